Background: an optimization exercise with open tools, aiming at small area, a short achievable clock period and few clock cycles. Do not read the settings as production practice.
The RTL was checked by simulation tests, not by an equivalence proof against the original design.
Runs are listed by start time; runs that overlapped did not see each other's results, and the first one shown may already differ from the original design.
Not every run is shown, and edits may drop behaviour that the tests do not exercise.
Power figures rest on the tool's default switching activity, not on a simulated workload.

`flow/run.sh`:
```
#!/bin/bash
# synth_recipe.tcl (not shown) runs the flow's synth.tcl, then flattens the netlist and writes it again
# the make line also repeats each setting of config.mk as NAME=value (left out here)
make -C /OpenROAD-flow-scripts/flow DESIGN_CONFIG=/design/flow/config.mk WORK_HOME=/design/flow/orfs CLKGATE_MAP_FILE= SYNTH_SCRIPT=/design/flow/synth_recipe.tcl finish
```
`flow/constraint.sdc`:
```
create_clock -name core_clock -period 10.0 [get_ports {clk}]
set_input_delay 2.0000 -clock core_clock [delete_from_list [all_inputs] [get_ports {clk}]]
set_output_delay 2.0000 -clock core_clock [all_outputs]
set_load 0.01 [all_outputs]
```
`flow/config.mk`:
```
export PLATFORM = sky130hd
export DESIGN_NAME = vgc_topo
export DESIGN_NICKNAME = vgc_topo
export VERILOG_FILES = /design/flow/design.v
export SDC_FILE = /design/flow/constraint.sdc
export NUM_CORES = 4
export LEC_CHECK = 0
export CAP_MARGIN = 20
export CORE_MARGIN = 2
export CORE_UTILIZATION = 40
export PLACE_DENSITY = 0.6
export SLEW_MARGIN = 20
```
`flow/design.v`:
```
module vgc_topo (
    input  wire        clk,
    input  wire        rst,
    input  wire        cfg_we,
    input  wire [7:0]  cfg_addr,
    input  wire [31:0] cfg_wdata,
    input  wire        cmd_valid,
    output wire        cmd_ready,
    input  wire [31:0] cmd,
    output wire        rsp_valid,
    input  wire        rsp_ready,
    output wire [63:0] rsp
);
    localparam NC_MAX = 4;
    localparam NG_MAX = 8;
    localparam OP_BUILD  = 8'h01;
    localparam OP_RESCOM = 8'h04;
    localparam OP_RESGRP = 8'h05;
    localparam OP_REGOFF = 8'h06;
    localparam OP_MAPPIN = 8'h07;
    localparam OP_GETST  = 8'h08;
    localparam ST_OK       = 8'h00;
    localparam ST_NOTFOUND = 8'h01;
    localparam ST_INVTOPO  = 8'h02;
    localparam ST_NOREG    = 8'h05;
    localparam ST_STATE    = 8'h06;
    localparam ST_ILLEGAL  = 8'h07;
    localparam ST_RESOURCE = 8'h08;
    localparam S_IDLE  = 3'd0;
    localparam S_BUILD = 3'd1;
    localparam S_FCOM  = 3'd2;
    localparam S_FGRP  = 3'd3;
    localparam S_MAP   = 3'd4;
    localparam S_RESP  = 3'd5;
    reg        d_present  [0:NC_MAX-1];
    reg        d_explicit [0:NC_MAX-1];
    reg        d_deb      [0:NC_MAX-1];
    reg [3:0]  d_ngrp     [0:NC_MAX-1];
    reg [7:0]  d_gpp      [0:NC_MAX-1];
    reg [7:0]  d_barno    [0:NC_MAX-1];
    reg [15:0] d_pin_base [0:NC_MAX-1];
    reg [15:0] d_npins    [0:NC_MAX-1];
    reg [31:0] d_padregs  [0:NC_MAX-1];
    reg [15:0] d_gbase    [0:NC_MAX*NG_MAX-1];
    reg [7:0]  d_gsize    [0:NC_MAX*NG_MAX-1];
    reg [15:0] d_ggpio    [0:NC_MAX*NG_MAX-1];
    reg [3:0]  t_ng   [0:NC_MAX-1];
    reg [16:0] t_base [0:NC_MAX*NG_MAX-1];
    reg [5:0]  t_size [0:NC_MAX*NG_MAX-1];
    reg [16:0] t_gpio [0:NC_MAX*NG_MAX-1];
    reg [1:0]  lc;             
    reg [2:0]  state;
    reg [7:0]  q_op;
    reg [7:0]  q_sel;
    reg [15:0] q_pin;
    reg [1:0]  ci;
    reg [2:0]  gi;
    reg [16:0] b_base;         
    reg [16:0] b_rem;          
    reg [7:0]  r_status;
    reg [7:0]  r_aux;
    reg [15:0] r_pinf;
    reg [31:0] r_val;
    reg [15:0] err_count;
    reg [7:0]  err_code;
    reg [15:0] err_pin;
    integer i;
    reg [2:0] nc;
    always @(*) begin
        if (!d_present[0])      nc = 3'd0;
        else if (!d_present[1]) nc = 3'd1;
        else if (!d_present[2]) nc = 3'd2;
        else if (!d_present[3]) nc = 3'd3;
        else                    nc = 3'd4;
    end
    wire [7:0]  c_op  = cmd[7:0];
    wire [7:0]  c_sel = cmd[15:8];
    wire [15:0] c_pin = cmd[31:16];
    reg c_illegal;
    always @(*) begin
        case (c_op)
            OP_BUILD, OP_GETST:   c_illegal = (c_sel != 8'd0) || (c_pin != 16'd0);
            OP_RESCOM, OP_MAPPIN: c_illegal = (c_sel != 8'd0);
            OP_RESGRP:            c_illegal = 1'b0;
            OP_REGOFF:            c_illegal = (c_sel >= 8'd3);
            default:              c_illegal = 1'b1;
        endcase
    end
    wire c_refused = (c_op == OP_BUILD) ? (lc != 2'd0) :
                     (c_op == OP_GETST) ? 1'b0 : (lc != 2'd1);
    wire [4:0]  tidx     = {ci, gi};
    wire [16:0] com_end  = {1'b0, d_pin_base[ci]} + {1'b0, d_npins[ci]};
    wire        com_hit  = ({1'b0, q_pin} >= {1'b0, d_pin_base[ci]}) && ({1'b0, q_pin} < com_end);
    wire [17:0] grp_end  = {1'b0, t_base[tidx]} + {12'd0, t_size[tidx]};
    wire        grp_hit  = ({2'b0, q_pin} >= {1'b0, t_base[tidx]}) && ({2'b0, q_pin} < grp_end);
    wire [17:0] gpio_end = {1'b0, t_gpio[tidx]} + {12'd0, t_size[tidx]};
    wire        gpio_hit = ({2'b0, q_pin} >= {1'b0, t_gpio[tidx]}) && ({2'b0, q_pin} < gpio_end);
    wire        grp_in   = ({1'b0, gi} < t_ng[ci]);
    wire [16:0] map_pin  = t_base[tidx] + ({1'b0, q_pin} - t_gpio[tidx]);
    wire [15:0] padno    = q_pin - d_pin_base[ci];
    wire [31:0] cfg_off  = d_padregs[ci] + {28'd0, q_sel[1:0], 2'b00}
                         + (d_deb[ci] ? {12'd0, padno, 4'b0000} : {13'd0, padno, 3'b000});
    wire [16:0] b_size   = (b_rem < {9'd0, d_gpp[ci]}) ? b_rem : {9'd0, d_gpp[ci]};
    wire [4:0]  e_idx    = {ci, gi};
    wire last_com = ({1'b0, ci} == nc - 3'd1);
    assign cmd_ready = (state == S_IDLE);
    assign rsp_valid = (state == S_RESP);
    assign rsp       = {r_val, r_pinf, r_aux, r_status};
    always @(posedge clk) begin
        if (rst) begin
            lc        <= 2'd0;
            state     <= S_IDLE;
            q_op      <= 8'd0;
            q_sel     <= 8'd0;
            q_pin     <= 16'd0;
            ci        <= 2'd0;
            gi        <= 3'd0;
            b_base    <= 17'd0;
            b_rem     <= 17'd0;
            r_status  <= 8'd0;
            r_aux     <= 8'd0;
            r_pinf    <= 16'd0;
            r_val     <= 32'd0;
            err_count <= 16'd0;
            err_code  <= 8'd0;
            err_pin   <= 16'd0;
            for (i = 0; i < NC_MAX; i = i + 1) begin
                d_present[i]  <= 1'b0;
                d_explicit[i] <= 1'b0;
                d_deb[i]      <= 1'b0;
                d_ngrp[i]     <= 4'd0;
                d_gpp[i]      <= 8'd0;
                d_barno[i]    <= 8'd0;
                d_pin_base[i] <= 16'd0;
                d_npins[i]    <= 16'd0;
                d_padregs[i]  <= 32'd0;
                t_ng[i]       <= 4'd0;
            end
            for (i = 0; i < NC_MAX*NG_MAX; i = i + 1) begin
                d_gbase[i] <= 16'd0;
                d_gsize[i] <= 8'd0;
                d_ggpio[i] <= 16'd0;
                t_base[i]  <= 17'd0;
                t_size[i]  <= 6'd0;
                t_gpio[i]  <= 17'd0;
            end
        end else begin
            if (cfg_we && lc == 2'd0) begin
                case (cfg_addr[5:0])
                    6'h00: begin
                        d_present[cfg_addr[7:6]]  <= cfg_wdata[0];
                        d_explicit[cfg_addr[7:6]] <= cfg_wdata[1];
                        d_deb[cfg_addr[7:6]]      <= cfg_wdata[2];
                        d_ngrp[cfg_addr[7:6]]     <= cfg_wdata[11:8];
                        d_gpp[cfg_addr[7:6]]      <= cfg_wdata[23:16];
                        d_barno[cfg_addr[7:6]]    <= cfg_wdata[31:24];
                    end
                    6'h01: begin
                        d_pin_base[cfg_addr[7:6]] <= cfg_wdata[15:0];
                        d_npins[cfg_addr[7:6]]    <= cfg_wdata[31:16];
                    end
                    6'h02: d_padregs[cfg_addr[7:6]] <= cfg_wdata;
                    6'h10, 6'h11, 6'h12, 6'h13, 6'h14, 6'h15, 6'h16, 6'h17: begin
                        d_gbase[{cfg_addr[7:6], cfg_addr[2:0]}] <= cfg_wdata[15:0];
                        d_gsize[{cfg_addr[7:6], cfg_addr[2:0]}] <= cfg_wdata[23:16];
                    end
                    6'h20, 6'h21, 6'h22, 6'h23, 6'h24, 6'h25, 6'h26, 6'h27:
                        d_ggpio[{cfg_addr[7:6], cfg_addr[2:0]}] <= cfg_wdata[15:0];
                    default: ;
                endcase
            end
            case (state)
                S_IDLE: begin
                    if (cmd_valid) begin
                        q_op     <= c_op;
                        q_sel    <= c_sel;
                        q_pin    <= c_pin;
                        ci       <= 2'd0;
                        gi       <= 3'd0;
                        r_status <= ST_OK;
                        r_aux    <= 8'd0;
                        r_pinf   <= 16'd0;
                        r_val    <= 32'd0;
                        if (c_illegal) begin
                            r_status <= ST_ILLEGAL;
                            state    <= S_RESP;
                        end else if (c_refused) begin
                            r_status <= ST_STATE;
                            state    <= S_RESP;
                        end else begin
                            case (c_op)
                                OP_BUILD: begin
                                    if (nc == 3'd0) begin
                                        lc    <= 2'd1;
                                        state <= S_RESP;
                                    end else begin
                                        for (i = 0; i < NC_MAX; i = i + 1) t_ng[i] <= 4'd0;
                                        b_base <= {1'b0, d_pin_base[0]};
                                        b_rem  <= {1'b0, d_npins[0]};
                                        state  <= S_BUILD;
                                    end
                                end
                                OP_RESCOM, OP_REGOFF, OP_MAPPIN: begin
                                    if (nc == 3'd0) begin
                                        r_status  <= ST_NOTFOUND;
                                        err_count <= (err_count == 16'hFFFF) ? err_count : err_count + 16'd1;
                                        err_code  <= ST_NOTFOUND;
                                        err_pin   <= c_pin;
                                        state     <= S_RESP;
                                    end else begin
                                        state <= (c_op == OP_MAPPIN) ? S_MAP : S_FCOM;
                                    end
                                end
                                OP_RESGRP: begin
                                    if ({3'd0, c_sel} >= {8'd0, nc} || t_ng[c_sel[1:0]] == 4'd0) begin
                                        r_status  <= ST_NOTFOUND;
                                        err_count <= (err_count == 16'hFFFF) ? err_count : err_count + 16'd1;
                                        err_code  <= ST_NOTFOUND;
                                        err_pin   <= c_pin;
                                        state     <= S_RESP;
                                    end else begin
                                        ci    <= c_sel[1:0];
                                        state <= S_FGRP;
                                    end
                                end
                                default: begin  
                                    r_pinf <= err_pin;
                                    r_val  <= {err_count, err_code, 6'd0, lc};
                                    state  <= S_RESP;
                                end
                            endcase
                        end
                    end
                end
                S_BUILD: begin
                    if (d_explicit[ci]) begin
                        if (d_ngrp[ci] > 4'd8) begin
                            r_status <= ST_RESOURCE;
                            state    <= S_RESP;
                        end else if ({1'b0, gi} < d_ngrp[ci]) begin
                            if (d_gsize[e_idx] > 8'd32) begin
                                r_status <= ST_INVTOPO;
                                state    <= S_RESP;
                            end else begin
                                t_base[e_idx] <= {1'b0, d_gbase[e_idx]};
                                t_size[e_idx] <= d_gsize[e_idx][5:0];
                                t_gpio[e_idx] <= {1'b0, d_ggpio[e_idx]};
                                gi <= gi + 3'd1;
                                if (gi == 3'd7) begin
                                    t_ng[ci] <= 4'd8;
                                    if (last_com) begin
                                        lc    <= 2'd1;
                                        state <= S_RESP;
                                    end else begin
                                        ci     <= ci + 2'd1;
                                        b_base <= {1'b0, d_pin_base[ci + 2'd1]};
                                        b_rem  <= {1'b0, d_npins[ci + 2'd1]};
                                    end
                                end
                            end
                        end else begin
                            t_ng[ci] <= d_ngrp[ci];
                            gi <= 3'd0;
                            if (last_com) begin
                                lc    <= 2'd1;
                                state <= S_RESP;
                            end else begin
                                ci     <= ci + 2'd1;
                                b_base <= {1'b0, d_pin_base[ci + 2'd1]};
                                b_rem  <= {1'b0, d_npins[ci + 2'd1]};
                            end
                        end
                    end else begin
                        if (b_rem != 17'd0 && d_gpp[ci] == 8'd0) begin
                            r_status <= ST_RESOURCE;
                            state    <= S_RESP;
                        end else if (b_rem != 17'd0 && b_size > 17'd32) begin
                            r_status <= ST_INVTOPO;
                            state    <= S_RESP;
                        end else if (b_rem != 17'd0 && t_ng[ci] == 4'd8) begin
                            r_status <= ST_RESOURCE;
                            state    <= S_RESP;
                        end else if (b_rem != 17'd0) begin
                            t_base[tidx] <= b_base;
                            t_size[tidx] <= b_size[5:0];
                            t_gpio[tidx] <= b_base;
                            b_base <= b_base + b_size;
                            b_rem  <= b_rem - b_size;
                            gi     <= gi + 3'd1;
                            t_ng[ci] <= t_ng[ci] + 4'd1;
                        end else begin
                            gi <= 3'd0;
                            if (last_com) begin
                                lc    <= 2'd1;
                                state <= S_RESP;
                            end else begin
                                ci     <= ci + 2'd1;
                                b_base <= {1'b0, d_pin_base[ci + 2'd1]};
                                b_rem  <= {1'b0, d_npins[ci + 2'd1]};
                            end
                        end
                    end
                end
                S_FCOM: begin
                    if (com_hit) begin
                        if (q_op == OP_RESCOM) begin
                            r_aux <= {6'd0, ci};
                        end else if (q_sel[1:0] == 2'd2 && !d_deb[ci]) begin
                            r_status <= ST_NOREG;
                        end else begin
                            r_aux <= d_barno[ci];
                            r_val <= cfg_off;
                        end
                        state <= S_RESP;
                    end else if (last_com) begin
                        r_status  <= ST_NOTFOUND;
                        err_count <= (err_count == 16'hFFFF) ? err_count : err_count + 16'd1;
                        err_code  <= ST_NOTFOUND;
                        err_pin   <= q_pin;
                        state     <= S_RESP;
                    end else begin
                        ci <= ci + 2'd1;
                    end
                end
                S_FGRP: begin
                    if (grp_hit) begin
                        r_aux <= {5'd0, gi};
                        state <= S_RESP;
                    end else if ({1'b0, gi} == t_ng[ci] - 4'd1) begin
                        r_status  <= ST_NOTFOUND;
                        err_count <= (err_count == 16'hFFFF) ? err_count : err_count + 16'd1;
                        err_code  <= ST_NOTFOUND;
                        err_pin   <= q_pin;
                        state     <= S_RESP;
                    end else begin
                        gi <= gi + 3'd1;
                    end
                end
                S_MAP: begin
                    if (grp_in && gpio_hit) begin
                        r_val <= {15'd0, map_pin};
                        state <= S_RESP;
                    end else if (!grp_in || gi == 3'd7) begin
                        if (last_com) begin
                            r_status  <= ST_NOTFOUND;
                            err_count <= (err_count == 16'hFFFF) ? err_count : err_count + 16'd1;
                            err_code  <= ST_NOTFOUND;
                            err_pin   <= q_pin;
                            state     <= S_RESP;
                        end else begin
                            ci <= ci + 2'd1;
                            gi <= 3'd0;
                        end
                    end else begin
                        gi <= gi + 3'd1;
                    end
                end
                S_RESP: begin
                    if (rsp_ready) state <= S_IDLE;
                end
                default: state <= S_IDLE;
            endcase
        end
    end
endmodule
```
==> impl_results.md, run 1 <==
- Synthesis-stage register bit count: 3060
- Most frequent cells in the layout: 2892 x edfxtp_1, 1820 x nor2_1, 1312 x and2_1
- Nets: between 10000 and 15000
- Slew headroom: 0.139
- CP required: approximately 11000 ps
- Reg-to-Reg Start: gi[1]
- Most common cell on crit path: buf_4
- Post-synthesis sequential area ratio: 0.620
- Grt ovf: 0
- Placed instance count: 15186
- RD Place Congestion: 0.903
- YS warnings: 1
- Arr. time, crit path: about 8700 ps
- Largest net degree at the start of global routing: 151
- CP Max Fanout: 75
- Max Fclk: around 120 MHz
- Minimum clock period: approximately 8100 ps
- R2R Path End: t_base[0][11]
- Ordered list of cells on the worst path: buf_4, buf_12, buf_4, buf_4, o311a_1, a21oi_1, a21oi_1, o221ai_1, o21a_1, and2_1, nand3b_1, a21oi_2, nand2_4, buf_4, buf_4, nor2_1
- DRT iter0 DRCs: ~12000
- Hold Path Class: flop to flop
- Final core occ: 0.451
- Gr usage total: 0.252
- Via Count: 93209
- First-pass GRT wire length: 671 mm
- Worst Setup Start Kind: flop
- Layout cell share with drive strength beyond 1: 0.168
- CTS root buf: clkbuf_16
- Avg Inst Size Synth: ~14 µm²
- Fraction of registers with async set or reset after synthesis: 0
- Simple logic cell fraction of the synthesized area: 0.141
- Worst skew pair latency: between 900 and 1000 ps
- CP bufs+invs: 6
- Fin. Hold Viols: 0
- Max Root-Sink Buffers: 4
- Synth Flop Type: edfxtp_1
- CTS resizes: 0
- Die area: between 0.3 and 0.4 mm²
- Minimum hold slack: about 460 ps
- Cells after Synth: between 10000 and 15000
- Post-Syn Area: about 0.15 mm²
- Critical Path Stages: 16
- CTS sink cnt: between 3000 and 4000
- Fraction of synthesized area in multiplexers: 0.134
- Final Max Tran Viols: 0
- CTS tree: built
- Total setup buffers inserted after CTS: 0
- Die height: ~610 µm
- Worst Max-Slew Pin Slew: roughly 1300 ps
- Clock Skew: around 63 ps
- Crit Path Class: flop to flop
- CP startpoint: gi[1]
- Num CTS Buffers: approximately 330
- Largest family of logic cells by synthesized area: simple AND/OR/NAND/NOR gates
- Peak supply drop: 0.000209 V
- Tcrit/Tclk final: 0.809
- Max-cap violations: 0
- Setup violators final: 0
- XOR/XNOR share of the synthesized area: 0.00699
- Drt wl/cell: between 20 and 30 µm
- # DRC: 0
- P&R area growth vs syn: 12.2%
- Cell variety after synth: 90
- Slowest-stage cell, CP: dfxtp_4
- Core Footprint: between 0.3 and 0.4 mm²
- Worst-path clk slew: 60 ps
- DRT Pass-1 Iters: 5
- Pwr Density: 247 mW/mm²
- Commonest non-fill, non-tap cell in the layout: edfxtp_1
- IO Count: around 140
- Initial antenna violation count: 32
- Vias in the first global route: approximately 93000
- Buffers on Ports: 142
- Register-to-Register Path Depth: 16
- Compound-gate portion of the synthesized area: 0.0439
- Total wire length: about 470 mm
- Cts hold-fix bufs: 0
- Total negative slack: 0 ps
- Area share of fa/ha/maj cells after synthesis: 0.0227
- DP HPWL: 291 mm
- Row cnt: roughly 220
- Initial Util: 0.401
- Run status: complete, no violations
- Reg2reg setup slack: around 1900 ps
- H-Tree Depth: 5
- RSZ-0062 raised after global routing: no
- CP top delay family: buffers and inverters
- Worst Setup EP: t_base[0][11]
- Die width: 607 µm
- Worst setup EP type: flop
- Worst path max stage delay: 1010 ps
- Post-synth EDFFs: 2892
- P_leak: 57.2 nW
- Vias/cell: slightly below 6
- Non-Filler Instances: ~16000
- Post-DRT Antenna Nets: 0
## area by class of cell
type	instances	area [µm²]
Clock buffer	412	8700
Multi-Input combinational cell	6588	51600
Clock inverter	158	1420
Inverter	252	962
Antenna cell	16	40.0
Tap cell	4794	6000
Timing Repair Buffer	497	4290
Sequential cell	3060	90200
Fill cell	32008	199000
## cells in the mapped netlist, drive strengths merged, types with 41 or more instances
master  count  area share
a21o       46      0.0024
mux2i     118      0.0081
ha        225       0.019
xor2       41      0.0025
nand2     745       0.019
o21ai     206      0.0071
a21oi     230      0.0079
a211oi     80      0.0042
buf       321       0.012
clkbuf    492       0.013
and2     1316       0.057
a31oi      55      0.0025
nor2b      55      0.0024
edfxtp   2892        0.60
xnor2      75      0.0045
nand3      86      0.0030
mux4      801        0.12
a22oi     104      0.0054
nor2     1845       0.048
nor3       47      0.0018
dfxtp     168       0.023
inv       249      0.0064
## worst min-delay path by stage
stage	from	end	slack (ps)	cells past startpoint
final	q_op[2]	q_op[2]	460	2
after global routing	q_op[4]	q_op[4]	480	2
after CTS	q_op[3]	q_op[3]	460	2
after detailed placement	q_op[3]	q_op[3]	450	2
after global placement	q_op[2]	q_op[2]	440	2
after floorplan	q_op[2]	q_op[2]	430	2
## registers in the layout (all words and copies together), names as in the netlist, 16 cells and up, named ones only
signal      flops
d_barno        32
d_ngrp         16
err_count      16
err_pin        16
d_gsize       256
d_pin_base     64
d_gpp          32
t_base        543
r_pinf         16
b_rem          17
d_gbase       512
q_pin          16
b_base         17
d_padregs     128
t_size        192
d_npins        64
r_val          32
t_ng           16
t_gpio        513
d_ggpio       512
## cell families (layout without fill, tap and decap cells)
logic type	Yosys count	after routing
simple gates	4309	4309
fa+ha+maj	249	249
buf+inv	1065	1319
mux	940	940
xor+xnor	116	116
flops	3060	3060
other cells	1	23
compound gates	967	967
## report_power, final
group          switching (mW)  leakage, nW  internal [mW]
sequential              0.431         31.9           14.5
combinational            8.65         20.3           4.95
clock                    5.08         4.95           6.75
## worst register-to-register path, cell delays in order (launching register included)
cell	delay (ps)
dfxtp_4	1010
buf_4	440
buf_12	350
buf_4	440
buf_4	840
o311a_1	360
a21oi_1	60
a21oi_1	200
o221ai_1	290
o21a_1	400
and2_1	260
nand3b_1	120
a21oi_2	180
nand2_4	790
buf_4	920
buf_4	990
nor2_1	190
## routing by layer
layer  GRT usage  wire [µm]
met1       0.337     181000
met5           0         92
met3      0.0464      45100
met2       0.410     225000
met4      0.0975      19700
## stage by stage
stage	total power, mW	setup slack [ps]	instance area, µm²
5_1_grt	41.8	1590	163000
3_5_place_dp	28.5	2050	153000
4_1_cts	40.3	2050	163000
3_3_place_gp	28.4	1980	153000
2_1_floorplan	23.5	2390	145000
6_report	40.4	1910	163000
Testbench counts, summed over its fixed seeds: cycles 73,956.
==> run 2: changes to the inputs <==
==> flow/design.v (replaced) <==
module vgc_topo (
    input  wire        clk,
    input  wire        rst,
    input  wire        cfg_we,
    input  wire [7:0]  cfg_addr,
    input  wire [31:0] cfg_wdata,
    input  wire        cmd_valid,
    output wire        cmd_ready,
    input  wire [31:0] cmd,
    output wire        rsp_valid,
    input  wire        rsp_ready,
    output wire [63:0] rsp
);
    localparam ST_OK       = 8'h00;
    localparam ST_NOTFOUND = 8'h01;
    localparam ST_INVTOPO  = 8'h02;
    localparam ST_NOREG    = 8'h05;
    localparam ST_STATE    = 8'h06;
    localparam ST_ILLEGAL  = 8'h07;
    localparam ST_RESOURCE = 8'h08;
    integer i, c, g;
    reg        d_present  [0:3];
    reg        d_explicit [0:3];
    reg        d_deb      [0:3];
    reg [3:0]  d_ngrp     [0:3];
    reg [5:0]  d_gpp      [0:3];
    reg [7:0]  d_barno    [0:3];
    reg [15:0] d_pin_base [0:3];
    reg [15:0] d_npins    [0:3];
    reg [31:0] d_padregs  [0:3];
    reg [15:0] d_gbase    [0:31];
    reg [5:0]  d_gsize    [0:31];
    reg [15:0] d_ggpio    [0:31];
    reg        lc;             
    reg [15:0] err_count;
    reg        err_code;       
    reg [15:0] err_pin;
    wire [5:0] w_gpp_sat  = (cfg_wdata[23:16] > 8'd32) ? 6'd33 : cfg_wdata[21:16];
    wire        wr    = cfg_we & ~lc;
    wire [31:0] wdat  = rst ? 32'd0 : cfg_wdata;
    wire [5:0]  wgpp  = rst ? 6'd0 : w_gpp_sat;
    always @(posedge clk) begin
        for (i = 0; i < 4; i = i + 1) begin
            if (rst || (wr && cfg_addr[7:6] == i && cfg_addr[5:0] == 6'h00)) begin
                d_present[i]  <= wdat[0];
                d_explicit[i] <= wdat[1];
                d_deb[i]      <= wdat[2];
                d_ngrp[i]     <= wdat[11:8];
                d_gpp[i]      <= wgpp;
                d_barno[i]    <= wdat[31:24];
            end
            if (rst || (wr && cfg_addr[7:6] == i && cfg_addr[5:0] == 6'h01)) begin
                d_pin_base[i] <= wdat[15:0];
                d_npins[i]    <= wdat[31:16];
            end
            if (rst || (wr && cfg_addr[7:6] == i && cfg_addr[5:0] == 6'h02))
                d_padregs[i]  <= wdat;
        end
        for (i = 0; i < 32; i = i + 1) begin
            if (rst || (wr && cfg_addr[7:6] == i / 8 && cfg_addr[5:3] == 3'b010 && cfg_addr[2:0] == i % 8)) begin
                d_gbase[i] <= wdat[15:0];
                d_gsize[i] <= rst ? 6'd0 : ((cfg_wdata[23:16] > 8'd32) ? 6'd33 : cfg_wdata[21:16]);
            end
            if (rst || (wr && cfg_addr[7:6] == i / 8 && cfg_addr[5:3] == 3'b100 && cfg_addr[2:0] == i % 8))
                d_ggpio[i] <= wdat[15:0];
        end
    end
    wire [3:0] act;    
    assign act[0] = d_present[0];
    assign act[1] = act[0] & d_present[1];
    assign act[2] = act[1] & d_present[2];
    assign act[3] = act[2] & d_present[3];
    reg  rv;           
    reg  s1_v, q_v;
    reg  sk_v;         
    wire hold  = rv & ~rsp_ready;
    assign cmd_ready = ~sk_v;
    wire acc   = cmd_valid & ~sk_v;
    wire [7:0]  c_op  = cmd[7:0];
    wire [7:0]  c_sel = cmd[15:8];
    wire [15:0] c_pin = cmd[31:16];
    reg  [5:0]  c_cls;
    reg         c_ill;
    always @(*) begin
        c_cls = 6'd0;
        c_ill = 1'b0;
        case (c_op)
            8'h01: begin c_cls[0] = 1'b1; c_ill = (c_sel != 8'd0) || (c_pin != 16'd0); end
            8'h04: begin c_cls[1] = 1'b1; c_ill = (c_sel != 8'd0); end
            8'h05: begin c_cls[2] = 1'b1; end
            8'h06: begin c_cls[3] = 1'b1; c_ill = (c_sel >= 8'd3); end
            8'h07: begin c_cls[4] = 1'b1; c_ill = (c_sel != 8'd0); end
            8'h08: begin c_cls[5] = 1'b1; c_ill = (c_sel != 8'd0) || (c_pin != 16'd0); end
            default: c_ill = 1'b1;
        endcase
    end
    wire [25:0] c_dec = {c_ill, c_cls, |c_sel[7:2], c_sel[1:0], c_pin};
    reg  [25:0] sk_dec;
    reg  [25:0] q_dec;
    wire        q_ill   = q_dec[25];
    wire [5:0]  q_cls   = q_dec[24:19];
    wire        q_selhi = q_dec[18];
    wire [1:0]  q_sel   = q_dec[17:16];
    wire [15:0] q_pin   = q_dec[15:0];
    reg [16:0] coff [0:3];
    reg [3:0]  chit;
    always @(*) begin
        for (c = 0; c < 4; c = c + 1) begin
            coff[c] = {1'b0, q_pin} - {1'b0, d_pin_base[c]};
            chit[c] = act[c] & ~coff[c][16] & (coff[c][15:0] < d_npins[c]);
        end
    end
    reg [1:0]  f_c;
    reg        f_cf;
    reg [15:0] f_off;
    always @(*) begin
        f_cf = |chit;
        f_c = chit[0] ? 2'd0 : chit[1] ? 2'd1 : chit[2] ? 2'd2 : 2'd3;
        f_off = coff[f_c][15:0];
    end
    reg [15:0] rg_base [0:7];
    reg [5:0]  rg_size [0:7];
    reg [16:0] rg_d    [0:7];
    reg [7:0]  rg_hit;
    reg [2:0]  rg_g;
    reg        rg_f;
    reg [5:0]  rg_gpp;
    reg [16:0] rg_off;
    reg [8:0]  mul [1:7];
    reg [2:0]  sg;
    always @(*) begin
        for (g = 0; g < 8; g = g + 1) begin
            rg_base[g] = d_gbase[{q_sel, g[2:0]}];
            rg_size[g] = d_gsize[{q_sel, g[2:0]}];
            rg_d[g]    = {1'b0, q_pin} - {1'b0, rg_base[g]};
            rg_hit[g]  = ~rg_d[g][16] && (rg_d[g][15:0] < {10'd0, rg_size[g]}) && (g < d_ngrp[q_sel]);
        end
        rg_gpp = d_gpp[q_sel];
        rg_off = coff[q_sel];
        for (g = 1; g < 8; g = g + 1) mul[g] = rg_gpp * g;
        sg = 3'd0;
        for (g = 1; g < 8; g = g + 1) if (rg_off[15:0] >= {7'd0, mul[g]}) sg = g;
        if (d_explicit[q_sel]) begin
            rg_f = |rg_hit;
            rg_g = 3'd0;
            for (g = 7; g >= 0; g = g - 1) if (rg_hit[g]) rg_g = g;
        end else begin
            rg_f = chit[q_sel];
            rg_g = sg;
        end
        if (q_selhi || !act[q_sel]) rg_f = 1'b0;
    end
    reg [16:0] mp_d   [0:31];
    reg [31:0] mp_hit;
    reg [3:0]  mp_ch;      
    reg [31:0] mp_oh;      
    reg [3:0]  mp_cf;      
    reg [7:0]  gf;
    reg        seen;
    always @(*) begin
        for (i = 0; i < 32; i = i + 1) begin
            mp_d[i]   = {1'b0, q_pin} - {1'b0, d_ggpio[i]};
            mp_hit[i] = ~mp_d[i][16] && (mp_d[i][15:0] < {10'd0, d_gsize[i]}) &&
                        ((i % 8) < d_ngrp[i / 8]) && d_explicit[i / 8] && act[i / 8];
        end
        for (c = 0; c < 4; c = c + 1)
            mp_ch[c] = d_explicit[c] ? |mp_hit[c*8 +: 8] : chit[c];
        seen = 1'b0;
        for (c = 0; c < 4; c = c + 1) begin
            mp_cf[c] = mp_ch[c] & ~seen;
            seen = seen | mp_ch[c];
        end
        for (c = 0; c < 4; c = c + 1) begin
            seen = 1'b0;
            for (g = 0; g < 8; g = g + 1) begin
                gf[g] = mp_hit[c*8+g] & ~seen;
                seen = seen | mp_hit[c*8+g];
            end
            mp_oh[c*8 +: 8] = gf & {8{mp_cf[c] & d_explicit[c]}};
        end
    end
    reg        s1_ill;
    reg [5:0]  s1_cls;
    reg [1:0]  s1_sel;
    reg [15:0] s1_pin;
    reg        s1_cf;
    reg [1:0]  s1_c;
    reg [15:0] s1_off;
    reg        s1_rgf;
    reg [2:0]  s1_rgg;
    reg        s1_mf;
    reg [31:0] s1_moh;
    reg [7:0] b_st;
    reg [7:0] cst;
    always @(*) begin
        b_st = ST_OK;
        for (c = 3; c >= 0; c = c - 1) begin
            cst = ST_OK;
            if (d_explicit[c]) begin
                if (d_ngrp[c] > 4'd8) cst = ST_RESOURCE;
                else begin
                    for (g = 0; g < 8; g = g + 1)
                        if (g < d_ngrp[c] && d_gsize[c*8+g] > 6'd32) cst = ST_INVTOPO;
                end
            end else if (d_npins[c] != 16'd0) begin
                if (d_gpp[c] == 6'd0) cst = ST_RESOURCE;
                else if (d_gpp[c] > 6'd32 && d_npins[c] > 16'd32) cst = ST_INVTOPO;
                else if ({3'd0, d_npins[c]} > {10'd0, d_gpp[c], 3'd0}) cst = ST_RESOURCE;
            end
            if (act[c] && cst != ST_OK) b_st = cst;
        end
    end
    reg [15:0] m_base, m_gpio;
    reg [16:0] m_val;
    reg [31:0] ro_val;
    reg [7:0]  n_st, n_aux;
    reg [15:0] n_pinf;
    reg [31:0] n_val;
    reg        n_nf;        
    reg        n_built;
    always @(*) begin
        m_base = 16'd0;
        m_gpio = 16'd0;
        for (i = 0; i < 32; i = i + 1) begin
            m_base = m_base | (d_gbase[i] & {16{s1_moh[i]}});
            m_gpio = m_gpio | (d_ggpio[i] & {16{s1_moh[i]}});
        end
        m_val = {1'b0, s1_pin} + {1'b0, m_base} - {1'b0, m_gpio};
        ro_val = d_padregs[s1_c] + {28'd0, s1_sel, 2'b00} +
                 (d_deb[s1_c] ? {12'd0, s1_off, 4'd0} : {13'd0, s1_off, 3'd0});
        n_st = ST_OK; n_aux = 8'd0; n_pinf = 16'd0; n_val = 32'd0;
        n_nf = 1'b0; n_built = 1'b0;
        if (s1_ill) n_st = ST_ILLEGAL;
        else if (s1_cls[0]) begin
            if (lc) n_st = ST_STATE;
            else begin
                n_st = b_st;
                n_built = (b_st == ST_OK);
            end
        end else if (s1_cls[5]) begin
            n_pinf = err_pin;
            n_val  = {err_count, 7'd0, err_code, 7'd0, lc};
        end else if (!lc) n_st = ST_STATE;
        else if (s1_cls[1]) begin
            if (s1_cf) n_aux = {6'd0, s1_c};
            else n_nf = 1'b1;
        end else if (s1_cls[2]) begin
            if (s1_rgf) n_aux = {5'd0, s1_rgg};
            else n_nf = 1'b1;
        end else if (s1_cls[3]) begin
            if (!s1_cf) n_nf = 1'b1;
            else if (s1_sel == 2'd2 && !d_deb[s1_c]) n_st = ST_NOREG;
            else begin
                n_aux = d_barno[s1_c];
                n_val = ro_val;
            end
        end else begin
            if (s1_mf) n_val = {15'd0, m_val};
            else n_nf = 1'b1;
        end
        if (n_nf) n_st = ST_NOTFOUND;
    end
    reg [7:0]  r_st, r_aux;
    reg [15:0] r_pinf;
    reg [31:0] r_val;
    assign rsp_valid = rv;
    assign rsp = {r_val, r_pinf, r_aux, r_st};
    always @(posedge clk) begin
        if (rst) begin
            rv        <= 1'b0;
            s1_v      <= 1'b0;
            q_v       <= 1'b0;
            sk_v      <= 1'b0;
            lc        <= 1'b0;
            err_count <= 16'd0;
            err_code  <= 1'b0;
            err_pin   <= 16'd0;
        end else if (!hold) begin
            rv   <= s1_v;
            s1_v <= q_v;
            q_v  <= sk_v | acc;
            sk_v <= 1'b0;
            if (s1_v) begin
                if (n_built) lc <= 1'b1;
                if (n_nf) begin
                    if (err_count != 16'hFFFF) err_count <= err_count + 16'd1;
                    err_code <= 1'b1;
                    err_pin  <= s1_pin;
                end
            end
        end else if (acc) begin
            sk_v <= 1'b1;
        end
    end
    always @(posedge clk) begin
        if (!hold) begin
            r_st   <= n_st;
            r_aux  <= n_aux;
            r_pinf <= n_pinf;
            r_val  <= n_val;
            s1_ill <= q_ill;
            s1_cls <= q_cls;
            s1_sel <= q_sel;
            s1_pin <= q_pin;
            s1_cf  <= f_cf;
            s1_c   <= f_c;
            s1_off <= f_off;
            s1_rgf <= rg_f;
            s1_rgg <= rg_g;
            s1_mf  <= |mp_ch;
            s1_moh <= mp_oh;
            q_dec  <= sk_v ? sk_dec : c_dec;
        end else if (acc) begin
            sk_dec <= c_dec;
        end
    end
endmodule
==> run 2 against run 1 <==
Effect of this change: non-clock buffer count is 47 lower; synthesized area shrank 21%; setup slack improved by 710 ps; fmax increased by 9.7%; sequential share of layout area decreased by 15 points; final area fell by 20%; core utilization up 0.40 points; power fell by 35%; wire length up 36%; critical endpoint is now s1_rgg[0].
==> impl_results.md, run 2 <==
- YS warnings: 19
- Initial antenna violation count: about 130
- Nets: 12074
- Post-Syn Area: 0.116 mm²
- CTS tree: built
- Hold Path Class: flop to flop
- Worst Setup EP: s1_rgg[0]
- Largest net degree at the start of global routing: 63
- Non-Filler Instances: 14824
- Slowest-stage cell, CP: o211ai_1
- Tcrit/Tclk final: 0.738
- Cts hold-fix bufs: 0
- Arr. time, crit path: between 8000 and 9000 ps
- Post-synthesis sequential area ratio: 0.460
- Grt ovf: 0
- # DRC: 0
- Num CTS Buffers: 207
- Vias in the first global route: just over 90000
- DP HPWL: around 500 mm
- Most frequent cells in the layout: 1746 x edfxtp_1, 1258 x inv_1, 1108 x ha_1
- Gr usage total: 0.427
- Fin area: 0.131 mm²
- Row cnt: 197
- Synth Flop Type: edfxtp_1
- P&R area growth vs syn: 13.2%
- Placed instance count: 14389
- Post-DRT Antenna Nets: 0
- Synth area leaders: edfxtp_1 45%, ha_1 12%, mux4_2 4.6%
- Ordered list of cells on the worst path: mux4_2, inv_1, ha_1, nor2b_1, o21ai_0, a21boi_0, a21oi_1, ha_1, nand3_1, o21ai_0, a2111oi_0, nand3_1, a2111oi_0, o21ai_0, nor4_1, nand3_1, nor4_1, a21oi_1, o211ai_1, and4_1
- CP startpoint: q_dec[17]
- Die height: 541 µm
- Total negative slack: 0 ps
- Buffers on Ports: around 140
- First-pass GRT wire length: 842 mm
- Reg2reg setup slack: between 2000 and 3000 ps
- Die width: around 540 µm
- P_leak: around 52 nW
- Worst slack at placement: 3030 ps
- Setup violators final: 0
- Register-to-Register Path Depth: 20
- Worst-path clk slew: approximately 60 ps
- Peak supply drop: roughly 0.00016 V
- Core Footprint: between 0.2 and 0.3 mm²
- RD Place Congestion: about 1.1
- CTS sink cnt: ~1800
- H-Tree Depth: 4
- Slew headroom: 0.0730
- Total setup buffers inserted after CTS: 0
- Clock Skew: 83.5 ps
- Area share of the largest cell type after synthesis: 0.454
- RSZ-0062 raised after global routing: no
- Die area: 0.293 mm²
- Synthesis-stage register bit count: ~1800
- Worst path max stage delay: approximately 840 ps
- Reg-to-Reg Start: q_dec[17]
- Total chip power: 26.1 mW
- Minimum hold slack: 422 ps
- Layout cell share with drive strength beyond 1: 0.103
- Post-synth EDFFs: ~1700
- Minimum clock period: around 7400 ps
- Most common cell in the netlist: edfxtp_1
- DRT iter0 DRCs: between 15000 and 20000
- Crit Path Class: flop to flop
- IO Count: roughly 140
- Avg Inst Size Synth: 11.1 µm²
- Pwr Density: approximately 200 mW/mm²
- Max Fclk: about 140 MHz
- Max Root-Sink Buffers: 4
- Initial Util: 0.402
- CTS root buf: clkbuf_16
- Worst Max-Slew Pin Slew: about 1400 ps
- Worst setup margin: between 2000 and 3000 ps
- Final core occ: 0.455
- Worst skew pair latency: 950 ps
- CP Max Fanout: 10
- Via Count: 100646
- Worst Setup Start Kind: flop
- Run status: complete, no violations
- DRT Pass-1 Iters: 11
- Placed Area: about 0.12 mm²
- Fraction of registers with async set or reset after synthesis: 0
- Cell variety after synth: about 110
- Total wire length: between 600 and 700 mm
- R2R Path End: s1_rgg[0]
- Fin. Hold Viols: 0
- Worst setup EP type: flop
- Max-cap violations: 0
- Drt wl/cell: between 40 and 50 µm
- CP required: ~11000 ps
- Top flop regs: d_gbase (512), d_ggpio (512), d_gsize (192)
- Commonest non-fill, non-tap cell in the layout: edfxtp_1
- Synth area leader: edfxtp_1
- Final Max Tran Viols: 0
- CTS resizes: 0
- Synth top cells by count: 1746 x edfxtp_1, 1259 x inv_1, 1108 x ha_1, 641 x nor2_1, 537 x a21oi_1
- Vias/cell: 6.79
- Cells after Synth: ~10000
[run 2: kinds of logic after synthesis]
| family | count (synthesis) | synth area share |
|---|---|---|
| AOI/OAI and AO/OA | 2780 | 0.165 |
| adders and majority gates | 1180 | 0.132 |
| buffers and inverters | 1505 | 0.0492 |
| xor gates and xnor gates | 311 | 0.0236 |
| DFF | 1784 | 0.460 |
| other | 1 | 0.0000325 |
| muxes | 406 | 0.0614 |
| and+or+nand+nor | 2435 | 0.108 |
[run 2: routing by layer]
metal / track usage / share of wire / up-vias
li1: - / - / 40671
met1: 0.520 / 0.36 / 50087
met2: 0.608 / 0.41 / 7782
met3: 0.169 / 0.14 / 2034
met4: 0.315 / 0.089 / 72
met5: 0.00658 / 0.0020 / -
[run 2: critical path: cells and delay by family, from the launching register on]
kind / cells / cell delay, ps
simple gates: 7 / 1860
flops: 1 / 750
compound gates: 9 / 3360
mux: 1 / 590
buf+inv: 1 / 100
fa+ha+maj: 2 / 560
[run 2: layout make-up]
type / instances / area (µm²)
clock buffers: 244 / 5390
repair buffers: 450 / 3880
clock inverters: 133 / 1470
inverters: 1260 / 4730
well taps: 3781 / 4730
fillers: 26551 / 157000
multi-input cells: 7116 / 57200
flip-flops and latches: 1784 / 53200
diodes: 56 / 140
[run 2: how the worst min path moves through the flow]
stage	startpoint	endpoint	slack [ps]	cells after the start
2_1_floorplan	q_dec[19]	s1_cls[0]	400	0
3_3_place_gp	q_dec[24]	s1_cls[5]	400	0
3_5_place_dp	q_dec[22]	s1_cls[3]	410	0
4_1_cts	q_dec[22]	s1_cls[3]	420	0
5_1_grt	q_dec[19]	s1_cls[0]	430	0
6_report	q_dec[22]	s1_cls[3]	420	0
[run 2: power breakdown]
part | internal, mW | total [mW] | switching (mW) | leakage [nW]
combinational | 2.99 | 8.45 | 5.46 | 31.6
sequential | 8.88 | 9.69 | 0.811 | 17.4
clock | 4.49 | 7.94 | 3.45 | 3.31
total | 16.4 | 26.1 | 9.73 | 52.3
Testbench counts for the RTL of run 2, summed over its fixed seeds: cycles 14,544.
==> run 3: changes to the inputs <==
==> flow/design.v (replaced) <==
module vgc_topo (
    input  wire        clk,
    input  wire        rst,
    input  wire        cfg_we,
    input  wire [7:0]  cfg_addr,
    input  wire [31:0] cfg_wdata,
    input  wire        cmd_valid,
    output wire        cmd_ready,
    input  wire [31:0] cmd,
    output wire        rsp_valid,
    input  wire        rsp_ready,
    output wire [63:0] rsp
);
    localparam ST_OK       = 8'h00;
    localparam ST_NOTFOUND = 8'h01;
    localparam ST_INVTOPO  = 8'h02;
    localparam ST_NOREG    = 8'h05;
    localparam ST_STATE    = 8'h06;
    localparam ST_ILLEGAL  = 8'h07;
    localparam ST_RESOURCE = 8'h08;
    integer i, c, g;
    function automatic lt6(input [5:0] a, input [5:0] b);
        integer k; reg r;
        begin
            r = 1'b0;
            for (k = 0; k < 6; k = k + 1) r = (~a[k] & b[k]) | (~(a[k] ^ b[k]) & r);
            lt6 = r;
        end
    endfunction
    function automatic ge8(input [7:0] a, input [7:0] b);
        integer k; reg r;
        begin
            r = 1'b1;
            for (k = 0; k < 8; k = k + 1) r = (a[k] & ~b[k]) | (~(a[k] ^ b[k]) & r);
            ge8 = r;
        end
    endfunction
    function automatic ghit(input [15:0] p, input [10:0] phm1, input phnz,
                            input [15:0] b, input [5:0] sz);
        reg [5:0] dl;
        begin
            dl = {1'b0, p[4:0]} - {1'b0, b[4:0]};
            ghit = lt6({1'b0, dl[4:0]}, sz) &
                   (dl[5] ? (phnz & (phm1 == b[15:5])) : (p[15:5] == b[15:5]));
        end
    endfunction
    reg        d_present  [0:3];
    reg        d_explicit [0:3];
    reg        d_deb      [0:3];
    reg [3:0]  d_ngrp     [0:3];
    reg [5:0]  d_gpp      [0:3];
    reg [7:0]  d_barno    [0:3];
    reg [15:0] d_pin_base [0:3];
    reg [16:0] d_end      [0:3];    
    reg [31:0] d_padregs  [0:3];
    reg [15:0] d_gbase    [0:31];
    reg [5:0]  d_gsize    [0:31];
    reg [15:0] d_ggpio    [0:31];
    reg        lc;             
    reg [15:0] err_count;
    reg        err_code;       
    reg [15:0] err_pin;
    wire        wr    = cfg_we & ~lc;
    wire [31:0] wdat  = rst ? 32'd0 : cfg_wdata;
    wire [16:0] w_end = rst ? 17'd0 : {1'b0, cfg_wdata[15:0]} + {1'b0, cfg_wdata[31:16]};
    wire [5:0]  wsat  = rst ? 6'd0 : ((cfg_wdata[23:16] > 8'd32) ? 6'd33 : cfg_wdata[21:16]);
    always @(posedge clk) begin
        for (i = 0; i < 4; i = i + 1) begin
            if (rst || (wr && cfg_addr[7:6] == i && cfg_addr[5:0] == 6'h00)) begin
                d_present[i]  <= wdat[0];
                d_explicit[i] <= wdat[1];
                d_deb[i]      <= wdat[2];
                d_ngrp[i]     <= wdat[11:8];
                d_gpp[i]      <= wsat;
                d_barno[i]    <= wdat[31:24];
            end
            if (rst || (wr && cfg_addr[7:6] == i && cfg_addr[5:0] == 6'h01)) begin
                d_pin_base[i] <= wdat[15:0];
                d_end[i]      <= w_end;
            end
            if (rst || (wr && cfg_addr[7:6] == i && cfg_addr[5:0] == 6'h02))
                d_padregs[i]  <= wdat;
        end
        for (i = 0; i < 32; i = i + 1) begin
            if (rst || (wr && cfg_addr[7:6] == i / 8 && cfg_addr[5:3] == 3'b010 && cfg_addr[2:0] == i % 8)) begin
                d_gbase[i] <= wdat[15:0];
                d_gsize[i] <= wsat;
            end
            if (rst || (wr && cfg_addr[7:6] == i / 8 && cfg_addr[5:3] == 3'b100 && cfg_addr[2:0] == i % 8))
                d_ggpio[i] <= wdat[15:0];
        end
    end
    wire [3:0] act;
    assign act[0] = d_present[0];
    assign act[1] = act[0] & d_present[1];
    assign act[2] = act[1] & d_present[2];
    assign act[3] = act[2] & d_present[3];
    wire [3:0] expl = {d_explicit[3], d_explicit[2], d_explicit[1], d_explicit[0]};
    reg [31:0] gval;
    always @(*)
        for (i = 0; i < 32; i = i + 1)
            gval[i] = act[i / 8] & expl[i / 8] & ((i % 8) < d_ngrp[i / 8]);
    reg  rv;           
    reg  s2_v, s1_v, q_v;
    reg  sk_v;         
    wire hold  = rv & ~rsp_ready;
    assign cmd_ready = ~sk_v;
    wire acc   = cmd_valid & ~sk_v;
    wire [7:0]  c_op  = cmd[7:0];
    wire [7:0]  c_sel = cmd[15:8];
    wire [15:0] c_pin = cmd[31:16];
    reg  [5:0]  c_cls;
    reg         c_ill;
    always @(*) begin
        c_cls = 6'd0;
        c_ill = 1'b0;
        case (c_op)
            8'h01: begin c_cls[0] = 1'b1; c_ill = (c_sel != 8'd0) || (c_pin != 16'd0); end
            8'h04: begin c_cls[1] = 1'b1; c_ill = (c_sel != 8'd0); end
            8'h05: begin c_cls[2] = 1'b1; end
            8'h06: begin c_cls[3] = 1'b1; c_ill = (c_sel >= 8'd3); end
            8'h07: begin c_cls[4] = 1'b1; c_ill = (c_sel != 8'd0); end
            8'h08: begin c_cls[5] = 1'b1; c_ill = (c_sel != 8'd0) || (c_pin != 16'd0); end
            default: c_ill = 1'b1;
        endcase
    end
    wire [25:0] c_dec = {c_ill, c_cls, |c_sel[7:2], c_sel[1:0], c_pin};
    reg  [25:0] sk_dec;
    reg  [25:0] q_dec;
    reg  [10:0] q_phm1;
    reg         q_phnz;
    wire [25:0] n_dec = sk_v ? sk_dec : c_dec;
    wire        q_ill   = q_dec[25];
    wire [5:0]  q_cls   = q_dec[24:19];
    wire        q_selhi = q_dec[18];
    wire [1:0]  q_sel   = q_dec[17:16];
    wire [15:0] q_pin   = q_dec[15:0];
    reg [3:0]  chit;
    reg [7:0]  rg_hit;
    reg [31:0] mp_hit;
    reg [16:0] sel_off;
    always @(*) begin
        for (c = 0; c < 4; c = c + 1)
            chit[c] = act[c] & (q_pin >= d_pin_base[c]) & ({1'b0, q_pin} < d_end[c]);
        for (g = 0; g < 8; g = g + 1)
            rg_hit[g] = ghit(q_pin, q_phm1, q_phnz, d_gbase[{q_sel, g[2:0]}], d_gsize[{q_sel, g[2:0]}]) &
                        (g < d_ngrp[q_sel]);
        for (i = 0; i < 32; i = i + 1)
            mp_hit[i] = ghit(q_pin, q_phm1, q_phnz, d_ggpio[i], d_gsize[i]) & gval[i];
        sel_off = {1'b0, q_pin} - {1'b0, d_pin_base[q_sel]};
    end
    reg        s1_ill;
    reg [5:0]  s1_cls;
    reg        s1_selhi;
    reg [1:0]  s1_sel;
    reg [15:0] s1_pin;
    reg [3:0]  s1_chit;
    reg [7:0]  s1_rghit;
    reg [31:0] s1_mphit;
    reg [7:0]  s1_soff;
    reg [5:0]  s1_gpp;
    reg [1:0]  f_c;
    reg [15:0] f_off;
    reg [19:0] f_x;
    reg [2:0]  rg_g;
    reg        rg_f;
    reg [5:0]  rg_gpp;
    reg [8:0]  mul [1:7];
    reg [2:0]  sg;
    reg [3:0]  mp_ch;      
    reg [3:0]  mp_cf;      
    reg [31:0] mp_oh;      
    reg [7:0]  gf;
    reg        seen;
    reg [15:0] m_base;
    reg [4:0]  m_glo;
    reg [15:0] cb [0:3];
    reg [4:0]  cl [0:3];
    always @(*) begin
        f_c = s1_chit[0] ? 2'd0 : s1_chit[1] ? 2'd1 : s1_chit[2] ? 2'd2 : 2'd3;
        f_off = s1_pin - d_pin_base[f_c];
        f_x   = d_deb[f_c] ? {f_off, s1_sel, 2'b00} : {1'b0, f_off, s1_sel[0], 2'b00};
        rg_gpp = s1_gpp;
        for (g = 1; g < 8; g = g + 1) mul[g] = rg_gpp * g;
        sg = 3'd0;
        for (g = 1; g < 8; g = g + 1) if (ge8(s1_soff, mul[g][7:0])) sg = g;
        if (expl[s1_sel]) begin
            rg_f = |s1_rghit;
            rg_g = 3'd0;
            for (g = 7; g >= 0; g = g - 1) if (s1_rghit[g]) rg_g = g;
        end else begin
            rg_f = s1_chit[s1_sel];
            rg_g = sg;
        end
        if (s1_selhi || !act[s1_sel]) rg_f = 1'b0;
        for (c = 0; c < 4; c = c + 1)
            mp_ch[c] = expl[c] ? |s1_mphit[c*8 +: 8] : s1_chit[c];
        seen = 1'b0;
        for (c = 0; c < 4; c = c + 1) begin
            mp_cf[c] = mp_ch[c] & ~seen;
            seen = seen | mp_ch[c];
        end
        for (c = 0; c < 4; c = c + 1) begin
            seen = 1'b0;
            for (g = 0; g < 8; g = g + 1) begin
                gf[g] = s1_mphit[c*8+g] & ~seen;
                seen = seen | s1_mphit[c*8+g];
            end
            mp_oh[c*8 +: 8] = gf;
        end
        m_base = 16'd0;
        m_glo  = 5'd0;
        for (c = 0; c < 4; c = c + 1) begin
            cb[c] = 16'd0;
            cl[c] = 5'd0;
            for (g = 0; g < 8; g = g + 1) begin
                cb[c] = cb[c] | (d_gbase[c*8+g] & {16{mp_oh[c*8+g]}});
                cl[c] = cl[c] | (d_ggpio[c*8+g][4:0] & {5{mp_oh[c*8+g]}});
            end
            m_base = m_base | (cb[c] & {16{mp_cf[c] & expl[c]}});
            m_glo  = m_glo  | (cl[c] & {5{mp_cf[c] & expl[c]}});
        end
    end
    reg        s2_ill;
    reg [5:0]  s2_cls;
    reg [1:0]  s2_sel;
    reg [15:0] s2_pin;
    reg        s2_cf;
    reg [1:0]  s2_c;
    reg [19:0] s2_x;
    reg [31:0] s2_pad;
    reg        s2_rgf;
    reg [2:0]  s2_rgg;
    reg        s2_mf;
    reg        s2_mx;
    reg [15:0] s2_mbase;
    reg [4:0]  s2_mglo;
    reg [7:0]  b_st;
    reg [7:0]  cst;
    reg [16:0] npins;
    always @(*) begin
        b_st = ST_OK;
        for (c = 3; c >= 0; c = c - 1) begin
            cst = ST_OK;
            npins = d_end[c] - {1'b0, d_pin_base[c]};
            if (d_explicit[c]) begin
                if (d_ngrp[c] > 4'd8) cst = ST_RESOURCE;
                else begin
                    for (g = 0; g < 8; g = g + 1)
                        if (g < d_ngrp[c] && d_gsize[c*8+g] > 6'd32) cst = ST_INVTOPO;
                end
            end else if (npins != 17'd0) begin
                if (d_gpp[c] == 6'd0) cst = ST_RESOURCE;
                else if (d_gpp[c] > 6'd32 && npins > 17'd32) cst = ST_INVTOPO;
                else if (npins > {8'd0, d_gpp[c], 3'd0}) cst = ST_RESOURCE;
            end
            if (act[c] && cst != ST_OK) b_st = cst;
        end
    end
    reg [4:0]  m_dl;
    reg [16:0] m_val;
    reg [31:0] ro_val;
    reg [7:0]  n_st, n_aux;
    reg [15:0] n_pinf;
    reg [31:0] n_val;
    reg        n_nf;        
    reg        n_built;
    always @(*) begin
        m_dl  = s2_pin[4:0] - s2_mglo;
        m_val = s2_mx ? {1'b0, s2_mbase} + {12'd0, m_dl} : {1'b0, s2_pin};
        ro_val = s2_pad + {12'd0, s2_x};
        n_st = ST_OK; n_aux = 8'd0; n_pinf = 16'd0; n_val = 32'd0;
        n_nf = 1'b0; n_built = 1'b0;
        if (s2_ill) n_st = ST_ILLEGAL;
        else if (s2_cls[0]) begin
            if (lc) n_st = ST_STATE;
            else begin
                n_st = b_st;
                n_built = (b_st == ST_OK);
            end
        end else if (s2_cls[5]) begin
            n_pinf = err_pin;
            n_val  = {err_count, 7'd0, err_code, 7'd0, lc};
        end else if (!lc) n_st = ST_STATE;
        else if (s2_cls[1]) begin
            if (s2_cf) n_aux = {6'd0, s2_c};
            else n_nf = 1'b1;
        end else if (s2_cls[2]) begin
            if (s2_rgf) n_aux = {5'd0, s2_rgg};
            else n_nf = 1'b1;
        end else if (s2_cls[3]) begin
            if (!s2_cf) n_nf = 1'b1;
            else if (s2_sel == 2'd2 && !d_deb[s2_c]) n_st = ST_NOREG;
            else begin
                n_aux = d_barno[s2_c];
                n_val = ro_val;
            end
        end else begin
            if (s2_mf) n_val = {15'd0, m_val};
            else n_nf = 1'b1;
        end
        if (n_nf) n_st = ST_NOTFOUND;
    end
    reg [7:0]  r_st, r_aux;
    reg [15:0] r_pinf;
    reg [31:0] r_val;
    assign rsp_valid = rv;
    assign rsp = {r_val, r_pinf, r_aux, r_st};
    always @(posedge clk) begin
        if (rst) begin
            rv        <= 1'b0;
            s2_v      <= 1'b0;
            s1_v      <= 1'b0;
            q_v       <= 1'b0;
            sk_v      <= 1'b0;
            lc        <= 1'b0;
            err_count <= 16'd0;
            err_code  <= 1'b0;
            err_pin   <= 16'd0;
        end else if (!hold) begin
            rv   <= s2_v;
            s2_v <= s1_v;
            s1_v <= q_v;
            q_v  <= sk_v | acc;
            sk_v <= 1'b0;
            if (s2_v) begin
                if (n_built) lc <= 1'b1;
                if (n_nf) begin
                    if (err_count != 16'hFFFF) err_count <= err_count + 16'd1;
                    err_code <= 1'b1;
                    err_pin  <= s2_pin;
                end
            end
        end else if (acc) begin
            sk_v <= 1'b1;
        end
    end
    always @(posedge clk) begin
        if (!hold) begin
            r_st   <= n_st;
            r_aux  <= n_aux;
            r_pinf <= n_pinf;
            r_val  <= n_val;
            s2_ill   <= s1_ill;
            s2_cls   <= s1_cls;
            s2_sel   <= s1_sel;
            s2_pin   <= s1_pin;
            s2_cf    <= |s1_chit;
            s2_c     <= f_c;
            s2_x     <= f_x;
            s2_pad   <= d_padregs[f_c];
            s2_rgf   <= rg_f;
            s2_rgg   <= rg_g;
            s2_mf    <= |mp_ch;
            s2_mx    <= |(mp_cf & expl);
            s2_mbase <= m_base;
            s2_mglo  <= m_glo;
            s1_ill   <= q_ill;
            s1_cls   <= q_cls;
            s1_selhi <= q_selhi;
            s1_sel   <= q_sel;
            s1_pin   <= q_pin;
            s1_chit  <= chit;
            s1_rghit <= rg_hit;
            s1_mphit <= mp_hit;
            s1_soff  <= sel_off[7:0];
            s1_gpp   <= d_gpp[q_sel];
            q_dec  <= n_dec;
            q_phm1 <= n_dec[15:5] - 11'd1;
            q_phnz <= |n_dec[15:5];
        end else if (acc) begin
            sk_dec <= c_dec;
        end
    end
endmodule
==> flow/flow/run.sh (new file) <==
#!/bin/bash
# The standard layout (standard.sh, unchanged synthesis and steps),
# with repair_timing asked for a larger setup margin so that the resizer
# keeps working below the 10 ns clock.
set -euo pipefail
bash standard.sh SETUP_SLACK_MARGIN=6.4 finish > standard.log 2>&1
==> flow/standard.sh (new file) <==
#!/bin/bash
# synth_recipe.tcl (not shown) runs the flow's synth.tcl, then flattens the netlist and writes it again
# the make line also repeats each setting of config.mk as NAME=value (left out here)
make -C /OpenROAD-flow-scripts/flow DESIGN_CONFIG=/design/flow/config.mk WORK_HOME=/design/flow/orfs CLKGATE_MAP_FILE= SYNTH_SCRIPT=/design/flow/synth_recipe.tcl "${@:-finish}"
--- a/flow/config.mk
+++ b/flow/config.mk
@@ -7,6 +7,6 @@
 export LEC_CHECK = 0
 export CAP_MARGIN = 20
 export CORE_MARGIN = 2
-export CORE_UTILIZATION = 40
-export PLACE_DENSITY = 0.6
+export CORE_UTILIZATION = 55
+export PLACE_DENSITY = 0.65
 export SLEW_MARGIN = 20
removed: flow/run.sh
==> run 3 against run 2 <==
Effect of this change: flip-flop and latch count is 123 higher; hold slack worse by 4.2 ps; clock-buffer cell count is 10 lower; final cell count is 25% lower.
==> impl_results.md, run 3 <==
- Post-DRT Antenna Nets: 0
- Total wire length: ~380 mm
- DP HPWL: 255 mm
- Area share of the largest cell type after synthesis: 0.535
- Via Count: about 74000
- Worst Max-Slew Pin Slew: between 1000 and 1500 ps
- Cts hold-fix bufs: 0
- Arr. time, crit path: ~4800 ps
- Synth top cells by count: 1868 x edfxtp_1, 1032 x xnor2_1, 699 x ha_1, 501 x inv_1, 351 x nor2_1
- Synthesis-stage register bit count: approximately 1900
- Fraction of registers with async set or reset after synthesis: 0
- Total negative slack: 0 ps
- Cells after Synth: roughly 8000
- Post-synth EDFFs: roughly 1900
- CTS sink cnt: about 1900
- Worst setup margin: around 5800 ps
- Minimum clock period: between 4000 and 5000 ps
- Run status: complete, no violations
- CP Max Fanout: 3
- H-Tree Depth: 4
- RD Place Congestion: ~1.0
- Most frequent cells in the layout: 1868 x edfxtp_1, 1029 x xnor2_1, 688 x ha_1
- Worst skew pair latency: roughly 890 ps
- Nets: just over 9000
- Most common cell in the netlist: edfxtp_1
- IO Count: approximately 140
- Hold Path Class: flop to flop
- Avg Inst Size Synth: 13.0 µm²
- Minimum hold slack: between 400 and 500 ps
- Num CTS Buffers: 200
- Slew headroom: 0.161
- DRT iter0 DRCs: 10038
- CTS tree: built
- Crit Path Class: flop to flop
- Die height: roughly 440 µm
- P_leak: 44.8 nW
- Max Fclk: 237 MHz
- Buffers on Ports: about 140
- Pwr Density: 194 mW/mm²
- Synth area leader: edfxtp_1
- P&R area growth vs syn: 14.4%
- DRT Pass-1 Iters: 6
- Tcrit/Tclk final: 0.422
- Setup violators final: 0
- Fin. Hold Viols: 0
- Clock Skew: around 57 ps
- # DRC: 0
- Worst-path clk slew: around 60 ps
- Worst setup EP type: flop
- Final Max Tran Viols: 0
- Vias in the first global route: 71411
- Worst Setup Start Kind: flop
- Die area: 0.194 mm²
- Drt wl/cell: ~35 µm
- Largest net degree at the start of global routing: 98
- Initial Util: 0.552
- Vias/cell: ~6.7
- Row cnt: between 150 and 200
- CTS root buf: clkbuf_16
- Post-synthesis sequential area ratio: 0.543
- Commonest non-fill, non-tap cell in the layout: edfxtp_1
- Gr usage total: 0.390
- YS warnings: 16
- Layout cell share with drive strength beyond 1: 0.141
- Worst slack at placement: between 4000 and 5000 ps
- Max Root-Sink Buffers: 3
- Post-Syn Area: approximately 0.10 mm²
- Grt ovf: 0
- Cell variety after synth: 95
- CP required: 10610 ps
- Core Footprint: about 0.19 mm²
- Synth area leaders: edfxtp_1 54%, xnor2_1 8.6%, ha_1 8.3%
- RSZ-0062 raised after global routing: yes
- Max-cap violations: 0
- Peak supply drop: approximately 0.00018 V
- First-pass GRT wire length: about 530 mm
- Synth Flop Type: edfxtp_1
- Top flop regs: d_gbase (512), d_ggpio (512), d_gsize (192)
- Initial antenna violation count: 28
- Die width: approximately 440 µm
==> run 3: changes by cell type after synthesis, sizes merged, moves of 208 or more <==
| cell | previous run | this run |
|---|---|---|
| a21oi | 538 | 330 |
| nor2 | 641 | 352 |
| inv | 1259 | 501 |
| ha | 1108 | 699 |
| a22oi | 335 | 79 |
| o21ai | 502 | 207 |
| xnor2 | 194 | 1032 |
==> run 3: worst paths after layout <==
check | from | cells after the start | endpoint | slack, ps
worst min-delay path | s1_cls[1] | 0 | s2_cls[1] | 420
worst max register to register | d_pin_base[2][0] | 17 | r_st[3] | 5780
worst min register to register | s1_cls[1] | 0 | s2_cls[1] | 420
worst max-delay path | d_pin_base[2][0] | 17 | r_st[3] | 5780
==> run 3: critical path, cell delays in order, from the launching register on <==
cell and delay [ps]:
edfxtp_1 510, ha_4 220, fa_2 390, nor2b_4 180
o2111ai_4 170, a41oi_2 180, xor2_1 100, ha_1 320
nand4_1 150, nor2_2 180, a211oi_2 60, o22ai_1 130
o31ai_1 110, a31oi_2 460, o21ai_2 140, mux2_4 330
a211oi_4 250, nor2_1 60
==> run 3: cells by family after synthesis <==
family	share of synthesized area
and+or+nand+nor	0.0717
DFF	0.543
buffers and inverters	0.0308
xor gates and xnor gates	0.0956
adders and majority gates	0.0947
other	0.0000358
muxes	0.0543
AOI/OAI and AO/OA	0.110
==> run 3: metrics by stage <==
step                std cells  instance area, µm²  utilization  power (mW)
floorplan                8039              105000            -        13.5
global placement        10542              110000        0.580        15.0
detailed placement      10546              110000        0.580        15.2
CTS                     11003              119000        0.627        23.1
global route            11045              120000        0.632        24.1
finish                  11054              120000        0.632        23.2
==> run 3: cell type report <==
class | count | area, µm²
fill | 14276 | 69900
inverter | 502 | 1910
timing repair buffer | 463 | 4810
clock buffer | 234 | 5180
tap | 2511 | 3140
sequential | 1907 | 56900
clock inverter | 132 | 1680
multi-input combinational | 5293 | 46200
antenna | 12 | 30.0
==> run 3: where the power goes <==
part	leakage (nW)	switching, mW	internal, mW
combinational	22.7	3.00	2.24
clock	3.35	3.32	4.53
sequential	18.8	0.600	9.56
total	44.8	6.92	16.3
==> run 3: routing by layer <==
metal | global-route usage | wire length [µm]
met5 | 0 | 267
met4 | 0.241 | 29800
met3 | 0.0969 | 43900
met2 | 0.602 | 171000
met1 | 0.496 | 138000
==> run 3: timing repair <==
action,4_1_cts,5_1_grt
setup buffers,69,36
gates resized for setup,308,135
pin swaps,80,64
endpoints found under the setup margin,1958,1202
gates cloned,22,2
Testbench counts for the RTL of run 3, summed over its fixed seeds: cycles 14,592.
==> run 4: changes to the inputs <==
--- a/flow/design.v
+++ b/flow/design.v
@@ -60,13 +60,21 @@
     reg [15:0] err_count;
     reg        err_code;       
     reg [15:0] err_pin;
-    wire        wr    = cfg_we & ~lc;
-    wire [31:0] wdat  = rst ? 32'd0 : cfg_wdata;
-    wire [16:0] w_end = rst ? 17'd0 : {1'b0, cfg_wdata[15:0]} + {1'b0, cfg_wdata[31:16]};
-    wire [5:0]  wsat  = rst ? 6'd0 : ((cfg_wdata[23:16] > 8'd32) ? 6'd33 : cfg_wdata[21:16]);
+    reg        w_v;
+    reg [7:0]  w_a;
+    reg [31:0] w_d;
+    always @(posedge clk) begin
+        w_v <= cfg_we & ~rst;
+        w_a <= cfg_addr;
+        w_d <= cfg_wdata;
+    end
+    wire        wr    = w_v & ~lc;
+    wire [31:0] wdat  = rst ? 32'd0 : w_d;
+    wire [16:0] w_end = rst ? 17'd0 : {1'b0, w_d[15:0]} + {1'b0, w_d[31:16]};
+    wire [5:0]  wsat  = rst ? 6'd0 : ((w_d[23:16] > 8'd32) ? 6'd33 : w_d[21:16]);
     always @(posedge clk) begin
         for (i = 0; i < 4; i = i + 1) begin
-            if (rst || (wr && cfg_addr[7:6] == i && cfg_addr[5:0] == 6'h00)) begin
+            if (rst || (wr && w_a[7:6] == i && w_a[5:0] == 6'h00)) begin
                 d_present[i]  <= wdat[0];
                 d_explicit[i] <= wdat[1];
                 d_deb[i]      <= wdat[2];
@@ -74,19 +82,19 @@
                 d_gpp[i]      <= wsat;
                 d_barno[i]    <= wdat[31:24];
             end
-            if (rst || (wr && cfg_addr[7:6] == i && cfg_addr[5:0] == 6'h01)) begin
+            if (rst || (wr && w_a[7:6] == i && w_a[5:0] == 6'h01)) begin
                 d_pin_base[i] <= wdat[15:0];
                 d_end[i]      <= w_end;
             end
-            if (rst || (wr && cfg_addr[7:6] == i && cfg_addr[5:0] == 6'h02))
+            if (rst || (wr && w_a[7:6] == i && w_a[5:0] == 6'h02))
                 d_padregs[i]  <= wdat;
         end
         for (i = 0; i < 32; i = i + 1) begin
-            if (rst || (wr && cfg_addr[7:6] == i / 8 && cfg_addr[5:3] == 3'b010 && cfg_addr[2:0] == i % 8)) begin
+            if (rst || (wr && w_a[7:6] == i / 8 && w_a[5:3] == 3'b010 && w_a[2:0] == i % 8)) begin
                 d_gbase[i] <= wdat[15:0];
                 d_gsize[i] <= wsat;
             end
-            if (rst || (wr && cfg_addr[7:6] == i / 8 && cfg_addr[5:3] == 3'b100 && cfg_addr[2:0] == i % 8))
+            if (rst || (wr && w_a[7:6] == i / 8 && w_a[5:3] == 3'b100 && w_a[2:0] == i % 8))
                 d_ggpio[i] <= wdat[15:0];
         end
     end
@@ -103,7 +111,8 @@
     reg  rv;           
     reg  s2_v, s1_v, q_v;
     reg  sk_v;         
-    wire hold  = rv & ~rsp_ready;
+    wire adv_rsp;      
+    wire hold;         
     assign cmd_ready = ~sk_v;
     wire acc   = cmd_valid & ~sk_v;
     wire [7:0]  c_op  = cmd[7:0];
@@ -128,6 +137,7 @@
     reg  [25:0] sk_dec;
     reg  [25:0] q_dec;
     reg  [10:0] q_phm1;
+    reg         q_rg, q_nrg;   
     reg         q_phnz;
     wire [25:0] n_dec = sk_v ? sk_dec : c_dec;
     wire        q_ill   = q_dec[25];
@@ -136,17 +146,14 @@
     wire [1:0]  q_sel   = q_dec[17:16];
     wire [15:0] q_pin   = q_dec[15:0];
     reg [3:0]  chit;
-    reg [7:0]  rg_hit;
-    reg [31:0] mp_hit;
+    reg [31:0] hit;
     reg [16:0] sel_off;
     always @(*) begin
         for (c = 0; c < 4; c = c + 1)
             chit[c] = act[c] & (q_pin >= d_pin_base[c]) & ({1'b0, q_pin} < d_end[c]);
-        for (g = 0; g < 8; g = g + 1)
-            rg_hit[g] = ghit(q_pin, q_phm1, q_phnz, d_gbase[{q_sel, g[2:0]}], d_gsize[{q_sel, g[2:0]}]) &
-                        (g < d_ngrp[q_sel]);
         for (i = 0; i < 32; i = i + 1)
-            mp_hit[i] = ghit(q_pin, q_phm1, q_phnz, d_ggpio[i], d_gsize[i]) & gval[i];
+            hit[i] = ghit(q_pin, q_phm1, q_phnz,
+                          (i < 16 ? q_rg : ~q_nrg) ? d_gbase[i] : d_ggpio[i], d_gsize[i]);
         sel_off = {1'b0, q_pin} - {1'b0, d_pin_base[q_sel]};
     end
     reg        s1_ill;
@@ -155,10 +162,12 @@
     reg [1:0]  s1_sel;
     reg [15:0] s1_pin;
     reg [3:0]  s1_chit;
-    reg [7:0]  s1_rghit;
-    reg [31:0] s1_mphit;
+    reg [1:0]  s1_fc;
+    reg [31:0] s1_hit;
     reg [7:0]  s1_soff;
     reg [5:0]  s1_gpp;
+    reg [7:0]  rg_hit;
+    reg [31:0] mp_hit;
     reg [1:0]  f_c;
     reg [15:0] f_off;
     reg [19:0] f_x;
@@ -177,7 +186,10 @@
     reg [15:0] cb [0:3];
     reg [4:0]  cl [0:3];
     always @(*) begin
-        f_c = s1_chit[0] ? 2'd0 : s1_chit[1] ? 2'd1 : s1_chit[2] ? 2'd2 : 2'd3;
+        for (g = 0; g < 8; g = g + 1)
+            rg_hit[g] = s1_hit[{s1_sel, g[2:0]}] & (g < d_ngrp[s1_sel]);
+        mp_hit = s1_hit & gval;
+        f_c = s1_fc;
         f_off = s1_pin - d_pin_base[f_c];
         f_x   = d_deb[f_c] ? {f_off, s1_sel, 2'b00} : {1'b0, f_off, s1_sel[0], 2'b00};
         rg_gpp = s1_gpp;
@@ -185,16 +197,16 @@
         sg = 3'd0;
         for (g = 1; g < 8; g = g + 1) if (ge8(s1_soff, mul[g][7:0])) sg = g;
         if (expl[s1_sel]) begin
-            rg_f = |s1_rghit;
+            rg_f = |rg_hit;
             rg_g = 3'd0;
-            for (g = 7; g >= 0; g = g - 1) if (s1_rghit[g]) rg_g = g;
+            for (g = 7; g >= 0; g = g - 1) if (rg_hit[g]) rg_g = g;
         end else begin
             rg_f = s1_chit[s1_sel];
             rg_g = sg;
         end
         if (s1_selhi || !act[s1_sel]) rg_f = 1'b0;
         for (c = 0; c < 4; c = c + 1)
-            mp_ch[c] = expl[c] ? |s1_mphit[c*8 +: 8] : s1_chit[c];
+            mp_ch[c] = expl[c] ? |mp_hit[c*8 +: 8] : s1_chit[c];
         seen = 1'b0;
         for (c = 0; c < 4; c = c + 1) begin
             mp_cf[c] = mp_ch[c] & ~seen;
@@ -203,8 +215,8 @@
         for (c = 0; c < 4; c = c + 1) begin
             seen = 1'b0;
             for (g = 0; g < 8; g = g + 1) begin
-                gf[g] = s1_mphit[c*8+g] & ~seen;
-                seen = seen | s1_mphit[c*8+g];
+                gf[g] = mp_hit[c*8+g] & ~seen;
+                seen = seen | mp_hit[c*8+g];
             end
             mp_oh[c*8 +: 8] = gf;
         end
@@ -235,28 +247,31 @@
     reg        s2_mx;
     reg [15:0] s2_mbase;
     reg [4:0]  s2_mglo;
-    reg [7:0]  b_st;
+    reg [3:0]  b_step;
+    reg [16:0] b_np;
+    reg [7:0]  b_res;
     reg [7:0]  cst;
-    reg [16:0] npins;
+    reg [16:0] bnp;
+    reg [1:0]  bc;
+    reg [7:0]  bbig;
     always @(*) begin
-        b_st = ST_OK;
-        for (c = 3; c >= 0; c = c - 1) begin
-            cst = ST_OK;
-            npins = d_end[c] - {1'b0, d_pin_base[c]};
-            if (d_explicit[c]) begin
-                if (d_ngrp[c] > 4'd8) cst = ST_RESOURCE;
-                else begin
-                    for (g = 0; g < 8; g = g + 1)
-                        if (g < d_ngrp[c] && d_gsize[c*8+g] > 6'd32) cst = ST_INVTOPO;
-                end
-            end else if (npins != 17'd0) begin
-                if (d_gpp[c] == 6'd0) cst = ST_RESOURCE;
-                else if (d_gpp[c] > 6'd32 && npins > 17'd32) cst = ST_INVTOPO;
-                else if (npins > {8'd0, d_gpp[c], 3'd0}) cst = ST_RESOURCE;
-            end
-            if (act[c] && cst != ST_OK) b_st = cst;
+        bc  = b_step[2:1];
+        bnp = d_end[bc] - {1'b0, d_pin_base[bc]};
+        for (g = 0; g < 8; g = g + 1)
+            bbig[g] = (d_gsize[{bc, g[2:0]}] > 6'd32) && (g < d_ngrp[bc]);
+        cst = ST_OK;
+        if (d_explicit[bc]) begin
+            if (d_ngrp[bc] > 4'd8) cst = ST_RESOURCE;
+            else if (|bbig) cst = ST_INVTOPO;
+        end else if (b_np != 17'd0) begin
+            if (d_gpp[bc] == 6'd0) cst = ST_RESOURCE;
+            else if (d_gpp[bc] > 6'd32 && b_np > 17'd32) cst = ST_INVTOPO;
+            else if (b_np > {8'd0, d_gpp[bc], 3'd0}) cst = ST_RESOURCE;
         end
+        if (!act[bc]) cst = ST_OK;
     end
+    wire s2_bld = s2_v & s2_cls[0] & ~s2_ill & ~lc;
+    wire s3_wait = s2_bld & ~b_step[3];
     reg [4:0]  m_dl;
     reg [16:0] m_val;
     reg [31:0] ro_val;
@@ -275,8 +290,8 @@
         else if (s2_cls[0]) begin
             if (lc) n_st = ST_STATE;
             else begin
-                n_st = b_st;
-                n_built = (b_st == ST_OK);
+                n_st = b_res;
+                n_built = (b_res == ST_OK);
             end
         end else if (s2_cls[5]) begin
             n_pinf = err_pin;
@@ -306,6 +321,8 @@
     reg [31:0] r_val;
     assign rsp_valid = rv;
     assign rsp = {r_val, r_pinf, r_aux, r_st};
+    assign adv_rsp = ~rv | rsp_ready;
+    assign hold    = ~adv_rsp | s3_wait;
     always @(posedge clk) begin
         if (rst) begin
             rv        <= 1'b0;
@@ -317,30 +334,46 @@
             err_count <= 16'd0;
             err_code  <= 1'b0;
             err_pin   <= 16'd0;
-        end else if (!hold) begin
-            rv   <= s2_v;
-            s2_v <= s1_v;
-            s1_v <= q_v;
-            q_v  <= sk_v | acc;
-            sk_v <= 1'b0;
-            if (s2_v) begin
-                if (n_built) lc <= 1'b1;
-                if (n_nf) begin
-                    if (err_count != 16'hFFFF) err_count <= err_count + 16'd1;
-                    err_code <= 1'b1;
-                    err_pin  <= s2_pin;
+            b_step    <= 4'd0;
+            b_res     <= ST_OK;
+        end else begin
+            if (adv_rsp) begin
+                rv <= s2_v & ~s3_wait;
+                if (s2_v & ~s3_wait) begin
+                    if (n_built) lc <= 1'b1;
+                    if (n_nf) begin
+                        if (err_count != 16'hFFFF) err_count <= err_count + 16'd1;
+                        err_code <= 1'b1;
+                        err_pin  <= s2_pin;
+                    end
                 end
             end
-        end else if (acc) begin
-            sk_v <= 1'b1;
+            if (!hold) begin
+                s2_v <= s1_v;
+                s1_v <= q_v;
+                q_v  <= sk_v | acc;
+                sk_v <= 1'b0;
+            end else if (acc) begin
+                sk_v <= 1'b1;
+            end
+            if (s3_wait) begin
+                b_step <= b_step + 4'd1;
+                if (b_step[0] && b_res == ST_OK) b_res <= cst;
+            end else if (!hold) begin
+                b_step <= 4'd0;
+                b_res  <= ST_OK;
+            end
         end
     end
+    always @(posedge clk) b_np <= bnp;
     always @(posedge clk) begin
-        if (!hold) begin
+        if (adv_rsp) begin
             r_st   <= n_st;
             r_aux  <= n_aux;
             r_pinf <= n_pinf;
             r_val  <= n_val;
+        end
+        if (!hold) begin
             s2_ill   <= s1_ill;
             s2_cls   <= s1_cls;
             s2_sel   <= s1_sel;
@@ -361,13 +394,15 @@
             s1_sel   <= q_sel;
             s1_pin   <= q_pin;
             s1_chit  <= chit;
-            s1_rghit <= rg_hit;
-            s1_mphit <= mp_hit;
+            s1_fc    <= chit[0] ? 2'd0 : chit[1] ? 2'd1 : chit[2] ? 2'd2 : 2'd3;
+            s1_hit   <= hit;
             s1_soff  <= sel_off[7:0];
             s1_gpp   <= d_gpp[q_sel];
             q_dec  <= n_dec;
             q_phm1 <= n_dec[15:5] - 11'd1;
             q_phnz <= |n_dec[15:5];
+            q_rg   <= n_dec[21];
+            q_nrg  <= ~n_dec[21];
         end else if (acc) begin
             sk_dec <= c_dec;
         end
==> run 4 against run 3 <==
Effect of this change: clock skew fell by 14 ps; global-route usage fell by 1.3 points; non-clock buffer count fell by 45; setup slack improved by 540 ps; clock-buffer cell count rose by 32; die area fell by 3.9%; hold slack improved by 3.6 ps; fmax rose by 15%; clock power rose by 2%; final cell count fell by 7.5%; sequential power barely moved; critical path type is now input port to flop; largest cell class unchanged.
==> impl_results.md, run 4 <==
- Total chip power: between 20 and 25 mW
- CTS root buf: clkbuf_16
- Post-synth EDFFs: about 1900
- Commonest non-fill, non-tap cell in the layout: edfxtp_1
- Pwr Density: between 150 and 200 mW/mm²
- YS warnings: 16
- Max Fclk: approximately 270 MHz
- Avg Inst Size Synth: 13.7 µm²
- Worst-path clk slew: 60 ps
- Arr. time, crit path: about 4200 ps
- CTS tree: built
- Post-Syn Area: around 0.10 mm²
- H-Tree Depth: 4
- Fraction of registers with async set or reset after synthesis: 0
- Fin. Hold Viols: 0
- Drt wl/cell: ~35 µm
- Grt ovf: 0
- Row cnt: roughly 160
- Hold Path Class: flop to flop
- Crit Path Class: input port to flop
- Largest net degree at the start of global routing: 86
- Layout cell share with drive strength beyond 1: 0.129
- Non-Filler Instances: roughly 10000
- Placed instance count: roughly 10000
- Clock Skew: roughly 43 ps
- P&R area growth vs syn: 13.7%
- Synthesis-stage register bit count: a little under 2000
- Cells after Synth: 7359
- Initial antenna violation count: 28
- Worst skew pair latency: between 800 and 900 ps
- Tcrit/Tclk final: 0.369
- Area share of the largest cell type after synthesis: 0.556
- RSZ-0062 raised after global routing: yes
- Max Root-Sink Buffers: 3
- Synth area leader: edfxtp_1
- Worst setup EP type: flop
- # DRC: 0
- P_leak: between 40 and 50 nW
- Minimum clock period: 3690 ps
- Die height: around 430 µm
- Nets: between 8000 and 9000
- Max-cap violations: 0
- Total wire length: between 300 and 400 mm
- Synth top cells by count: 1863 x edfxtp_1, 645 x xor2_1, 563 x ha_1, 511 x mux2i_1, 312 x nand2_1
- RD Place Congestion: between 0.9 and 1
- CP Max Fanout: 85
- Slew headroom: 0.221
- IO Count: 143
- Gr usage total: 0.378
- Top flop regs: d_gbase (512), d_ggpio (512), d_gsize (192)
- Synth area leaders: edfxtp_1 56%, ha_1 7.0%, xor2_1 5.6%
- First-pass GRT wire length: about 490 mm
- Core Footprint: around 0.18 mm²
- Post-synthesis sequential area ratio: 0.577
- Num CTS Buffers: between 200 and 250
- Via Count: 67919
- Peak supply drop: ~0.00016 V
- Cts hold-fix bufs: 0
- DP HPWL: ~240 mm
- DRT iter0 DRCs: slightly below 10000
- CP required: ~10000 ps
- DRT Pass-1 Iters: 10
- Most frequent cells in the layout: 1863 x edfxtp_1, 645 x xor2_1, 563 x ha_1
- Total negative slack: 0 ps
- Vias/cell: approximately 6.6
- Post-DRT Antenna Nets: 0
- Synth Flop Type: edfxtp_1
- Initial Util: 0.555
- Cell variety after synth: 87
- Run status: complete, no violations
- Worst Max-Slew Pin Slew: ~1200 ps
- Die width: about 430 µm
- Vias in the first global route: roughly 65000
- Die area: 0.186 mm²
- Most common cell in the netlist: edfxtp_1
- Final Max Tran Viols: 0
- CTS sink cnt: between 1500 and 2000
- Setup violators final: 0
- Buffers on Ports: around 140
- Worst Setup Start Kind: input port
==> run 4: cell types whose count changed after synthesis, moves of 81 or more <==
| cell | delta |
|---|---|
| a21o_1 | -81 |
| ha_1 | -136 |
| xor2_1 | +533 |
| nor2_1 | -152 |
| xnor2_1 | -752 |
| inv_1 | -192 |
| mux2i_1 | +435 |
| a221o_1 | -130 |
==> run 4: cell type report <==
class                      instances  area (µm²)
multi-input combinational       4762       41100
inverter                         312        1180
clock inverter                   123        1460
fill                           13604       66800
tap                             2370        2970
clock buffer                     266        5570
antenna                            8        20.0
sequential                      1966       58000
timing repair buffer             418        4040
==> run 4: per-layer routing <==
| metal | part of all wire | up-vias | GRT usage |
|---|---|---|---|
| met5 | 0.00057 | - | 0 |
| met1 | 0.37 | 33842 | 0.499 |
| met4 | 0.073 | 28 | 0.230 |
| met2 | 0.44 | 4377 | 0.568 |
| met3 | 0.12 | 927 | 0.0886 |
| li1 | - | 28745 | - |
==> run 4: path summary, 6_finish.rpt <==
kind              slack (ps)         endpoint          from  depth (start not counted)
setup / recovery        6310  d_ggpio[26][11]           rst                          4
hold / removal           420        s2_cls[1]     s1_cls[1]                          0
setup reg to reg        6310      s2_mbase[9]  d_present[0]                         12
hold reg to reg          420        s2_cls[1]     s1_cls[1]                          0
==> run 4: repair_timing <==
action,CTS,global route
setup endpoints to repair,801,97
pin swaps,2,11
setup buffers,28,40
gates resized for setup,166,74
cloned,11,7
endpoints found under the hold margin,0,0
==> run 4: critical path: stages <==
cell and delay [ps]:
buf_6 600, buf_6 590, nor2b_4 260, buf_6 320
==> run 4: cells by family after synthesis <==
family | share of synthesized area
fa+ha+maj | 0.0793
simple gates | 0.0632
flops | 0.577
other cells | 0.0000373
compound gates | 0.0887
buf+inv | 0.0243
xor+xnor | 0.0805
mux | 0.0871
==> run 4: metrics by stage <==
stage | hold WS [ps] | util | instance area (µm²) | setup WS [ps]
6_report | 422 | 0.631 | 114000 | 6310
3_5_place_dp | 405 | 0.583 | 106000 | 4770
3_3_place_gp | 403 | 0.583 | 106000 | 4810
4_1_cts | 419 | 0.627 | 113000 | 6060
5_1_grt | 430 | 0.631 | 114000 | 6340
2_1_floorplan | 400 | - | 101000 | 5450
==> run 4: report_power, final <==
group | total [mW] | leakage [nW] | internal (mW) | switching (mW)
Clock | 8.02 | 3.39 | 4.62 | 3.40
Combinational | 3.43 | 21.3 | 1.34 | 2.09
Sequential | 10.1 | 19.9 | 9.67 | 0.405
Testbench counts for the RTL of run 4, summed over its fixed seeds: cycles 14,592.
==> run 5: changes to the inputs <==
--- a/flow/design.v
+++ b/flow/design.v
@@ -109,11 +109,13 @@
         for (i = 0; i < 32; i = i + 1)
             gval[i] = act[i / 8] & expl[i / 8] & ((i % 8) < d_ngrp[i / 8]);
     reg  rv;           
+    reg  rv_n;         
+    reg  rdy;          
     reg  s2_v, s1_v, q_v;
     reg  sk_v;         
     wire adv_rsp;      
     wire hold;         
-    assign cmd_ready = ~sk_v;
+    assign cmd_ready = rdy;
     wire acc   = cmd_valid & ~sk_v;
     wire [7:0]  c_op  = cmd[7:0];
     wire [7:0]  c_sel = cmd[15:8];
@@ -147,14 +149,22 @@
     wire [15:0] q_pin   = q_dec[15:0];
     reg [3:0]  chit;
     reg [31:0] hit;
-    reg [16:0] sel_off;
+    reg [7:0]  sel_off;
+    reg [5:0]  sel_gpp;
+    reg [7:0]  sel_d4;
+    reg        sel_q2;
+    reg [7:0]  sel_r1;
     always @(*) begin
         for (c = 0; c < 4; c = c + 1)
             chit[c] = act[c] & (q_pin >= d_pin_base[c]) & ({1'b0, q_pin} < d_end[c]);
         for (i = 0; i < 32; i = i + 1)
             hit[i] = ghit(q_pin, q_phm1, q_phnz,
                           (i < 16 ? q_rg : ~q_nrg) ? d_gbase[i] : d_ggpio[i], d_gsize[i]);
-        sel_off = {1'b0, q_pin} - {1'b0, d_pin_base[q_sel]};
+        sel_off = q_pin[7:0] - d_pin_base[q_sel][7:0];
+        sel_gpp = d_gpp[q_sel];
+        sel_d4  = sel_off - {sel_gpp, 2'b00};
+        sel_q2  = ge8(sel_off, {sel_gpp, 2'b00});
+        sel_r1  = sel_q2 ? sel_d4 : sel_off;
     end
     reg        s1_ill;
     reg [5:0]  s1_cls;
@@ -164,7 +174,8 @@
     reg [3:0]  s1_chit;
     reg [1:0]  s1_fc;
     reg [31:0] s1_hit;
-    reg [7:0]  s1_soff;
+    reg [7:0]  s1_r1;
+    reg        s1_q2;
     reg [5:0]  s1_gpp;
     reg [7:0]  rg_hit;
     reg [31:0] mp_hit;
@@ -173,9 +184,8 @@
     reg [19:0] f_x;
     reg [2:0]  rg_g;
     reg        rg_f;
-    reg [5:0]  rg_gpp;
-    reg [8:0]  mul [1:7];
-    reg [2:0]  sg;
+    reg        sg1, sg0;
+    reg [7:0]  r2;
     reg [3:0]  mp_ch;      
     reg [3:0]  mp_cf;      
     reg [31:0] mp_oh;      
@@ -192,17 +202,16 @@
         f_c = s1_fc;
         f_off = s1_pin - d_pin_base[f_c];
         f_x   = d_deb[f_c] ? {f_off, s1_sel, 2'b00} : {1'b0, f_off, s1_sel[0], 2'b00};
-        rg_gpp = s1_gpp;
-        for (g = 1; g < 8; g = g + 1) mul[g] = rg_gpp * g;
-        sg = 3'd0;
-        for (g = 1; g < 8; g = g + 1) if (ge8(s1_soff, mul[g][7:0])) sg = g;
+        sg1 = ge8(s1_r1, {1'b0, s1_gpp, 1'b0});
+        r2  = sg1 ? s1_r1 - {1'b0, s1_gpp, 1'b0} : s1_r1;
+        sg0 = ge8(r2, {2'b00, s1_gpp});
         if (expl[s1_sel]) begin
             rg_f = |rg_hit;
             rg_g = 3'd0;
             for (g = 7; g >= 0; g = g - 1) if (rg_hit[g]) rg_g = g;
         end else begin
             rg_f = s1_chit[s1_sel];
-            rg_g = sg;
+            rg_g = {s1_q2, sg1, sg0};
         end
         if (s1_selhi || !act[s1_sel]) rg_f = 1'b0;
         for (c = 0; c < 4; c = c + 1)
@@ -321,11 +330,13 @@
     reg [31:0] r_val;
     assign rsp_valid = rv;
     assign rsp = {r_val, r_pinf, r_aux, r_st};
-    assign adv_rsp = ~rv | rsp_ready;
+    assign adv_rsp = rv_n | rsp_ready;
     assign hold    = ~adv_rsp | s3_wait;
     always @(posedge clk) begin
         if (rst) begin
             rv        <= 1'b0;
+            rv_n      <= 1'b1;
+            rdy       <= 1'b1;
             s2_v      <= 1'b0;
             s1_v      <= 1'b0;
             q_v       <= 1'b0;
@@ -338,7 +349,8 @@
             b_res     <= ST_OK;
         end else begin
             if (adv_rsp) begin
-                rv <= s2_v & ~s3_wait;
+                rv   <= s2_v & ~s3_wait;
+                rv_n <= ~(s2_v & ~s3_wait);
                 if (s2_v & ~s3_wait) begin
                     if (n_built) lc <= 1'b1;
                     if (n_nf) begin
@@ -353,8 +365,10 @@
                 s1_v <= q_v;
                 q_v  <= sk_v | acc;
                 sk_v <= 1'b0;
+                rdy  <= 1'b1;
             end else if (acc) begin
                 sk_v <= 1'b1;
+                rdy  <= 1'b0;
             end
             if (s3_wait) begin
                 b_step <= b_step + 4'd1;
@@ -396,8 +410,9 @@
             s1_chit  <= chit;
             s1_fc    <= chit[0] ? 2'd0 : chit[1] ? 2'd1 : chit[2] ? 2'd2 : 2'd3;
             s1_hit   <= hit;
-            s1_soff  <= sel_off[7:0];
-            s1_gpp   <= d_gpp[q_sel];
+            s1_r1    <= sel_r1;
+            s1_q2    <= sel_q2;
+            s1_gpp   <= sel_gpp;
             q_dec  <= n_dec;
             q_phm1 <= n_dec[15:5] - 11'd1;
             q_phnz <= |n_dec[15:5];
==> flow/flow/run.sh (replaced) <==
#!/bin/bash
# The standard layout (standard.sh: unchanged synthesis and steps)
# with three knobs changed:
#  - repair_timing is asked for a larger setup margin, so the resizer keeps
#    working below the 10 ns clock;
#  - ports are buffered with a plain buffer (buf_4) instead of the delay
#    buffer buffer_ports picks by default;
#  - sizing may swap cells across footprints.
set -euo pipefail
bash standard.sh SETUP_SLACK_MARGIN=6.6 MATCH_CELL_FOOTPRINT=0 \
    "BUFFER_PORTS_ARGS=-buffer_cell sky130_fd_sc_hd__buf_4" finish > standard.log 2>&1
--- a/flow/config.mk
+++ b/flow/config.mk
@@ -7,6 +7,6 @@
 export LEC_CHECK = 0
 export CAP_MARGIN = 20
 export CORE_MARGIN = 2
-export CORE_UTILIZATION = 55
-export PLACE_DENSITY = 0.65
+export CORE_UTILIZATION = 70
+export PLACE_DENSITY = 0.8
 export SLEW_MARGIN = 20
==> run 5 against run 4 <==
Effect of this change: synthesized cell count shrank 1.2%; flip-flop and latch count up 3; first-iteration DRC count rose by 23%; largest power group unchanged; clock skew up 1.2 ps; combinational power rose by 5%.
==> impl_results.md, run 5 <==
- Worst-path clk slew: 60 ps
- Worst skew pair latency: between 800 and 900 ps
- Worst setup margin: around 6300 ps
- Slowest-stage cell, CP: fa_2
- Final Max Tran Viols: 0
- Initial antenna violation count: 42
- Setup violators final: 0
- Most common cell on crit path: a21o_1
- Layout cell share with drive strength beyond 1: 0.170
- Vias in the first global route: between 60000 and 70000
- Slew headroom: 0.167
- P&R area growth vs syn: 14.1%
- RSZ-0062 raised after global routing: yes
- Worst slack at placement: 5090 ps
- Hold Path Class: flop to flop
- Critical Path Stages: 13
- Row cnt: about 140
- Max-cap violations: 0
- CP bufs+invs: 4
- Commonest non-fill, non-tap cell in the layout: edfxtp_1
- Avg Inst Size Synth: 13.7 µm²
- Synth area leader: edfxtp_1
- Peak supply drop: 0.000217 V
- Total wire length: about 360 mm
- IO Count: approximately 140
- Die width: approximately 380 µm
- Nets: approximately 8300
- RD Place Congestion: 1.07
- Fin area: 0.114 mm²
- Ordered list of cells on the worst path: buf_6, buf_16, ha_1, xnor2_2, ha_2, inv_2, fa_2, a21o_1, a21o_1, a21o_1, a21oi_4, inv_2, mux2_2
- Synth top cells by count: 1864 x edfxtp_1, 695 x xor2_1, 528 x mux2i_1, 520 x ha_1, 309 x a21oi_1
- DRT iter0 DRCs: 12170
- CP startpoint: q_dec[2]
- Post-synthesis sequential area ratio: 0.581
- Post-synth EDFFs: 1864
- Post-DRT Antenna Nets: 0
- Core Footprint: between 0.1 and 0.15 mm²
- Worst Setup Start Kind: flop
- Initial Util: 0.706
- YS warnings: 15
- CP required: ~11000 ps
- Non-Filler Instances: 9693
- Vias/cell: 7.29
- First-pass GRT wire length: a little under 500 mm
- Clock Skew: between 40 and 50 ps
- Via Count: ~70000
- Post-Syn Area: around 0.10 mm²
- Minimum clock period: about 3700 ps
- Cells after Synth: ~7300
- Reg2reg setup slack: about 6300 ps
- DP HPWL: 222 mm
- CTS sink cnt: around 2000
- Pwr Density: 188 mW/mm²
- R2R Path End: s1_r1[7]
- Placed Area: ~0.10 mm²
- DRT Pass-1 Iters: 13
- Most common cell in the netlist: edfxtp_1
- Max Fclk: between 200 and 300 MHz
- Run status: complete, no violations
- Num CTS Buffers: between 150 and 200
- Grt ovf: 0
- P_leak: 44.1 nW
- Synth area leaders: edfxtp_1 56%, ha_1 6.5%, xor2_1 6.1%
- Buffers on Ports: approximately 140
- Total negative slack: 0 ps
- Fin. Hold Viols: 0
- Final core occ: 0.806
- Worst path max stage delay: approximately 400 ps
- Register-to-Register Path Depth: 13
- Arr. time, crit path: ~4300 ps
- Cell variety after synth: a little under 90
- Die area: ~0.15 mm²
- Gr usage total: 0.477
- Placed instance count: ~9100
- CP top delay family: adder cells
- Worst Max-Slew Pin Slew: between 1000 and 1500 ps
- Synthesis-stage register bit count: 1969
- H-Tree Depth: 4
- Die height: around 380 µm
- Largest net degree at the start of global routing: roughly 150
- Synth Flop Type: edfxtp_1
- Reg-to-Reg Start: q_dec[2]
- CTS tree: built
- CTS root buf: clkbuf_16
- Worst setup EP type: flop
- Max Root-Sink Buffers: 3
- Area share of the largest cell type after synthesis: 0.560
- Worst Setup EP: s1_r1[7]
- Top flop regs: d_gbase (512), d_ggpio (512), d_gsize (192)
- Most frequent cells in the layout: 1864 x edfxtp_1, 693 x xor2_1, 528 x mux2i_1
- # DRC: 0
- Fraction of registers with async set or reset after synthesis: 0
- Drt wl/cell: around 37 µm
- Crit Path Class: flop to flop
- Tcrit/Tclk final: 0.374
- CP Max Fanout: 28
run 5: cell count changes after synthesis, sizes merged, moves of 35 or more:
cell and delta:
a22oi -35, ha -43, nand4 +39, o21ai -65, xnor2 -57, xor2 +50
run 5: how the worst min path moves through the flow:
stage / startpoint / end / slack (ps) / cells past startpoint
5_1_grt: q_dec[20] / s1_cls[1] / 420 / 0
6_report: q_dec[24] / s1_cls[5] / 420 / 0
3_5_place_dp: q_dec[24] / s1_cls[5] / 410 / 0
4_1_cts: q_dec[20] / s1_cls[1] / 420 / 0
2_1_floorplan: q_dec[19] / s1_cls[0] / 400 / 0
3_3_place_gp: q_dec[22] / s1_cls[3] / 410 / 0
run 5: metal layers:
metal	vias up	GRT usage	wire length [µm]
met2	6303	0.692	152000
met3	1711	0.144	52900
met1	34049	0.599	115000
li1	28526	-	-
met5	-	0	244
met4	38	0.378	36100
run 5: timing repair:
action,CTS,global route
gates resized for setup,228,119
pin swaps,71,71
setup buffers,80,54
endpoints found under the hold margin,0,0
hold buffers,0,0
cloned,19,11
endpoints found under the setup margin,1702,1023
run 5: worst reg2reg max path, stage by stage, from the launching register on:
cell	delay, ps
edfxtp_1	360
buf_6	340
buf_16	400
ha_1	370
xnor2_2	230
ha_2	210
inv_2	50
fa_2	400
a21o_1	170
a21o_1	190
a21o_1	190
a21oi_4	210
inv_2	90
mux2_2	280
run 5: per-stage QoR:
stage	hold WS [ps]	power, mW
final	420	21.5
after global routing	417	22.0
after CTS	418	21.2
after global placement	405	13.3
after detailed placement	405	13.4
after floorplan	400	12.3
run 5: cell type report:
type                       instances  area [µm²]
clock inverter                   124        1420
multi-input combinational       4689       41500
sequential                      1969       58100
fill                            7835       27500
antenna                           18        45.0
tap                             1890        2360
clock buffer                     242        5320
inverter                         303        1140
timing repair buffer             458        4260
run 5: power by group:
| group | switching, mW | internal, mW | total (mW) |
|---|---|---|---|
| Combinational | 2.19 | 1.42 | 3.61 |
| Clock | 3.31 | 4.48 | 7.79 |
| Sequential | 0.399 | 9.69 | 10.1 |
| Total | 5.90 | 15.6 | 21.5 |
run 5: cell families (layout without fill, tap and decap cells):
| logic type | after synthesis | after routing | synth area share |
|---|---|---|---|
| AND/OR/NAND/NOR | 1266 | 1274 | 0.0663 |
| buffers and inverters | 624 | 1127 | 0.0248 |
| multiplexers | 721 | 721 | 0.0892 |
| XOR/XNOR | 918 | 918 | 0.0804 |
| other | 1 | 22 | 0.0000375 |
| AO/OA/AOI/OAI | 1209 | 1209 | 0.0848 |
| adder cells (fa/ha/maj) | 563 | 563 | 0.0735 |
| flip-flops | 1969 | 1969 | 0.581 |
Testbench counts for the RTL of run 5, summed over its fixed seeds: cycles 14,592.
==> run 6: changes to the inputs <==
--- a/flow/design.v
+++ b/flow/design.v
@@ -63,18 +63,20 @@
     reg        w_v;
     reg [7:0]  w_a;
     reg [31:0] w_d;
+    reg        d_rst;
     always @(posedge clk) begin
-        w_v <= cfg_we & ~rst;
-        w_a <= cfg_addr;
-        w_d <= cfg_wdata;
+        w_v   <= cfg_we & ~rst;
+        w_a   <= cfg_addr;
+        w_d   <= cfg_wdata;
+        d_rst <= rst;
     end
     wire        wr    = w_v & ~lc;
-    wire [31:0] wdat  = rst ? 32'd0 : w_d;
-    wire [16:0] w_end = rst ? 17'd0 : {1'b0, w_d[15:0]} + {1'b0, w_d[31:16]};
-    wire [5:0]  wsat  = rst ? 6'd0 : ((w_d[23:16] > 8'd32) ? 6'd33 : w_d[21:16]);
+    wire [31:0] wdat  = d_rst ? 32'd0 : w_d;
+    wire [16:0] w_end = d_rst ? 17'd0 : {1'b0, w_d[15:0]} + {1'b0, w_d[31:16]};
+    wire [5:0]  wsat  = d_rst ? 6'd0 : ((w_d[23:16] > 8'd32) ? 6'd33 : w_d[21:16]);
     always @(posedge clk) begin
         for (i = 0; i < 4; i = i + 1) begin
-            if (rst || (wr && w_a[7:6] == i && w_a[5:0] == 6'h00)) begin
+            if (d_rst || (wr && w_a[7:6] == i && w_a[5:0] == 6'h00)) begin
                 d_present[i]  <= wdat[0];
                 d_explicit[i] <= wdat[1];
                 d_deb[i]      <= wdat[2];
@@ -82,19 +84,19 @@
                 d_gpp[i]      <= wsat;
                 d_barno[i]    <= wdat[31:24];
             end
-            if (rst || (wr && w_a[7:6] == i && w_a[5:0] == 6'h01)) begin
+            if (d_rst || (wr && w_a[7:6] == i && w_a[5:0] == 6'h01)) begin
                 d_pin_base[i] <= wdat[15:0];
                 d_end[i]      <= w_end;
             end
-            if (rst || (wr && w_a[7:6] == i && w_a[5:0] == 6'h02))
+            if (d_rst || (wr && w_a[7:6] == i && w_a[5:0] == 6'h02))
                 d_padregs[i]  <= wdat;
         end
         for (i = 0; i < 32; i = i + 1) begin
-            if (rst || (wr && w_a[7:6] == i / 8 && w_a[5:3] == 3'b010 && w_a[2:0] == i % 8)) begin
+            if (d_rst || (wr && w_a[7:6] == i / 8 && w_a[5:3] == 3'b010 && w_a[2:0] == i % 8)) begin
                 d_gbase[i] <= wdat[15:0];
                 d_gsize[i] <= wsat;
             end
-            if (rst || (wr && w_a[7:6] == i / 8 && w_a[5:3] == 3'b100 && w_a[2:0] == i % 8))
+            if (d_rst || (wr && w_a[7:6] == i / 8 && w_a[5:3] == 3'b100 && w_a[2:0] == i % 8))
                 d_ggpio[i] <= wdat[15:0];
         end
     end
==> run 6 against run 5 <==
Effect of this change: synthesized cell count increased by 0.87%; first-iteration DRC count shrank 8.2%; clock skew shrank 18 ps; non-clock buffer count is 8 higher; highest routed layer unchanged.
==> impl_results.md, run 6 <==
- Worst path max stage delay: ~530 ps
- Num CTS Buffers: ~200
- P&R area growth vs syn: 13.5%
- RD Place Congestion: ~1.1
- Gr usage total: 0.475
- Vias/cell: slightly above 7
- Synth area leader: edfxtp_1
- # DRC: 0
- Worst Max-Slew Pin Slew: ~1300 ps
- Worst Setup Start Kind: flop
- Met3 global-route usage: 0.145
- DP HPWL: between 200 and 250 mm
- CTS sink cnt: between 1500 and 2000
- Sw power: between 6 and 7 mW
- Worst setup margin: approximately 6300 ps
- Max-cap violations: 0
- DRT Pass-1 Iters: 9
- P_leak: 43.9 nW
- Tcrit/Tclk final: 0.374
- CP required: around 11000 ps
- Buffers on Ports: roughly 140
- Minimum clock period: ~3700 ps
- Post-Syn Area: 0.0999 mm²
- Ordered list of cells on the worst path: buf_12, buf_6, mux4_2, inv_1, ha_1, a21boi_2, o21a_1, nor2_4, xnor2_2, ha_1, a21o_1, a21o_1, a21oi_4, inv_2, mux2_2
- Switching share of power: 0.287
- Total negative slack: 0 ps
- Setup violators final: 0
- Worst slack at placement: between 5000 and 6000 ps
- Post-synth EDFFs: roughly 1900
- Placed instance count: roughly 9200
- Via Count: between 70000 and 80000
- Total wire length: around 350 mm
- Most frequent cells in the layout: 1864 x edfxtp_1, 671 x xor2_1, 529 x mux2i_1
- Worst skew pair latency: approximately 840 ps
- Grt ovf: 0
- Clock Skew: roughly 26 ps
- RSZ-0062 raised after global routing: yes
- Slew headroom: 0.142
- Non-Filler Instances: about 9800
- Initial antenna violation count: 26
- Largest net degree at the start of global routing: 77
- Worst-path clk slew: about 70 ps
- Vias in the first global route: roughly 68000
- Nets: ~8300
- Part of the power in registers: 0.465
- Global route hottest layer: met2
- Synth top cells by count: 1864 x edfxtp_1, 673 x xor2_1, 530 x mux2i_1, 520 x ha_1, 325 x nand2_1
- P_int: 15.8 mW
- Area share of the largest cell type after synthesis: 0.560
- Arr. time, crit path: approximately 4300 ps
- Max Root-Sink Buffers: 3
- Synthesis-stage register bit count: slightly below 2000
- Most common cell in the netlist: edfxtp_1
- Die area: between 0.1 and 0.15 mm²
- Drt wl/cell: 36.3 µm
- CTS tree: built
- Fillers: around 8000
- Gate power share: 0.197
- Fraction of registers with async set or reset after synthesis: 0
- Cell variety after synth: 83
- M1 GR Usage: 0.594
- Slowest-stage cell, CP: mux4_2
- Hold Path Class: flop to flop
- CP Max Fanout: 4
- Core Footprint: around 0.14 mm²
- Post-synthesis sequential area ratio: 0.581
- Fin area: around 0.11 mm²
- Final core occ: 0.801
- Die width: 382 µm
- Peak supply drop: 0.000173 V
- Row cnt: 138
- Synth area leaders: edfxtp_1 56%, ha_1 6.5%, xor2_1 5.9%
- YS warnings: 15
- Initial Util: 0.706
- Placed Area: a little over 0.1 mm²
- H-Tree Depth: 4
- Max Fclk: ~270 MHz
- Clock power share: 0.338
- Commonest non-fill, non-tap cell in the layout: edfxtp_1
- Cts hold-fix bufs: 0
- GRT met2 Usage: 0.694
- Worst setup EP type: flop
- Synth Flop Type: edfxtp_1
- DRT iter0 DRCs: 11175
- Avg Inst Size Synth: about 14 µm²
- Top flop regs: d_gbase (512), d_ggpio (512), d_gsize (192)
- CTS root buf: clkbuf_16
- Layout cell share with drive strength beyond 1: 0.162
- Fin. Hold Viols: 0
- Crit Path Class: flop to flop
- IO Count: between 100 and 150
- Pwr Density: a little under 200 mW/mm²
- Cells after Synth: about 7300
- Post-DRT Antenna Nets: 0
- Die height: 382 µm
- Run status: complete, no violations
- First-pass GRT wire length: around 490 mm
- Final Max Tran Viols: 0
## run 6: changes by cell type after synthesis, moves of 22 or more
cell / delta
xnor2_1: +25
xor2_1: -22
a222oi_1: -42
nand2_1: +39
or4_1: -24
o21ai_0: +48
a22oi_1: +40
## run 6: layout make-up
type | instances | area [µm²] | area share
Clock inverter | 126 | 1280 | 0.0113
Antenna cell | 12 | 30.0 | 0.000265
Clock buffer | 242 | 5180 | 0.0457
Multi-Input combinational cell | 4738 | 41100 | 0.363
Timing Repair Buffer | 466 | 4140 | 0.0365
Tap cell | 1890 | 2360 | 0.0208
Inverter | 311 | 1180 | 0.0104
Sequential cell | 1970 | 58100 | 0.512
## run 6: metal layers
layer | vias up | wire [µm]
li1 | 28615 | -
met1 | 34360 | 115000
met2 | 6136 | 151000
met3 | 1661 | 52800
met4 | 22 | 35800
met5 | - | 141
## run 6: critical path, delay by kind of cell, from the launching register on
kind / cells / cell delay (ps)
buf+inv: 4 / 440
compound gates: 5 / 1010
simple gates: 1 / 120
fa+ha+maj: 2 / 550
xor+xnor: 1 / 130
mux: 2 / 800
flops: 1 / 430
## run 6: cell families (layout without fill, tap and decap cells)
| kind of cell | count (synthesis) | after routing | share of synthesized area |
|---|---|---|---|
| fa+ha+maj | 562 | 562 | 0.0734 |
| xor+xnor | 921 | 921 | 0.0807 |
| mux | 724 | 724 | 0.0900 |
| other cells | 1 | 16 | 0.0000375 |
| simple gates | 1256 | 1258 | 0.0651 |
| compound gates | 1267 | 1269 | 0.0849 |
| flops | 1970 | 1970 | 0.581 |
| buf+inv | 633 | 1145 | 0.0244 |
## run 6: what timing repair did
item / in CTS / in global routing
pin swaps: 39 / 66
cloned: 17 / 8
gates resized for setup: 190 / 159
endpoints found under the setup margin: 227 / 114
setup buffers: 68 / 55
## run 6: power by group through the flow
stage | logic [mW] | registers (mW) | clock network, mW
3_3_place_gp | 3.62 | 10.4 | 0
4_1_cts | 4.01 | 10.3 | 7.47
5_1_grt | 4.62 | 10.4 | 7.78
2_1_floorplan | 2.65 | 10.2 | 0
3_5_place_dp | 3.76 | 10.4 | 0
6_report | 4.36 | 10.3 | 7.50
## run 6: stage by stage
stage                     hold slack (ps)  total power [mW]
final                                 424              22.2
after global routing                  424              22.8
after CTS                             423              21.8
after detailed placement              410              14.2
after global placement                409              14.0
after floorplan                       400              12.9
## run 6: path summary, 6_finish.rpt
| check | cells past startpoint | to | startpoint | slack [ps] |
|---|---|---|---|---|
| worst min-delay path | 0 | s2_cls[5] | s1_cls[5] | 420 |
| worst min register to register | 0 | s2_cls[5] | s1_cls[5] | 420 |
| worst max register to register | 15 | s1_r1[7] | q_dec[16] | 6260 |
| worst max-delay path | 15 | s1_r1[7] | q_dec[16] | 6260 |
Testbench counts for the RTL of run 6, summed over its fixed seeds: cycles 14,592.
==> run 7: changes to the inputs <==
--- a/flow/design.v
+++ b/flow/design.v
@@ -100,16 +100,26 @@
                 d_ggpio[i] <= wdat[15:0];
         end
     end
-    wire [3:0] act;
-    assign act[0] = d_present[0];
-    assign act[1] = act[0] & d_present[1];
-    assign act[2] = act[1] & d_present[2];
-    assign act[3] = act[2] & d_present[3];
+    reg  [3:0] act, ae;
     wire [3:0] expl = {d_explicit[3], d_explicit[2], d_explicit[1], d_explicit[0]};
+    always @(posedge clk) begin
+        act[0] <= d_present[0];
+        act[1] <= d_present[0] & d_present[1];
+        act[2] <= d_present[0] & d_present[1] & d_present[2];
+        act[3] <= d_present[0] & d_present[1] & d_present[2] & d_present[3];
+        ae[0]  <= d_present[0] & d_explicit[0];
+        ae[1]  <= d_present[0] & d_present[1] & d_explicit[1];
+        ae[2]  <= d_present[0] & d_present[1] & d_present[2] & d_explicit[2];
+        ae[3]  <= d_present[0] & d_present[1] & d_present[2] & d_present[3] & d_explicit[3];
+    end
+    reg [31:0] gin;
+    always @(posedge clk)
+        for (i = 0; i < 32; i = i + 1)
+            gin[i] <= (i % 8) < d_ngrp[i / 8];
     reg [31:0] gval;
     always @(*)
         for (i = 0; i < 32; i = i + 1)
-            gval[i] = act[i / 8] & expl[i / 8] & ((i % 8) < d_ngrp[i / 8]);
+            gval[i] = ae[i / 8] & gin[i];
     reg  rv;           
     reg  rv_n;         
     reg  rdy;          
@@ -141,6 +151,8 @@
     reg  [25:0] sk_dec;
     reg  [25:0] q_dec;
     reg  [10:0] q_phm1;
+    reg  [7:0]  q_pb;          
+    reg  [5:0]  q_gpp;
     reg         q_rg, q_nrg;   
     reg         q_phnz;
     wire [25:0] n_dec = sk_v ? sk_dec : c_dec;
@@ -152,21 +164,28 @@
     reg [3:0]  chit;
     reg [31:0] hit;
     reg [7:0]  sel_off;
-    reg [5:0]  sel_gpp;
-    reg [7:0]  sel_d4;
-    reg        sel_q2;
-    reg [7:0]  sel_r1;
+    reg [7:0]  sel_m [1:7];
+    reg [7:1]  sel_t;
+    reg [2:0]  sel_g;
     always @(*) begin
         for (c = 0; c < 4; c = c + 1)
             chit[c] = act[c] & (q_pin >= d_pin_base[c]) & ({1'b0, q_pin} < d_end[c]);
         for (i = 0; i < 32; i = i + 1)
             hit[i] = ghit(q_pin, q_phm1, q_phnz,
                           (i < 16 ? q_rg : ~q_nrg) ? d_gbase[i] : d_ggpio[i], d_gsize[i]);
-        sel_off = q_pin[7:0] - d_pin_base[q_sel][7:0];
-        sel_gpp = d_gpp[q_sel];
-        sel_d4  = sel_off - {sel_gpp, 2'b00};
-        sel_q2  = ge8(sel_off, {sel_gpp, 2'b00});
-        sel_r1  = sel_q2 ? sel_d4 : sel_off;
+        sel_off  = q_pin[7:0] - q_pb;
+        sel_m[1] = {2'b00, q_gpp};
+        sel_m[2] = {1'b0, q_gpp, 1'b0};
+        sel_m[3] = {2'b00, q_gpp} + {1'b0, q_gpp, 1'b0};
+        sel_m[4] = {q_gpp, 2'b00};
+        sel_m[5] = {2'b00, q_gpp} + {q_gpp, 2'b00};
+        sel_m[6] = {1'b0, q_gpp, 1'b0} + {q_gpp, 2'b00};
+        sel_m[7] = {q_gpp, 3'b000} - {2'b00, q_gpp};
+        for (g = 1; g < 8; g = g + 1) sel_t[g] = ge8(sel_off, sel_m[g]);
+        sel_g[2] = sel_t[4];
+        sel_g[1] = (sel_t[2] & ~sel_t[4]) | sel_t[6];
+        sel_g[0] = (sel_t[1] & ~sel_t[2]) | (sel_t[3] & ~sel_t[4]) |
+                   (sel_t[5] & ~sel_t[6]) | sel_t[7];
     end
     reg        s1_ill;
     reg [5:0]  s1_cls;
@@ -175,19 +194,17 @@
     reg [15:0] s1_pin;
     reg [3:0]  s1_chit;
     reg [1:0]  s1_fc;
+    reg [3:0]  s1_foh;     
     reg [31:0] s1_hit;
-    reg [7:0]  s1_r1;
-    reg        s1_q2;
-    reg [5:0]  s1_gpp;
+    reg [2:0]  s1_sg;
     reg [7:0]  rg_hit;
     reg [31:0] mp_hit;
     reg [1:0]  f_c;
-    reg [15:0] f_off;
+    reg [15:0] f_off, f_pb;
+    reg        f_deb;
     reg [19:0] f_x;
     reg [2:0]  rg_g;
     reg        rg_f;
-    reg        sg1, sg0;
-    reg [7:0]  r2;
     reg [3:0]  mp_ch;      
     reg [3:0]  mp_cf;      
     reg [31:0] mp_oh;      
@@ -199,21 +216,24 @@
     reg [4:0]  cl [0:3];
     always @(*) begin
         for (g = 0; g < 8; g = g + 1)
-            rg_hit[g] = s1_hit[{s1_sel, g[2:0]}] & (g < d_ngrp[s1_sel]);
+            rg_hit[g] = s1_hit[{s1_sel, g[2:0]}] & gin[{s1_sel, g[2:0]}];
         mp_hit = s1_hit & gval;
         f_c = s1_fc;
-        f_off = s1_pin - d_pin_base[f_c];
-        f_x   = d_deb[f_c] ? {f_off, s1_sel, 2'b00} : {1'b0, f_off, s1_sel[0], 2'b00};
-        sg1 = ge8(s1_r1, {1'b0, s1_gpp, 1'b0});
-        r2  = sg1 ? s1_r1 - {1'b0, s1_gpp, 1'b0} : s1_r1;
-        sg0 = ge8(r2, {2'b00, s1_gpp});
+        f_pb  = 16'd0;
+        f_deb = 1'b0;
+        for (c = 0; c < 4; c = c + 1) begin
+            f_pb  = f_pb | (d_pin_base[c] & {16{s1_foh[c]}});
+            f_deb = f_deb | (d_deb[c] & s1_foh[c]);
+        end
+        f_off = s1_pin - f_pb;
+        f_x   = f_deb ? {f_off, s1_sel, 2'b00} : {1'b0, f_off, s1_sel[0], 2'b00};
         if (expl[s1_sel]) begin
             rg_f = |rg_hit;
             rg_g = 3'd0;
             for (g = 7; g >= 0; g = g - 1) if (rg_hit[g]) rg_g = g;
         end else begin
             rg_f = s1_chit[s1_sel];
-            rg_g = {s1_q2, sg1, sg0};
+            rg_g = s1_sg;
         end
         if (s1_selhi || !act[s1_sel]) rg_f = 1'b0;
         for (c = 0; c < 4; c = c + 1)
@@ -251,7 +271,8 @@
     reg        s2_cf;
     reg [1:0]  s2_c;
     reg [19:0] s2_x;
-    reg [31:0] s2_pad;
+    reg [3:0]  s2_coh;     
+    reg        s2_deb;     
     reg        s2_rgf;
     reg [2:0]  s2_rgg;
     reg        s2_mf;
@@ -262,12 +283,21 @@
     reg [16:0] b_np;
     reg [7:0]  b_res;
     reg [7:0]  cst;
-    reg [16:0] bnp;
+    reg [16:0] bnp, bnp_e;
+    reg [15:0] bnp_b;
+    reg [3:0]  b_coh;      
+    reg [3:0]  nstep;
     reg [1:0]  bc;
     reg [7:0]  bbig;
     always @(*) begin
         bc  = b_step[2:1];
-        bnp = d_end[bc] - {1'b0, d_pin_base[bc]};
+        bnp_e = 17'd0;
+        bnp_b = 16'd0;
+        for (c = 0; c < 4; c = c + 1) begin
+            bnp_e = bnp_e | (d_end[c] & {17{b_coh[c]}});
+            bnp_b = bnp_b | (d_pin_base[c] & {16{b_coh[c]}});
+        end
+        bnp = bnp_e - {1'b0, bnp_b};
         for (g = 0; g < 8; g = g + 1)
             bbig[g] = (d_gsize[{bc, g[2:0]}] > 6'd32) && (g < d_ngrp[bc]);
         cst = ST_OK;
@@ -283,18 +313,23 @@
     end
     wire s2_bld = s2_v & s2_cls[0] & ~s2_ill & ~lc;
     wire s3_wait = s2_bld & ~b_step[3];
+    always @(*) nstep = s3_wait ? b_step + 4'd1 : (!hold ? 4'd0 : b_step);
     reg [4:0]  m_dl;
     reg [16:0] m_val;
-    reg [31:0] ro_val;
+    reg [31:0] ro_val, ro_pad;
     reg [7:0]  n_st, n_aux;
     reg [15:0] n_pinf;
     reg [31:0] n_val;
     reg        n_nf;        
     reg        n_built;
+    reg        v_ok, v_gs, v_rc, v_rg, v_ro, v_mp;
     always @(*) begin
         m_dl  = s2_pin[4:0] - s2_mglo;
         m_val = s2_mx ? {1'b0, s2_mbase} + {12'd0, m_dl} : {1'b0, s2_pin};
-        ro_val = s2_pad + {12'd0, s2_x};
+        ro_pad = 32'd0;
+        for (c = 0; c < 4; c = c + 1)
+            ro_pad = ro_pad | (d_padregs[c] & {32{s2_coh[c]}});
+        ro_val = ro_pad + {12'd0, s2_x};
         n_st = ST_OK; n_aux = 8'd0; n_pinf = 16'd0; n_val = 32'd0;
         n_nf = 1'b0; n_built = 1'b0;
         if (s2_ill) n_st = ST_ILLEGAL;
@@ -305,27 +340,29 @@
                 n_built = (b_res == ST_OK);
             end
         end else if (s2_cls[5]) begin
-            n_pinf = err_pin;
-            n_val  = {err_count, 7'd0, err_code, 7'd0, lc};
         end else if (!lc) n_st = ST_STATE;
         else if (s2_cls[1]) begin
-            if (s2_cf) n_aux = {6'd0, s2_c};
-            else n_nf = 1'b1;
+            if (!s2_cf) n_nf = 1'b1;
         end else if (s2_cls[2]) begin
-            if (s2_rgf) n_aux = {5'd0, s2_rgg};
-            else n_nf = 1'b1;
+            if (!s2_rgf) n_nf = 1'b1;
         end else if (s2_cls[3]) begin
             if (!s2_cf) n_nf = 1'b1;
-            else if (s2_sel == 2'd2 && !d_deb[s2_c]) n_st = ST_NOREG;
-            else begin
-                n_aux = d_barno[s2_c];
-                n_val = ro_val;
-            end
+            else if (s2_sel == 2'd2 && !s2_deb) n_st = ST_NOREG;
         end else begin
-            if (s2_mf) n_val = {15'd0, m_val};
-            else n_nf = 1'b1;
+            if (!s2_mf) n_nf = 1'b1;
         end
         if (n_nf) n_st = ST_NOTFOUND;
+        v_ok = ~s2_ill & lc;
+        v_gs = ~s2_ill & s2_cls[5];
+        v_rc = v_ok & s2_cls[1] & s2_cf;
+        v_rg = v_ok & s2_cls[2] & s2_rgf;
+        v_ro = v_ok & s2_cls[3] & s2_cf & ~(s2_sel == 2'd2 && !s2_deb);
+        v_mp = v_ok & s2_cls[4] & s2_mf;
+        n_aux  = ({8{v_rc}} & {6'd0, s2_c}) | ({8{v_rg}} & {5'd0, s2_rgg}) |
+                 ({8{v_ro}} & d_barno[s2_c]);
+        n_pinf = {16{v_gs}} & err_pin;
+        n_val  = ({32{v_gs}} & {err_count, 7'd0, err_code, 7'd0, lc}) |
+                 ({32{v_ro}} & ro_val) | ({32{v_mp}} & {15'd0, m_val});
     end
     reg [7:0]  r_st, r_aux;
     reg [15:0] r_pinf;
@@ -348,6 +385,7 @@
             err_code  <= 1'b0;
             err_pin   <= 16'd0;
             b_step    <= 4'd0;
+            b_coh     <= 4'b0001;
             b_res     <= ST_OK;
         end else begin
             if (adv_rsp) begin
@@ -372,11 +410,11 @@
                 sk_v <= 1'b1;
                 rdy  <= 1'b0;
             end
+            b_step <= nstep;
+            b_coh  <= 4'b0001 << nstep[2:1];
             if (s3_wait) begin
-                b_step <= b_step + 4'd1;
                 if (b_step[0] && b_res == ST_OK) b_res <= cst;
             end else if (!hold) begin
-                b_step <= 4'd0;
                 b_res  <= ST_OK;
             end
         end
@@ -397,7 +435,8 @@
             s2_cf    <= |s1_chit;
             s2_c     <= f_c;
             s2_x     <= f_x;
-            s2_pad   <= d_padregs[f_c];
+            s2_coh   <= s1_foh;
+            s2_deb   <= f_deb;
             s2_rgf   <= rg_f;
             s2_rgg   <= rg_g;
             s2_mf    <= |mp_ch;
@@ -411,14 +450,15 @@
             s1_pin   <= q_pin;
             s1_chit  <= chit;
             s1_fc    <= chit[0] ? 2'd0 : chit[1] ? 2'd1 : chit[2] ? 2'd2 : 2'd3;
+            s1_foh   <= chit[0] ? 4'b0001 : chit[1] ? 4'b0010 : chit[2] ? 4'b0100 : 4'b1000;
             s1_hit   <= hit;
-            s1_r1    <= sel_r1;
-            s1_q2    <= sel_q2;
-            s1_gpp   <= sel_gpp;
+            s1_sg    <= sel_g;
             q_dec  <= n_dec;
             q_phm1 <= n_dec[15:5] - 11'd1;
             q_phnz <= |n_dec[15:5];
             q_rg   <= n_dec[21];
+            q_pb   <= d_pin_base[n_dec[17:16]][7:0];
+            q_gpp  <= d_gpp[n_dec[17:16]];
             q_nrg  <= ~n_dec[21];
         end else if (acc) begin
             sk_dec <= c_dec;
==> run 7 against run 6 <==
Effect of this change: first-iteration DRC count down 0.13%; wire length down 3.9%; flip-flop and latch count up 27; still clean on timing, DRC and antenna; via count about the same; register-to-register slack better by 170 ps; non-clock buffer count down 28; sequential power about the same; critical endpoint is now s2_mbase[8]; combinational power down 4%; power up 0.39%; core utilization up 0.055 points; hold slack worse by 5.7 ps; largest power group unchanged; clock-buffer cell count down 5.
==> impl_results.md, run 7 <==
- Run status: complete, no violations
- Fin area: 0.114 mm²
- Total wire length: roughly 340 mm
- Area share of fa/ha/maj cells after synthesis: 0.0775
- Post-synthesis sequential area ratio: 0.582
- P_leak: between 40 and 50 nW
- DRT Pass-1 Iters: 15
- Die height: between 300 and 400 µm
- Worst path max stage delay: ~550 ps
- Top flop regs: d_gbase (512), d_ggpio (512), d_gsize (192)
- Minimum hold slack: 418 ps
- Total chip power: between 20 and 25 mW
- Layout cell share with drive strength beyond 1: 0.138
- Synth top cells by count: 1847 x edfxtp_1, 649 x xor2_1, 556 x ha_1, 537 x mux2i_1, 390 x nand2_1
- CP required: between 10000 and 15000 ps
- DP HPWL: between 200 and 250 mm
- H-Tree Depth: 4
- Row cnt: 138
- Max Root-Sink Buffers: 3
- First-pass GRT wire length: between 400 and 500 mm
- Arr. time, crit path: ~4100 ps
- CP Max Fanout: 21
- Worst setup EP type: flop
- Total negative slack: 0 ps
- Gr usage total: 0.454
- Vias in the first global route: 68909
- Worst Setup Start Kind: flop
- Via Count: 70756
- Synth area leaders: edfxtp_1 55%, ha_1 6.9%, xor2_1 5.7%
- Max-cap violations: 0
- Vias/cell: between 7 and 8
- Simple logic cell fraction of the synthesized area: 0.0677
- CP top delay family: compound AO/OA/AOI/OAI gates
- Pwr Density: slightly below 200 mW/mm²
- Core Footprint: 0.142 mm²
- Fraction of synthesized area in multiplexers: 0.0651
- Ordered list of cells on the worst path: nand2_1, nor2_1, buf_6, a22o_1, a222oi_1, o21ai_0, a221oi_2, nor2_1, a2111o_1
- Post-DRT Antenna Nets: 0
- Peak supply drop: approximately 0.0002 V
- Worst Max-Slew Pin Slew: between 1000 and 1500 ps
- CP bufs+invs: 1
- Global route hottest layer: met2
- Initial Util: 0.708
- Fraction of registers with async set or reset after synthesis: 0
- Grt ovf: 0
- Most common cell in the netlist: edfxtp_1
- Clock Skew: approximately 34 ps
- Synth Flop Type: edfxtp_1
- DRT iter0 DRCs: approximately 11000
- Nets: 8497
- CTS root buf: clkbuf_16
- Hold Path Class: flop to flop
- Cell variety after synth: 92
- Die area: between 0.1 and 0.15 mm²
- Largest family of logic cells by synthesized area: compound AO/OA/AOI/OAI gates
- CTS tree: built
- Cts hold-fix bufs: 0
- Largest net degree at the start of global routing: about 140
- RSZ-0062 raised after global routing: yes
- Drt wl/cell: between 30 and 40 µm
- GRT met2 Usage: 0.679
- Slowest-stage cell, CP: a222oi_1
- Post-Syn Area: between 0.1 and 0.15 mm²
- Minimum clock period: ~3600 ps
- M1 GR Usage: 0.557
- Buffers on Ports: around 140
- Synthesis-stage register bit count: 1997
- Most common cell on crit path: nor2_1
- Commonest non-fill, non-tap cell in the layout: edfxtp_1
- Final Max Tran Viols: 0
- Met3 global-route usage: 0.138
- Placed Area: around 0.10 mm²
- Worst-path clk slew: around 70 ps
- Avg Inst Size Synth: ~13 µm²
- Die width: between 300 and 400 µm
- Crit Path Class: flop to flop
- Area share of the largest cell type after synthesis: 0.552
- IO Count: about 140
- Tcrit/Tclk final: 0.357
- RD Place Congestion: about 1.0
- Initial antenna violation count: 20
- CTS sink cnt: around 2000
- Num CTS Buffers: around 200
- Most frequent cells in the layout: 1847 x edfxtp_1, 645 x xor2_1, 539 x ha_1
- P&R area growth vs syn: 13.3%
- Setup violators final: 0
- XOR/XNOR share of the synthesized area: 0.0803
- Worst skew pair latency: approximately 860 ps
- Cells after Synth: approximately 7500
- Synth area leader: edfxtp_1
- Slew headroom: 0.152
- Max Fclk: about 280 MHz
- YS warnings: 16
- Compound-gate portion of the synthesized area: 0.103
- # DRC: 0
- Post-synth EDFFs: ~1800
- Fin. Hold Viols: 0
==> run 7: through the flow <==
step	instances	worst slack (ps)	utilization
finish	9893	6430	0.802
CTS	9828	6530	0.793
global route	9885	6430	0.802
global placement	9390	5310	0.735
floorplan	7521	5180	-
detailed placement	9390	5280	0.735
==> run 7: worst paths after layout <==
check,start,endpoint,slack [ps],cells past startpoint
worst max register to register,s1_hit[11],s2_mbase[8],6430,9
worst min-delay path,s1_cls[1],s2_cls[1],420,0
worst min register to register,s1_cls[1],s2_cls[1],420,0
worst max-delay path,s1_hit[11],s2_mbase[8],6430,9
==> run 7: worst register-to-register path, stage by stage, from the launching register on <==
cell	delay (ps)
edfxtp_1	410
nand2_1	370
nor2_1	110
buf_6	200
a22o_1	230
a222oi_1	550
o21ai_0	410
a221oi_2	410
nor2_1	150
a2111o_1	440
==> run 7: area by class of cell <==
class	count	area [µm²]
clock buffer	237	5180
clock inverter	134	1580
antenna	8	20.0
multi-input combinational	4916	40900
sequential	1997	58500
inverter	273	1060
tap	1890	2360
timing repair buffer	438	4180
fill	8074	28100
==> run 7: what timing repair did <==
action	in CTS	in global routing
pin swaps	30	44
resized for setup	177	96
hold endpoints to repair	0	0
setup buffers	56	42
setup endpoints to repair	273	185
gates cloned	11	8
==> run 7: per-layer routing <==
metal / part of all wire / wire [µm]
met5: 0.00036 / 124
met1: 0.33 / 112000
met2: 0.44 / 149000
met3: 0.14 / 47700
met4: 0.093 / 31700
==> run 7: kinds of logic (layout without fill, tap and decap cells) <==
family / after synthesis / after routing
XOR/XNOR: 921 / 921
AO/OA/AOI/OAI: 1452 / 1452
AND/OR/NAND/NOR: 1328 / 1329
multiplexers: 612 / 612
flip-flops: 1997 / 1997
adder cells (fa/ha/maj): 598 / 598
other: 1 / 12
buffers and inverters: 609 / 1082
==> run 7: where the power goes <==
part / total, mW / internal [mW] / switching (mW)
logic: 4.17 / 1.66 / 2.51
clock network: 7.76 / 4.37 / 3.39
registers: 10.3 / 9.89 / 0.455
total: 22.3 / 15.9 / 6.36
Testbench counts for the RTL of run 7, summed over its fixed seeds: cycles 14,592.
==> run 8: changes to the inputs <==
--- a/flow/config.mk
+++ b/flow/config.mk
@@ -8,5 +8,7 @@
 export CAP_MARGIN = 20
 export CORE_MARGIN = 2
 export CORE_UTILIZATION = 70
+export CTS_CLUSTER_DIAMETER = 100
+export CTS_CLUSTER_SIZE = 20
 export PLACE_DENSITY = 0.8
 export SLEW_MARGIN = 20
==> run 8 against run 7 <==
Effect of this change: still clean on timing, DRC and antenna; global-route usage shrank 0.86 points; sequential power barely moved; first-iteration DRC count decreased by 0.22%; die area unchanged; critical endpoint is now d_pin_base[2][14]; largest power group unchanged.
==> impl_results.md, run 8 <==
- Peak supply drop: around 0.00022 V
- Non-Filler Instances: between 9000 and 10000
- CTS sink cnt: between 1500 and 2000
- Worst setup margin: between 6000 and 7000 ps
- IO Count: 143
- Commonest non-fill, non-tap cell in the layout: edfxtp_1
- CP required: 10460 ps
- Setup violators final: 0
- Hold EP: s2_ill
- Nets: ~8400
- Run status: complete, no violations
- Most common cell on crit path: buf_4
- M1 WL: roughly 110 mm
- Placed instance count: around 9400
- Max-cap violations: 0
- Final Max Tran Viols: 0
- YS warnings: 16
- Synth area leader: edfxtp_1
- Pwr Density: between 150 and 200 mW/mm²
- WL met2: 145 mm
- Vias in the first global route: 67043
- Most frequent cells in the layout: 1847 x edfxtp_1, 644 x xor2_1, 545 x ha_1
- Part of the power in registers: 0.533
- Slew headroom: 0.123
- Initial antenna violation count: 24
- Die width: around 380 µm
- Top flop regs: d_gbase (512), d_ggpio (512), d_gsize (192)
- Layout cell share with drive strength beyond 1: 0.116
- Fin. Hold Viols: 0
- Post-Syn Area: around 0.1 mm²
- Worst Hold Path Cells: 0
- Grt ovf: 0
- Tcrit/Tclk final: 0.357
- Hold Path Class: flop to flop
- Synthesis-stage register bit count: between 1500 and 2000
- Switching share of power: 0.294
- Arr. time, crit path: around 4000 ps
- Reg2reg setup slack: roughly 6400 ps
- Clock Skew: between 30 and 40 ps
- Post-synth EDFFs: about 1800
- RD Place Congestion: 1.05
- Worst setup EP type: flop
- Max Fclk: approximately 280 MHz
- CP Max Fanout: between 50 and 60
- Worst Setup Start Kind: flop
- Buffers on Ports: between 100 and 150
- Avg Inst Size Synth: roughly 13 µm²
- Row cnt: ~140
- Minimum clock period: around 3600 ps
- Fraction of registers with async set or reset after synthesis: 0
- Core Footprint: 0.142 mm²
- Gate power share: 0.215
- Most common cell in the netlist: edfxtp_1
- Reg-to-Reg Start: d_rst
- Post-synthesis sequential area ratio: 0.582
- Max Root-Sink Buffers: 3
- Die height: 383 µm
- Total wire length: between 300 and 400 mm
- P&R area growth vs syn: 9.66%
- Synth Flop Type: edfxtp_1
- Initial Util: 0.708
- H-Tree Depth: 3
- R2R Path End: d_pin_base[2][14]
- P_leak: 42.7 nW
- Worst Max-Slew Pin Slew: 1320 ps
- # DRC: 0
- P_int: 13.7 mW
- Total chip power: about 19 mW
- First-pass GRT wire length: 463 mm
- Worst Hold Launch: s1_ill
- Synth area leaders: edfxtp_1 55%, ha_1 6.9%, xor2_1 5.7%
- Area share of the largest cell type after synthesis: 0.552
- DR WL met3: about 47 mm
- Cells after Synth: between 7000 and 8000
- Post-DRT Antenna Nets: 0
- Worst slack at placement: 5280 ps
- Cts hold-fix bufs: 0
- CTS tree: built
- Cell variety after synth: 92
- DP HPWL: ~220 mm
- CP bufs+invs: 3
- Worst path max stage delay: 840 ps
- CTS root buf: clkbuf_16
- Total negative slack: 0 ps
- DRT Pass-1 Iters: 12
- DR top layer: met5
- Worst-path clk slew: 90 ps
- Largest net degree at the start of global routing: 76
- Gr usage total: 0.446
- Clock power share: 0.252
- Synth top cells by count: 1847 x edfxtp_1, 649 x xor2_1, 556 x ha_1, 537 x mux2i_1, 390 x nand2_1
- Die area: approximately 0.15 mm²
- DRT iter0 DRCs: 11136
- Sw power: roughly 5.7 mW
- Vias/cell: between 7 and 8
- Worst skew pair latency: around 800 ps
- Register-to-Register Path Depth: 4
- Via Count: 69898
- CP top delay family: buffers and inverters
- Num CTS Buffers: 110
- RSZ-0062 raised after global routing: yes
- Drt wl/cell: 34.4 µm
- Slowest-stage cell, CP: nor2b_4
- Ordered list of cells on the worst path: buf_6, buf_4, nor2b_4, buf_4
- Crit Path Class: flop to flop
==> run 8: changes by cell type in the layout (fill, tap and decap cells not counted), moves of 14 or more <==
cell	delta
clkinv_1	-25
clkinvlp_4	-14
bufinv_16	-24
clkbuf_1	+58
clkbuf_16	-88
clkinv_2	-40
buf_6	-36
buf_4	+27
==> run 8: logic make-up after synthesis <==
family,after synthesis,share of synthesized area
AO/OA/AOI/OAI,1452,0.103
XOR/XNOR,921,0.0803
adder cells (fa/ha/maj),598,0.0775
buffers and inverters,609,0.0237
flip-flops,1997,0.582
multiplexers,612,0.0651
other,1,0.0000373
AND/OR/NAND/NOR,1328,0.0677
==> run 8: layer usage <==
| layer | vias up | GRT usage |
|---|---|---|
| met5 | - | 0 |
| met4 | 14 | 0.324 |
| met3 | 1406 | 0.122 |
| met2 | 5537 | 0.670 |
| met1 | 33870 | 0.560 |
| li1 | 29071 | - |
==> run 8: power groups by stage <==
stage,Clock (mW),Combinational (mW),Sequential (mW)
floorplan,0,2.63,10.3
global placement,0,3.59,10.5
detailed placement,0,3.70,10.5
CTS,4.85,3.91,10.3
global route,5.14,4.46,10.4
finish,4.88,4.16,10.3
==> run 8: what timing repair did <==
action                                  4_1_cts  5_1_grt
pin swaps                                    26       53
gates cloned                                 12        8
setup buffers                                57       34
resized for setup                           153       96
endpoints found under the setup margin      256      170
==> run 8: how the worst max path moves through the flow <==
stage | from | slack, ps | to | cells after the start
detailed placement | rsp_ready | 5280 | b_res[3] | 8
global route | q_dec[0] | 6420 | s1_sg[0] | 15
CTS | s2_coh[0] | 6560 | r_val[30] | 13
floorplan | rsp_ready | 5180 | err_count[9] | 10
global placement | q_nrg | 5310 | s1_hit[21] | 13
finish | d_rst | 6430 | d_pin_base[2][14] | 4
==> run 8: area by class of cell <==
cell class	instances	area (µm²)
clock buffers	201	3140
repair buffers	430	3960
multi-input cells	4917	41000
diodes	11	27.5
flip-flops and latches	1997	58500
well taps	1890	2360
clock inverters	8	114
inverters	273	1060
fillers	8679	31800
==> run 8: worst reg2reg max path, cell delays in order, from the launching register on <==
cell and delay, ps:
dfxtp_4 510, buf_6 530, buf_4 440, nor2b_4 870, buf_4 880
==> run 8: stage by stage <==
step           utilization  instance area (µm²)  hold slack (ps)
2_1_floorplan            -               101000              384
3_3_place_gp         0.735               104000              403
3_5_place_dp         0.735               104000              405
4_1_cts              0.768               109000              420
5_1_grt              0.776               110000              426
6_report             0.776               110000              419

-- afterwards: timing with drivers on the ports --
The flow's constraints put no driver on any port. The routed layouts listed below were extracted and timed again, unchanged, in two steps. Step 1 (the two cells are an assumption about what drives the block):
set clk [get_ports {clk}]
set_driving_cell -lib_cell sky130_fd_sc_hd__clkbuf_16 $clk
set_driving_cell -lib_cell sky130_fd_sc_hd__buf_2 [delete_from_list [all_inputs] $clk]
Step 2 adds t to the input delays and takes it off the output delays; t is the mean of the earliest and latest rising clock arrival at the registers after step 1. Input paths then give back, and output paths get back, about the clock's delay inside the block. a / b / c = ideal / step 1 / step 2; a / b = the first two.
| run | t (ns) | setup WS [ns] | slew at the worst register clock pin (ns) |
|---|---|---|---|
| run 1 | 0.985 | 1.911 / 1.911 / 1.911 | 0.07 / 0.07 |
| run 2 | 1.023 | 2.625 / 2.625 / 2.625 | 0.07 / 0.07 |
| run 3 | 0.947 | 5.776 / 5.776 / 5.154 | 0.07 / 0.07 |
| run 4 | 0.955 | 6.315 / 6.325 / 5.410 | 0.07 / 0.07 |
| run 5 | 0.905 | 6.256 / 6.256 / 5.605 | 0.07 / 0.07 |
| run 6 | 0.919 | 6.262 / 6.262 / 5.799 | 0.07 / 0.07 |
| run 7 | 0.933 | 6.432 / 6.432 / 5.755 | 0.07 / 0.07 |
| run 8 | 0.867 | 6.428 / 6.428 / 5.819 | 0.10 / 0.10 |
After both steps every run listed still meets setup and hold. For run 4, which loses most, drivers alone change the setup slack by +0.010 ns; drivers and shift together by -0.905 ns.
